This is an optimization exercise on Yosys and OpenROAD, whose aim is small area, a short achievable clock period and few clock cycles, not a production implementation. Where RTL was checked, it was by simulation tests only, not by an equivalence proof against the original. The runs stand in the order in which they began. Some may have run side by side, so a run need not build on the results above it, and the first need not be the original design. The series may have gaps, and a smaller design here may also do less where the tests do not look. Function not checked in run 2: the RTL went through the layout flow alone. No activity file was given, so power comes from the tool's default toggle rates.

==> design.v <==
module snake_field_unit (
    input  wire         clk,
    input  wire         rst,
    input  wire         in_valid,
    output wire         in_ready,
    input  wire [3:0]   op,
    input  wire [232:0] a,
    input  wire [232:0] b,
    input  wire [7:0]   imm,
    output reg          out_valid,
    output reg  [232:0] out_data,
    output reg          out_err,
    output reg          out_z
);
    localparam M = 233;
    localparam [3:0] OP_ZERO   = 4'h1;
    localparam [3:0] OP_COPY   = 4'h2;
    localparam [3:0] OP_ISZERO = 4'h3;
    localparam [3:0] OP_ADD    = 4'h4;
    localparam [3:0] OP_MULX   = 4'h5;
    localparam [3:0] OP_MUL    = 4'h6;
    localparam [3:0] OP_SQR    = 4'h7;
    localparam [3:0] OP_ITPOW  = 4'h8;
    localparam [3:0] OP_INV    = 4'h9;
    localparam [1:0] S_IDLE = 2'd0;
    localparam [1:0] S_SQ   = 2'd1;
    localparam [1:0] S_MUL  = 2'd2;
    reg [1:0]   state;
    reg         inv_mode;     
    reg         inv_zero;     
    reg [3:0]   step;         
    reg [7:0]   cnt;          
    reg [M-1:0] a0;           
    reg [M-1:0] beta;         
    reg [M-1:0] sq;           
    reg [M-1:0] acc;          
    assign in_ready = (state == S_IDLE);
    wire accept = in_valid && in_ready;
    reg step_by_a0;
    always @* begin
        case (step)
            4'd1, 4'd3, 4'd6: step_by_a0 = 1'b1;
            default:          step_by_a0 = 1'b0;
        endcase
    end
    reg [7:0] next_nsq;
    always @* begin
        case (step)
            4'd0:    next_nsq = 8'd1;
            4'd1:    next_nsq = 8'd3;
            4'd2:    next_nsq = 8'd1;
            4'd3:    next_nsq = 8'd7;
            4'd4:    next_nsq = 8'd14;
            4'd5:    next_nsq = 8'd1;
            4'd6:    next_nsq = 8'd29;
            4'd7:    next_nsq = 8'd58;
            4'd8:    next_nsq = 8'd116;
            default: next_nsq = 8'd1;
        endcase
    end
    reg [2*M-2:0] sq_wide;
    reg [M-1:0]   sq_next;
    integer i;
    always @* begin
        sq_wide = {(2*M-1){1'b0}};
        for (i = 0; i < M; i = i + 1)
            sq_wide[2*i] = sq[i];
        for (i = 2*M-2; i >= M; i = i - 1) begin
            sq_wide[i-M]      = sq_wide[i-M] ^ sq_wide[i];
            sq_wide[i-M+74]   = sq_wide[i-M+74] ^ sq_wide[i];
        end
        sq_next = sq_wide[M-1:0];
    end
    reg [M-1:0] acc_x;
    always @* begin
        acc_x = {acc[M-2:0], 1'b0};
        if (acc[M-1]) begin
            acc_x[0]  = acc_x[0] ^ 1'b1;
            acc_x[74] = acc_x[74] ^ 1'b1;
        end
    end
    reg [M-1:0] a_x;
    always @* begin
        a_x = {a[M-2:0], 1'b0};
        if (a[M-1]) begin
            a_x[0]  = a_x[0] ^ 1'b1;
            a_x[74] = a_x[74] ^ 1'b1;
        end
    end
    wire [M-1:0] mul_a    = (inv_mode && !step_by_a0) ? beta : a0;
    wire [M-1:0] acc_next = acc_x ^ (sq[M-1] ? mul_a : {M{1'b0}});
    always @(posedge clk) begin
        if (rst) begin
            state     <= S_IDLE;
            inv_mode  <= 1'b0;
            inv_zero  <= 1'b0;
            step      <= 4'd0;
            cnt       <= 8'd0;
            a0        <= {M{1'b0}};
            beta      <= {M{1'b0}};
            sq        <= {M{1'b0}};
            acc       <= {M{1'b0}};
            out_valid <= 1'b0;
            out_data  <= {M{1'b0}};
            out_err   <= 1'b0;
            out_z     <= 1'b0;
        end else begin
            out_valid <= 1'b0;
            case (state)
                S_IDLE: begin
                    if (accept) begin
                        out_err  <= 1'b0;
                        out_z    <= 1'b0;
                        out_data <= {M{1'b0}};
                        inv_mode <= 1'b0;
                        case (op)
                            OP_ZERO: begin
                                out_valid <= 1'b1;
                            end
                            OP_COPY: begin
                                out_data  <= a;
                                out_valid <= 1'b1;
                            end
                            OP_ISZERO: begin
                                out_z     <= (a == {M{1'b0}});
                                out_valid <= 1'b1;
                            end
                            OP_ADD: begin
                                out_data  <= a ^ b;
                                out_valid <= 1'b1;
                            end
                            OP_MULX: begin
                                out_data  <= a_x;
                                out_valid <= 1'b1;
                            end
                            OP_MUL: begin
                                a0    <= a;
                                sq    <= b;
                                acc   <= {M{1'b0}};
                                cnt   <= 8'd232;
                                state <= S_MUL;
                            end
                            OP_SQR: begin
                                sq    <= a;
                                cnt   <= 8'd1;
                                state <= S_SQ;
                            end
                            OP_ITPOW: begin
                                if (imm == 8'd0) begin
                                    out_data  <= a;
                                    out_valid <= 1'b1;
                                end else begin
                                    sq    <= a;
                                    cnt   <= imm;
                                    state <= S_SQ;
                                end
                            end
                            OP_INV: begin
                                inv_mode <= 1'b1;
                                inv_zero <= (a == {M{1'b0}});
                                a0       <= a;
                                beta     <= a;
                                sq       <= a;
                                step     <= 4'd0;
                                cnt      <= 8'd1;
                                state    <= S_SQ;
                            end
                            default: begin
                                out_err   <= 1'b1;
                                out_valid <= 1'b1;
                            end
                        endcase
                    end
                end
                S_SQ: begin
                    sq  <= sq_next;
                    cnt <= cnt - 8'd1;
                    if (cnt == 8'd1) begin
                        if (inv_mode && step != 4'd10) begin
                            acc   <= {M{1'b0}};
                            cnt   <= 8'd232;
                            state <= S_MUL;
                        end else begin
                            if (inv_mode && inv_zero)
                                out_err  <= 1'b1;
                            else
                                out_data <= sq_next;
                            out_valid <= 1'b1;
                            state     <= S_IDLE;
                        end
                    end
                end
                S_MUL: begin
                    acc <= acc_next;
                    sq  <= {sq[M-2:0], 1'b0};
                    cnt <= cnt - 8'd1;
                    if (cnt == 8'd0) begin
                        if (inv_mode) begin
                            beta  <= acc_next;
                            sq    <= acc_next;
                            step  <= step + 4'd1;
                            cnt   <= next_nsq;
                            state <= S_SQ;
                        end else begin
                            out_data  <= acc_next;
                            out_valid <= 1'b1;
                            state     <= S_IDLE;
                        end
                    end
                end
                default: state <= S_IDLE;
            endcase
        end
    end
endmodule
==> run.sh <==
#!/bin/bash
# synth_recipe.tcl (not shown) runs the flow's synth.tcl, then flattens the netlist and writes it again
# the make line also repeats each setting of config.mk as NAME=value (left out here)
make -C /OpenROAD-flow-scripts/flow DESIGN_CONFIG=/design/flow/config.mk WORK_HOME=/design/flow/orfs CLKGATE_MAP_FILE= SYNTH_SCRIPT=/design/flow/synth_recipe.tcl finish
==> config.mk <==
export PLATFORM = sky130hd
export DESIGN_NAME = snake_field_unit
export DESIGN_NICKNAME = snake_field_unit
export VERILOG_FILES = /design/flow/design.v
export SDC_FILE = /design/flow/constraint.sdc
export NUM_CORES = 4
export LEC_CHECK = 0
export CAP_MARGIN = 20
export CELL_PAD_IN_SITES_DETAIL_PLACEMENT = 1
export CELL_PAD_IN_SITES_GLOBAL_PLACEMENT = 2
export CORE_MARGIN = 2
export CORE_UTILIZATION = 35
export SLEW_MARGIN = 20
==> constraint.sdc <==
create_clock -name core_clock -period 5.0 [get_ports {clk}]
set_input_delay 1.0000 -clock core_clock [delete_from_list [all_inputs] [get_ports {clk}]]
set_output_delay 1.0000 -clock core_clock [all_outputs]
set_load 0.01 [all_outputs]
==> results.sh, run 1 <==
export IMPL_synth_top_area_share_pct=30.8
export IMPL_cts_tree="done"
export IMPL_start_kind="input port"
export IMPL_holdBufCountCts=0
export IMPL_slew_viol_final=0
export IMPL_fin_crit_sh_pct=75.1
export IMPL_via_per_inst=6.76
export IMPL_synthFlopType="dfxtp_1"
export IMPL_via_count=92700
export IMPL_synth_common_cells="nand2_1 (1581), dfxtp_1 (1191), o21ai_0 (1007)"
export IMPL_hpwl_um=332000
export IMPL_grt_pass1_vias=88800
export IMPL_post_cts_buffers=0
export IMPL_hold_viol=0
export IMPL_cts_clk_slew_worst_paths_ns=0.06
export IMPL_fmax_ghz=0.266
export IMPL_cell_internal_pwr_mw=19.6
export IMPL_hold_class="flop to flop"
export IMPL_critPathRequiredTime_ns=5.72
export IMPL_async_flop_share_pct=0
export IMPL_ys_warnings_count=1
export IMPL_crit_type="input port to flop"
export IMPL_setup_viol=0
export IMPL_antenna_found_initial=54
export IMPL_initial_core_util_pct=35.2
export IMPL_synth_area_leaders="dfxtp_1 (31%), nand2_1 (7.7%), o21ai_0 (6.5%)"
export IMPL_drt_iter0_drc=10300
export IMPL_core_um2=220000
export IMPL_dr_pass1_iters=6
export IMPL_die_w_um=474
export IMPL_synth_net_count=11100
export IMPL_clk_latency_ns=0.84
export IMPL_synthCells=10600
export IMPL_slew_headroom_pct=9.02
export IMPL_clkPwrFrac_pct=37.6
export IMPL_grt_pass1_wl_um=696000
export IMPL_die_h_um=474
export IMPL_yosysTopAreaCell="dfxtp_1"
export IMPL_cp_end_kind="flop"
export IMPL_tightest_slew_ns=1.36
export IMPL_synth_avg_cell_area_um2=7.32
export IMPL_setup_slack_ns=1.24
export IMPL_htree_levels=4
export IMPL_avgRoutedWirePerCell_um=36.4
export IMPL_status="no timing/DRC/antenna violations"
export IMPL_grt_usage_pct=42.5
export IMPL_clock_sinks=1191
export IMPL_place_area_um2=87400
export IMPL_numPortBuffers=717
export IMPL_fin_nets=11100
export IMPL_utilization_pct=42.2
export IMPL_grt_start_max_net_pins=172
export IMPL_post_cts_resized=0
export IMPL_cts_buffers=159
export IMPL_area_delta_synth_final_pct=19.8
export IMPL_critPathMaxFanout=34
export IMPL_p_leak_nw=30.5
export IMPL_post_synth_top_count_cell="nand2_1"
export IMPL_peakVddDrop_mv=0.371
export IMPL_gp_congestion=0.957
export IMPL_cap_violations=0
export IMPL_grt_overflow_total=0
export IMPL_rsz0062_at_grt="no"
export IMPL_die_area_um2=225000
export IMPL_fin_area_um2=92800
export IMPL_p_sw_share_pct=38.5
export IMPL_period_needed_ns=3.76
export IMPL_synth_edff_count=0
export IMPL_synth_cell_types=75
export IMPL_p_comb_share_pct=26.0
export IMPL_cts_root_buf="clkbuf_16"
export IMPL_p_seq_share_pct=36.4
export IMPL_pre_cts_slack_ns=0.476
export IMPL_cellPowerDensity_nw_per_um2=343
export IMPL_arrival_ns=4.48
export IMPL_yosysSeqAreaShare_pct=30.8
export IMPL_netlist_area_um2=77500
export IMPL_p_switching_mw=12.2
export IMPL_routed_wl_um=500000
export IMPL_row_count=172
export IMPL_drive_gt1_share_pct=7.42
export IMPL_pin_count=718
export IMPL_tns_ns=0
export IMPL_ys_ff_latch=1191
export IMPL_route_detailed_drc=0
export IMPL_drtAntennaViolNets=0
export IMPL_fin_skew_ns=0.0246
export IMPL_clockBufferDepth=3
## power groups by stage
stage,combinational [mW],clock [mW],sequential [mW]
floorplan,3.71,0,10.9
global placement,7.85,0,11.6
detailed placement,7.95,0,11.7
CTS,7.99,12.0,11.5
global route,8.51,12.4,11.5
finish,8.27,12.0,11.6
## cell type report
type,instances,area (um^2)
multi-input combinational,8090,48900
tap,2958,3700
fill,26600,127000
clock buffer,254,4950
inverter,172,674
antenna,26,65.1
clock inverter,40,307
timing repair buffer,984,10400
sequential,1191,23900
## worst paths after layout
| check | startpoint | to | slack [ns] | cells past startpoint |
|---|---|---|---|---|
| worst max-delay path | op[3] | next_nsq[2] | 1.24 | 12 |
| worst min-delay path | acc[113] | acc[113] | 0.45 | 2 |
| worst max register to register | state[0] | sq[65] | 1.26 | 7 |
| worst min register to register | acc[113] | acc[113] | 0.45 | 2 |
## cell usage in the layout (no fill, tap or decap), types with 59 or more instances in the layout
cell type	n
nand2_1	1578
dfxtp_1	1187
o21ai_0	1007
a21oi_1	867
clkdlybuf4s50_1	716
nor2_1	678
a31oi_1	503
a311oi_1	260
nand2b_1	234
xor2_1	234
nand3b_1	234
mux2_2	215
o21ai_1	184
a41o_1	176
buf_4	173
inv_1	167
nor4_1	165
clkbuf_16	165
a211o_1	154
nand3_1	152
and3_1	146
mux2i_1	126
o41ai_1	122
nor3_1	120
nand4_1	116
o22a_1	96
buf_12	94
nor2b_1	81
a2111oi_0	81
nor4b_1	81
a211oi_1	80
a311o_1	79
o2111a_1	74
a32oi_1	59
## worst max-delay path, stage by stage
cell and delay (ns):
clkdlybuf4s50_1 0.66, and4bb_2 0.45, nand2_4 0.12, a21o_4 0.13, buf_4 0.45, nand2_1 0.15
a21oi_1 0.33, inv_1 0.15, ha_1 0.25, nor3b_1 0.14, or4_1 0.48, o311a_1 0.14
## state kept, by name (all words and copies together), names as in the netlist, 2 cells and up
| name | count |
|---|---|
| acc | 233 |
| cnt | 8 |
| sq | 233 |
| a0 | 233 |
| step | 4 |
| next_nsq | 7 |
| beta | 233 |
| state | 2 |
| out_data | 233 |
## metrics by stage
stage	hold WS, ns	cells	power [mW]
3_3_place_gp	0.434	13400	19.5
5_1_grt	0.475	13700	32.4
3_5_place_dp	0.442	13400	19.6
2_1_floorplan	0.425	10600	14.6
4_1_cts	0.455	13700	31.5
6_report	0.453	13700	31.8
## metal layers
layer / track usage, % / wire length [um] / up-vias
li1: - / - / 39300
met1: 55.6 / 206000 / 47200
met2: 60.4 / 203000 / 5129
met3: 11.5 / 51700 / 1118
met4: 29.2 / 38600 / 44
met5: 0 / 294 / -
## cells by family after synthesis
group	share of synthesized area (%)
AND/OR/NAND/NOR	22.3
AO/OA/AOI/OAI	32.5
multiplexers	4.80
flip-flops	30.8
adder cells (fa/ha/maj)	0.226
buffers and inverters	6.58
XOR/XNOR	2.76
Testbench counts, summed over its fixed seeds: cycles 298,548.
==> inputs of run 2 (changes only) <==
==> design.v (replaced) <==
module snake_field_unit (
    input  wire         clk,
    input  wire         rst,
    input  wire         in_valid,
    output wire         in_ready,
    input  wire [3:0]   op,
    input  wire [232:0] a,
    input  wire [232:0] b,
    input  wire [7:0]   imm,
    output reg          out_valid,
    output wire [232:0] out_data,
    output reg          out_err,
    output reg          out_z
);
    localparam M  = 233;
    localparam D  = 30;                  
    localparam NC = (M + D - 1) / D;     
    localparam L  = NC * D;              
    localparam CW = $clog2(NC);
    localparam [3:0] OP_ZERO   = 4'h1;
    localparam [3:0] OP_COPY   = 4'h2;
    localparam [3:0] OP_ISZERO = 4'h3;
    localparam [3:0] OP_ADD    = 4'h4;
    localparam [3:0] OP_MULX   = 4'h5;
    localparam [3:0] OP_MUL    = 4'h6;
    localparam [3:0] OP_SQR    = 4'h7;
    localparam [3:0] OP_ITPOW  = 4'h8;
    localparam [3:0] OP_INV    = 4'h9;
    localparam [1:0] S_IDLE = 2'd0;
    localparam [1:0] S_SQ   = 2'd1;
    localparam [1:0] S_MUL  = 2'd2;
    reg [1:0]    state;
    reg          idle;        
    reg          inv_mode;    
    reg          by_a0;       
    reg [3:0]    step;        
    reg [7:0]    rem;         
    reg [3:0]    tap;         
    reg [CW-1:0] cnt;         
    reg [L-1:0]  a0;          
    reg [L-1:0]  beta;        
    reg [D-1:0]  dig;         
    reg [M-1:0]  sq;          
    reg [M-1:0]  acc;         
    assign in_ready = idle;
    assign out_data = sq;
    wire accept = in_valid && idle;
    reg [7:0] nxt_nsq;        
    always @* begin
        case (step)
            4'd0:    nxt_nsq = 8'd1;
            4'd1:    nxt_nsq = 8'd3;
            4'd2:    nxt_nsq = 8'd1;
            4'd3:    nxt_nsq = 8'd7;
            4'd4:    nxt_nsq = 8'd14;
            4'd5:    nxt_nsq = 8'd1;
            4'd6:    nxt_nsq = 8'd29;
            4'd7:    nxt_nsq = 8'd58;
            4'd8:    nxt_nsq = 8'd116;
            default: nxt_nsq = 8'd1;
        endcase
    end
    wire step_by_a0 = (step == 4'd0) || (step == 4'd1) || (step == 4'd3) ||
                      (step == 4'd6);
    function [3:0] fpick;
        input [7:0] n;
        begin
            if (n[7:3] != 5'd0)  fpick = 4'b1000;
            else if (n[2])       fpick = 4'b0100;
            else if (n[1])       fpick = 4'b0010;
            else                 fpick = 4'b0001;
        end
    endfunction
    function [M-1:0] fsq;
        input [M-1:0] v;
        reg [2*M-2:0] w;
        integer i;
        begin
            w = {(2*M-1){1'b0}};
            for (i = 0; i < M; i = i + 1)
                w[2*i] = v[i];
            for (i = 2*M-2; i >= M; i = i - 1) begin
                w[i-M]    = w[i-M] ^ w[i];
                w[i-M+74] = w[i-M+74] ^ w[i];
            end
            fsq = w[M-1:0];
        end
    endfunction
    function [M-1:0] fmulx;
        input [M-1:0] v;
        begin
            fmulx = {v[M-2:0], 1'b0};
            fmulx[0]  = v[M-1];
            fmulx[74] = v[73] ^ v[M-1];
        end
    endfunction
    wire [M-1:0] s1 = fsq(sq);
    wire [M-1:0] s2 = fsq(s1);
    wire [M-1:0] s3 = fsq(s2);
    wire [M-1:0] s4 = fsq(s3);
    wire [M-1:0] s5 = fsq(s4);
    wire [M-1:0] s6 = fsq(s5);
    wire [M-1:0] s7 = fsq(s6);
    wire [M-1:0] s8 = fsq(s7);
    wire [M-1:0] sq_next = ({M{tap[3]}} & s8) | ({M{tap[2]}} & s4) |
                           ({M{tap[1]}} & s2) | ({M{tap[0]}} & s1);
    wire [3:0] took    = tap;
    wire       sq_last = (rem == 8'd0);
    reg [M+D-1:0] t;
    reg [M-1:0]   acc_next;
    integer j;
    always @* begin
        t = {acc, {D{1'b0}}};
        for (j = 0; j < D; j = j + 1)
            if (dig[j]) t = t ^ ({{D{1'b0}}, sq} << j);
        acc_next = t[M-1:0] ^ {{(M-D){1'b0}}, t[M+D-1:M]}
                            ^ ({{(M-D){1'b0}}, t[M+D-1:M]} << 74);
    end
    reg [M-1:0] in_res;
    always @* begin
        case (op)
            OP_COPY, OP_MUL, OP_SQR, OP_ITPOW, OP_INV: in_res = a;
            OP_ADD:  in_res = a ^ b;
            OP_MULX: in_res = fmulx(a);
            default: in_res = {M{1'b0}};
        endcase
    end
    wire a_zero  = (a == {M{1'b0}});
    wire illegal = (op == 4'h0) || (op > OP_INV);
    wire [L-1:0] b_pad = {{(L-M){1'b0}}, b};
    always @(posedge clk) begin
        case (state)
            S_IDLE: begin
                sq   <= in_res;
                a0   <= {{(L-M){1'b0}}, a};
                beta <= b_pad;
                dig  <= b_pad[L-1:L-D];
                acc  <= {M{1'b0}};
                out_z   <= (op == OP_ISZERO) && a_zero;
                out_err <= illegal || ((op == OP_INV) && a_zero);
            end
            S_SQ: begin
                sq  <= sq_next;
                acc <= {M{1'b0}};
                dig <= step_by_a0 ? a0[L-1:L-D] : beta[L-1:L-D];
            end
            default: begin
                acc  <= acc_next;
                a0   <= {a0[L-D-1:0], a0[L-1:L-D]};
                beta <= {beta[L-D-1:0], beta[L-1:L-D]};
                dig  <= by_a0 ? a0[L-D-1:L-2*D] : beta[L-D-1:L-2*D];
                if (cnt == 0) begin
                    sq   <= acc_next;
                    beta <= {{(L-M){1'b0}}, acc_next};
                end
            end
        endcase
        if (rst) begin
            state     <= S_IDLE;
            idle      <= 1'b1;
            inv_mode  <= 1'b0;
            by_a0     <= 1'b0;
            step      <= 4'd0;
            rem       <= 8'd0;
            tap       <= 4'b0001;
            cnt       <= 0;
            out_valid <= 1'b0;
        end else begin
            out_valid <= 1'b0;
            case (state)
                S_IDLE: begin
                    inv_mode <= 1'b0;
                    step     <= 4'd0;
                    by_a0    <= 1'b0;
                    cnt      <= NC - 1;
                    rem      <= 8'd0;
                    tap      <= 4'b0001;
                    if (accept) begin
                        case (op)
                            OP_MUL: begin
                                state <= S_MUL;
                                idle  <= 1'b0;
                            end
                            OP_SQR: begin
                                state <= S_SQ;
                                idle  <= 1'b0;
                            end
                            OP_ITPOW: begin
                                tap <= fpick(imm);
                                rem <= imm - {4'd0, fpick(imm)};
                                if (imm == 8'd0) begin
                                    out_valid <= 1'b1;
                                end else begin
                                    state <= S_SQ;
                                    idle  <= 1'b0;
                                end
                            end
                            OP_INV: begin
                                inv_mode <= 1'b1;
                                state    <= S_SQ;
                                idle     <= 1'b0;
                            end
                            default: begin
                                out_valid <= 1'b1;
                            end
                        endcase
                    end
                end
                S_SQ: begin
                    tap <= fpick(rem);
                    rem <= rem - {4'd0, fpick(rem)};
                    if (sq_last) begin
                        if (inv_mode && step != 4'd10) begin
                            by_a0 <= step_by_a0;
                            cnt   <= NC - 1;
                            state <= S_MUL;
                        end else begin
                            out_valid <= 1'b1;
                            state     <= S_IDLE;
                            idle      <= 1'b1;
                        end
                    end
                end
                default: begin
                    cnt <= cnt - 1'b1;
                    if (cnt == 0) begin
                        if (inv_mode) begin
                            step  <= step + 4'd1;
                            tap   <= fpick(nxt_nsq);
                            rem   <= nxt_nsq - {4'd0, fpick(nxt_nsq)};
                            state <= S_SQ;
                        end else begin
                            out_valid <= 1'b1;
                            state     <= S_IDLE;
                            idle      <= 1'b1;
                        end
                    end
                end
            endcase
        end
    end
endmodule
--- a/config.mk
+++ b/config.mk
@@ -11,3 +11,4 @@
 export CORE_MARGIN = 2
 export CORE_UTILIZATION = 35
+export SETUP_SLACK_MARGIN = 2.5
 export SLEW_MARGIN = 20
==> run 2 against run 1 <==
Against the previous run: the flow now stops in global routing (5_1_grt); synthesized cell count is 110% higher; synthesized area up 110%.
==> results.sh, run 2 <==
export IMPL_ys_warnings_count=1
export IMPL_grt_usage_pct=83.7
export IMPL_cts_buffers=151
export IMPL_die_w_um=680
export IMPL_gp_congestion=1.19
export IMPL_async_flop_share_pct=0
export IMPL_initial_core_util_pct=35.1
export IMPL_grt_start_max_net_pins=183
export IMPL_yosysTopAreaCell="xnor2_1"
export IMPL_synth_avg_cell_area_um2=7.15
export IMPL_netlist_area_um2=160000
export IMPL_failed_stage="global routing (5_1_grt)"
export IMPL_clockBufferDepth=4
export IMPL_numPortBuffers=717
export IMPL_synth_area_leaders="xnor2_1 (32%), nand2_1 (19%), edfxtp_1 (13%)"
export IMPL_synth_cell_types=71
export IMPL_post_synth_top_count_cell="nand2_1"
export IMPL_synth_top_area_share_pct=31.7
export IMPL_row_count=248
export IMPL_grt_overflow_total=1061
export IMPL_synthFlopType="edfxtp_1"
export IMPL_synth_common_cells="nand2_1 (8280), xnor2_1 (5787), xor2_1 (2051)"
export IMPL_synth_edff_count=715
export IMPL_hpwl_um=1110000
export IMPL_pin_count=718
export IMPL_ys_ff_latch=1010
export IMPL_yosysSeqAreaShare_pct=17.1
export IMPL_cts_root_buf="clkbuf_16"
export IMPL_synth_net_count=22900
export IMPL_grt_pass1_wl_um=2650000
export IMPL_synthCells=22400
export IMPL_error="[ERROR GRT-0116] Global routing finished with congestion. Check the congestion regions in the DRC Viewer."
export IMPL_htree_levels=4
export IMPL_status="did not finish"
export IMPL_die_h_um=680
export IMPL_grt_pass1_vias=249000
export IMPL_clock_sinks=1010
## run 2: cell count changes after synthesis, sizes merged, moves of 452 or more
cell and delta:
a31oi -452, dfxtp -896, o21ai -856, xor2 +1888, xnor2 +5880, buf +1175
nand2 +6699, edfxtp +715, a21oi -714
## run 2: what timing repair did
item | CTS
setup endpoints to repair | 1748
hold buffers | 0
setup buffers | 2400
pin swaps | 1997
gates resized for setup | 6359
cloned | 304
## run 2: cell families after synthesis
| group | count (synthesis) | share of synthesized area [%] |
|---|---|---|
| AO/OA/AOI/OAI | 1755 | 7.88 |
| XOR/XNOR | 8137 | 46.6 |
| adder cells (fa/ha/maj) | 22 | 0.186 |
| buffers and inverters | 2199 | 5.84 |
| flip-flops | 1010 | 17.1 |
| multiplexers | 72 | 0.450 |
| AND/OR/NAND/NOR | 9192 | 22.0 |
## run 2: per-layer routing
layer | global-route usage, % | overflow
met1 | 85.4 | 19
met2 | 94.1 | 582
met3 | 73.6 | 30
met4 | 80.1 | 426
met5 | 53.3 | 4
## run 2: metrics by stage
step,instance area (um^2),setup TNS (ns),util [%],instances,setup slack [ns]
after detailed placement,189000,0,41.5,29300,0.163
after floorplan,160000,0,-,22400,0.212
after CTS,253000,0,55.4,32300,1.47
after global placement,189000,-1.06,41.4,29300,-0.653
## run 2: worst max-delay path by stage
| stage | start | slack, ns | to |
|---|---|---|---|
| 4_1_cts | sq[229] | 1.47 | sq[171] |
| 3_5_place_dp | op[1] | 0.16 | sq[77] |
| 3_3_place_gp | op[3] | -0.65 | sq[191] |
| 2_1_floorplan | cnt[0] | 0.21 | sq[0] |
==> inputs of run 3 (changes only) <==
--- a/design.v
+++ b/design.v
@@ -14,8 +14,11 @@
 );
     localparam M  = 233;
-    localparam D  = 30;                  
+    localparam D  = 40;                  
     localparam NC = (M + D - 1) / D;     
     localparam L  = NC * D;              
-    localparam CW = $clog2(NC);
+    localparam CW = 3;                   
+    localparam H  = D / 2;               
+    localparam G  = (H + 1) / 2;         
+    localparam DX = 9 * G;               
     localparam [3:0] OP_ZERO   = 4'h1;
     localparam [3:0] OP_COPY   = 4'h2;
@@ -34,4 +37,5 @@
     reg          inv_mode;    
     reg          by_a0;       
+    reg          sq_first;    
     reg [3:0]    step;        
     reg [7:0]    rem;         
@@ -40,9 +44,9 @@
     reg [L-1:0]  a0;          
     reg [L-1:0]  beta;        
-    reg [D-1:0]  dig;         
+    reg [DX-1:0] dx;          
     reg [M-1:0]  sq;          
     reg [M-1:0]  acc;         
     assign in_ready = idle;
-    assign out_data = sq;
+    assign out_data = acc;
     wire accept = in_valid && idle;
     reg [7:0] nxt_nsq;        
@@ -95,5 +99,5 @@
         end
     endfunction
-    wire [M-1:0] s1 = fsq(sq);
+    wire [M-1:0] s1 = fsq(acc);
     wire [M-1:0] s2 = fsq(s1);
     wire [M-1:0] s3 = fsq(s2);
@@ -105,13 +109,64 @@
     wire [M-1:0] sq_next = ({M{tap[3]}} & s8) | ({M{tap[2]}} & s4) |
                            ({M{tap[1]}} & s2) | ({M{tap[0]}} & s1);
-    wire [3:0] took    = tap;
-    wire       sq_last = (rem == 8'd0);
+    wire sq_last = (rem == 8'd0);
+    wire to_mul  = sq_last && inv_mode && (step != 4'd10);
+    function [DX-1:0] fdexp;
+        input [D-1:0] d;
+        reg [H-1:0]   y;
+        reg [2*G-1:0] yp;
+        integer k;
+        begin
+            for (k = 0; k < 3; k = k + 1) begin
+                y  = (k == 0) ? d[H-1:0] : (k == 1) ? d[D-1:H] : (d[H-1:0] ^ d[D-1:H]);
+                yp = {{(2*G-H){1'b0}}, y};
+                fdexp[(3*k)*G   +: G] = yp[G-1:0];
+                fdexp[(3*k+1)*G +: G] = yp[2*G-1:G];
+                fdexp[(3*k+2)*G +: G] = yp[G-1:0] ^ yp[2*G-1:G];
+            end
+        end
+    endfunction
+    function [2*G-2:0] fclmul_g;
+        input [G-1:0] x;
+        input [G-1:0] y;
+        integer i;
+        begin
+            fclmul_g = {(2*G-1){1'b0}};
+            for (i = 0; i < G; i = i + 1)
+                if (y[i]) fclmul_g = fclmul_g ^ ({{(G-1){1'b0}}, x} << i);
+        end
+    endfunction
+    function [2*H-2:0] fclmul;
+        input [H-1:0]   x;
+        input [3*G-1:0] ye;
+        reg [2*G-1:0] xp;
+        reg [2*G-2:0] ll, hh, mm;
+        reg [4*G-2:0] r;
+        begin
+            xp = {{(2*G-H){1'b0}}, x};
+            ll = fclmul_g(xp[G-1:0], ye[G-1:0]);
+            hh = fclmul_g(xp[2*G-1:G], ye[2*G-1:G]);
+            mm = fclmul_g(xp[G-1:0] ^ xp[2*G-1:G], ye[3*G-1:2*G]);
+            r = {{(2*G){1'b0}}, ll} ^ ({{(2*G){1'b0}}, mm ^ ll ^ hh} << G)
+                ^ ({{(2*G){1'b0}}, hh} << (2*G));
+            fclmul = r[2*H-2:0];
+        end
+    endfunction
+    wire [L-1:0] sq_pad = {{(L-M){1'b0}}, sq};
     reg [M+D-1:0] t;
     reg [M-1:0]   acc_next;
+    reg [2*H-2:0] kl, kh, km;
+    reg [L+D-1:0] kp;
     integer j;
     always @* begin
-        t = {acc, {D{1'b0}}};
-        for (j = 0; j < D; j = j + 1)
-            if (dig[j]) t = t ^ ({{D{1'b0}}, sq} << j);
+        kp = {(L+D){1'b0}};
+        for (j = 0; j < NC; j = j + 1) begin
+            kl = fclmul(sq_pad[j*D +: H], dx[0 +: 3*G]);
+            kh = fclmul(sq_pad[j*D+H +: H], dx[3*G +: 3*G]);
+            km = fclmul(sq_pad[j*D +: H] ^ sq_pad[j*D+H +: H], dx[6*G +: 3*G]);
+            kp = kp ^ ({{(L+D-2*H+1){1'b0}}, kl} << (j*D))
+                    ^ ({{(L+D-2*H+1){1'b0}}, km ^ kl ^ kh} << (j*D+H))
+                    ^ ({{(L+D-2*H+1){1'b0}}, kh} << (j*D+2*H));
+        end
+        t = {acc, {D{1'b0}}} ^ kp[M+D-1:0];
         acc_next = t[M-1:0] ^ {{(M-D){1'b0}}, t[M+D-1:M]}
                             ^ ({{(M-D){1'b0}}, t[M+D-1:M]} << 74);
@@ -120,5 +175,5 @@
     always @* begin
         case (op)
-            OP_COPY, OP_MUL, OP_SQR, OP_ITPOW, OP_INV: in_res = a;
+            OP_COPY, OP_SQR, OP_ITPOW, OP_INV: in_res = a;
             OP_ADD:  in_res = a ^ b;
             OP_MULX: in_res = fmulx(a);
@@ -128,20 +183,29 @@
     wire a_zero  = (a == {M{1'b0}});
     wire illegal = (op == 4'h0) || (op > OP_INV);
+    wire [L-1:0] a_pad = {{(L-M){1'b0}}, a};
     wire [L-1:0] b_pad = {{(L-M){1'b0}}, b};
+    wire [L-1:0] acc_pad = {{(L-M){1'b0}}, acc};
     always @(posedge clk) begin
         case (state)
             S_IDLE: begin
-                sq   <= in_res;
-                a0   <= {{(L-M){1'b0}}, a};
+                acc  <= in_res;
+                sq   <= a;
+                a0   <= a_pad;
                 beta <= b_pad;
-                dig  <= b_pad[L-1:L-D];
-                acc  <= {M{1'b0}};
+                dx   <= fdexp(b_pad[L-1:L-D]);
                 out_z   <= (op == OP_ISZERO) && a_zero;
                 out_err <= illegal || ((op == OP_INV) && a_zero);
             end
             S_SQ: begin
-                sq  <= sq_next;
-                acc <= {M{1'b0}};
-                dig <= step_by_a0 ? a0[L-1:L-D] : beta[L-1:L-D];
+                if (sq_first)
+                    beta <= acc_pad;
+                if (to_mul) begin
+                    sq  <= sq_next;
+                    acc <= {M{1'b0}};
+                end else begin
+                    acc <= sq_next;
+                end
+                dx <= fdexp(step_by_a0 ? a0[L-1:L-D] :
+                            sq_first   ? acc_pad[L-1:L-D] : beta[L-1:L-D]);
             end
             default: begin
@@ -149,9 +213,5 @@
                 a0   <= {a0[L-D-1:0], a0[L-1:L-D]};
                 beta <= {beta[L-D-1:0], beta[L-1:L-D]};
-                dig  <= by_a0 ? a0[L-D-1:L-2*D] : beta[L-D-1:L-2*D];
-                if (cnt == 0) begin
-                    sq   <= acc_next;
-                    beta <= {{(L-M){1'b0}}, acc_next};
-                end
+                dx   <= fdexp(by_a0 ? a0[L-D-1:L-2*D] : beta[L-D-1:L-2*D]);
             end
         endcase
@@ -161,4 +221,5 @@
             inv_mode  <= 1'b0;
             by_a0     <= 1'b0;
+            sq_first  <= 1'b0;
             step      <= 4'd0;
             rem       <= 8'd0;
@@ -173,4 +234,5 @@
                     step     <= 4'd0;
                     by_a0    <= 1'b0;
+                    sq_first <= 1'b1;
                     cnt      <= NC - 1;
                     rem      <= 8'd0;
@@ -208,8 +270,9 @@
                 end
                 S_SQ: begin
-                    tap <= fpick(rem);
-                    rem <= rem - {4'd0, fpick(rem)};
+                    sq_first <= 1'b0;
+                    tap      <= fpick(rem);
+                    rem      <= rem - {4'd0, fpick(rem)};
                     if (sq_last) begin
-                        if (inv_mode && step != 4'd10) begin
+                        if (to_mul) begin
                             by_a0 <= step_by_a0;
                             cnt   <= NC - 1;
@@ -226,8 +289,9 @@
                     if (cnt == 0) begin
                         if (inv_mode) begin
-                            step  <= step + 4'd1;
-                            tap   <= fpick(nxt_nsq);
-                            rem   <= nxt_nsq - {4'd0, fpick(nxt_nsq)};
-                            state <= S_SQ;
+                            step     <= step + 4'd1;
+                            sq_first <= 1'b1;
+                            tap      <= fpick(nxt_nsq);
+                            rem      <= nxt_nsq - {4'd0, fpick(nxt_nsq)};
+                            state    <= S_SQ;
                         end else begin
                             out_valid <= 1'b1;
--- a/config.mk
+++ b/config.mk
@@ -10,5 +10,6 @@
 export CELL_PAD_IN_SITES_GLOBAL_PLACEMENT = 2
 export CORE_MARGIN = 2
-export CORE_UTILIZATION = 35
-export SETUP_SLACK_MARGIN = 2.5
+export CORE_UTILIZATION = 25
+export SETUP_SLACK_MARGIN = 1.3
 export SLEW_MARGIN = 20
+export TNS_END_PERCENT = 0
==> run 3 against run 2 <==
Against the previous run: the layout now fails its checks (capacitance limit, slew limit); synthesized area fell by 3.0%; synthesized cell count fell by 11%.
==> results.sh, run 3 <==
export IMPL_yosysTopAreaCell="xnor2_1"
export IMPL_period_needed_ns=4.19
export IMPL_start_kind="flop"
export IMPL_fmax_ghz=0.239
export IMPL_hpwl_um=1400000
export IMPL_hold_viol=0
export IMPL_grt_pass1_vias=166000
export IMPL_rsz0062_at_grt="yes"
export IMPL_netlist_area_um2=155000
export IMPL_grt_pass1_wl_um=2050000
export IMPL_critPathRequiredTime_ns=5.84
export IMPL_nFillCells=73300
export IMPL_synth_area_leaders="xnor2_1 (24%), nand2_1 (17%), edfxtp_1 (14%)"
export IMPL_setup_slack_ns=0.813
export IMPL_reg_largest_list="a0: 240 flops, beta: 240 flops"
export IMPL_cts_root_buf="clkbuf_16"
export IMPL_cp_cell_sequence="buf_4 -> buf_4 -> xnor2_2 -> buf_4 -> xnor2_1 -> buf_4 -> xor2_2 -> xnor3_1 -> xor2_1 -> a221oi_2 -> buf_4 -> o21ai_0 -> buf_4"
export IMPL_drt_iter0_drc=31700
export IMPL_cp_end_kind="flop"
export IMPL_status="failed layout checks"
export IMPL_routed_wl_um=1690000
export IMPL_cp_slowest_cell="o21ai_0"
export IMPL_pre_cts_slack_ns=-0.575
export IMPL_synth_top_area_share_pct=23.7
export IMPL_cts_clk_slew_worst_paths_ns=0.06
export IMPL_fin_skew_ns=0.174
export IMPL_synthFlopType="edfxtp_1"
export IMPL_tns_ns=0
export IMPL_clk_latency_ns=1.03
export IMPL_area_delta_synth_final_pct=34.8
export IMPL_cap_violations=2
export IMPL_post_synth_top_count_cell="nand2_1"
export IMPL_violations="capacitance limit, slew limit"
export IMPL_clockBufferDepth=4
export IMPL_synth_cell_types=75
export IMPL_async_flop_share_pct=0
export IMPL_avgRoutedWirePerCell_um=53.2
export IMPL_cts_tree="done"
export IMPL_ys_ff_latch=1071
export IMPL_numPortBuffers=717
export IMPL_hold_slack_ns=0.468
export IMPL_slew_headroom_pct=-20.8
export IMPL_grt_overflow_total=0
export IMPL_via_count=185000
export IMPL_mostFrequentLayoutCells="nand2_1 (6942), xnor2_1 (3982), buf_4 (3245)"
export IMPL_gp_congestion=1.16
export IMPL_via_per_inst=5.82
export IMPL_drtAntennaViolNets=0
export IMPL_row_count=289
export IMPL_initial_core_util_pct=25.1
export IMPL_mostFrequentLayoutCell="nand2_1"
export IMPL_cp_buffers_inverters=6
export IMPL_yosysSeqAreaShare_pct=18.4
export IMPL_synthCells=19800
export IMPL_cts_buffers=163
export IMPL_setup_viol=0
export IMPL_ys_warnings_count=1
export IMPL_clock_sinks=1071
export IMPL_critPathMaxStageDelay_ns=0.64
export IMPL_dr_pass1_iters=6
export IMPL_crit_top_cell="buf_4"
export IMPL_fin_nets=23300
export IMPL_die_area_um2=627000
export IMPL_utilization_pct=33.8
export IMPL_synth_net_count=20400
export IMPL_synth_edff_count=715
export IMPL_fin_crit_sh_pct=83.7
export IMPL_pin_count=718
export IMPL_arrival_ns=5.03
export IMPL_hold_class="flop to flop"
export IMPL_grt_start_max_net_pins=125
export IMPL_holdBufCountCts=0
export IMPL_grt_usage_pct=51.7
export IMPL_crit_family="buffers and inverters"
export IMPL_critPathMaxFanout=4
export IMPL_drive_gt1_share_pct=20.7
export IMPL_antenna_found_initial=362
export IMPL_htree_levels=4
export IMPL_core_um2=619000
export IMPL_slew_viol_final=21
export IMPL_synth_common_cells="nand2_1 (6947), xnor2_1 (4194), xor2_1 (1898)"
export IMPL_route_detailed_drc=0
export IMPL_synth_avg_cell_area_um2=7.82
export IMPL_die_h_um=792
export IMPL_tightest_slew_ns=1.81
export IMPL_crit_type="flop to flop"
export IMPL_die_w_um=792
run 3: cell types whose count changed after synthesis, sizes merged, moves of 187 or more:
cell and delta:
xnor3 +633, o21ai +625, mux2i +212, buf -543, xnor2 -1672, nor2 -227, nand2 -1332, xor2 -187
run 3: timing repair:
| action | CTS | global route |
|---|---|---|
| gates resized for setup | 304 | 151 |
| gates cloned | 0 | 1 |
| setup endpoints to repair | 695 | 642 |
| setup buffers | 124 | 79 |
| pin swaps | 15 | 30 |
run 3: metrics by stage:
step           area, um^2  instances
2_1_floorplan      155000      19800
3_3_place_gp       198000      30700
3_5_place_dp       198000      30700
4_1_cts            206000      31100
5_1_grt            209000      31500
6_report           209000      31700
run 3: cells by family (layout without fill, tap and decap cells):
group	count (synthesis)	in the layout	share of synthesized area [%]
and+or+nand+nor	7643	7643	18.9
xor gates and xnor gates	6964	6964	46.9
AOI/OAI and AO/OA	2176	2176	8.98
buffers and inverters	1665	4740	4.64
DFF	1071	1071	18.4
muxes	306	306	1.99
adders and majority gates	22	22	0.192
other	0	521	0
run 3: final cells by class:
class                   instances  area [um^2]  share of cell area (%)
diodes                        521         1300                   0.623
multi-input cells           17100       123000                    58.8
well taps                    8293        10400                    4.96
inverters                      44          196                  0.0939
clock buffers                 196         4290                    2.05
flip-flops and latches       1071        29000                    13.9
repair buffers               4401        39900                    19.1
clock inverters                99         1140                   0.547
run 3: worst paths after layout:
| kind | from | to | slack, ns | cells after the start |
|---|---|---|---|---|
| worst min register to register | a0[87] | a0[127] | 0.47 | 2 |
| worst min-delay path | a0[87] | a0[127] | 0.47 | 2 |
| worst max register to register | acc[177] | sq[167] | 0.81 | 13 |
| worst max-delay path | acc[177] | sq[167] | 0.81 | 13 |
run 3: routing by layer:
metal	GRT usage, %	vias to the layer above	wire (um)	part of all wire (%)
met4	42.7	142	169000	10
met3	20.3	3724	205000	12
met1	63.8	95800	657000	39
met5	0.529	-	1180	0.070
met2	70.0	14500	656000	39
li1	-	70400	-	-
run 3: worst min-delay path, delay by kind of cell, from the launching register on:
kind | cells | cell delay [ns]
flip-flops | 1 | 0.32
AND/OR/NAND/NOR | 2 | 0.11
Testbench counts for the RTL of run 3, summed over its fixed seeds: cycles 12,308.
Power of run 3 is not shown: default switching activity piles up to over one toggle a cycle in this logic, so the estimate is an artifact.
==> inputs of run 4 (changes only) <==
--- a/config.mk
+++ b/config.mk
@@ -11,4 +11,5 @@
 export CORE_MARGIN = 2
 export CORE_UTILIZATION = 25
+export GPL_TIMING_DRIVEN = 0
 export SETUP_SLACK_MARGIN = 1.3
 export SLEW_MARGIN = 20
==> run 4 against run 3 <==
Against the previous run: synthesized area unchanged; synthesized cell count is the same; the run now fails in global routing (5_1_grt).
==> results.sh, run 4 <==
export IMPL_synthCells=19800
export IMPL_clock_sinks=1071
export IMPL_synth_common_cells="nand2_1 (6947), xnor2_1 (4194), xor2_1 (1898)"
export IMPL_synth_cell_types=75
export IMPL_synth_net_count=20400
export IMPL_failed_stage="global routing (5_1_grt)"
export IMPL_grt_start_max_net_pins=91
export IMPL_synthFlopType="edfxtp_1"
export IMPL_pin_count=718
export IMPL_async_flop_share_pct=0
export IMPL_grt_overflow_total=5
export IMPL_grt_pass1_vias=188000
export IMPL_status="did not finish"
export IMPL_die_h_um=792
export IMPL_synth_avg_cell_area_um2=7.82
export IMPL_grt_pass1_wl_um=2630000
export IMPL_numPortBuffers=713
export IMPL_post_synth_top_count_cell="nand2_1"
export IMPL_die_w_um=792
export IMPL_ys_warnings_count=1
export IMPL_grt_usage_pct=67.2
export IMPL_yosysTopAreaCell="xnor2_1"
export IMPL_error="[ERROR GRT-0116] Global routing finished with congestion. Check the congestion regions in the DRC Viewer."
export IMPL_netlist_area_um2=155000
export IMPL_clockBufferDepth=4
export IMPL_hpwl_um=1720000
export IMPL_synth_edff_count=715
export IMPL_row_count=289
export IMPL_place_area_um2=189000
export IMPL_yosysSeqAreaShare_pct=18.4
export IMPL_ys_ff_latch=1071
export IMPL_htree_levels=4
export IMPL_cts_root_buf="clkbuf_16"
export IMPL_synth_area_leaders="xnor2_1 (24%), nand2_1 (17%), edfxtp_1 (14%)"
export IMPL_cts_buffers=140
export IMPL_initial_core_util_pct=25.1
export IMPL_synth_top_area_share_pct=23.7
export IMPL_gp_congestion=1.25
## run 4: how the worst max path moves through the flow
stage / endpoint / slack [ns] / cells past startpoint
2_1_floorplan: sq[0] / -0.83 / 8
3_3_place_gp: sq[195] / -5.58 / 9
3_5_place_dp: acc[141] / -2.31 / 12
4_1_cts: acc[91] / 0.07 / 13
## run 4: stage by stage
| step | instances | worst slack [ns] | hold WS, ns | TNS (ns) |
|---|---|---|---|---|
| detailed placement | 29500 | -2.31 | 0.472 | -354.40 |
| floorplan | 19800 | -0.831 | 0.439 | -194.48 |
| CTS | 30000 | 0.0729 | 0.481 | 0 |
| global placement | 28900 | -5.58 | 0.456 | -3793.02 |
## run 4: metal layers
layer  GRT usage, %  GRT overflow
met1           68.6             0
met2           85.6             4
met3           46.0             0
met4           70.1             1
met5           16.2             0
## run 4: cells by family after synthesis
kind of cell | share of synthesized area, %
and+or+nand+nor | 18.9
AOI/OAI and AO/OA | 8.98
xor gates and xnor gates | 46.9
buffers and inverters | 4.64
muxes | 1.99
adders and majority gates | 0.192
DFF | 18.4
## run 4: timing repair
item / in CTS
gates resized for setup: 1508
setup buffers: 199
pin swaps: 77
hold buffers: 0
setup endpoints to repair: 1225
==> inputs of run 5 (changes only) <==
--- a/config.mk
+++ b/config.mk
@@ -11,5 +11,6 @@
 export CORE_MARGIN = 2
 export CORE_UTILIZATION = 25
-export GPL_TIMING_DRIVEN = 0
+export MIN_ROUTING_LAYER = met2
+export PLACE_DENSITY = 0.45
 export SETUP_SLACK_MARGIN = 1.3
 export SLEW_MARGIN = 20
==> run 5 against run 4 <==
Against the previous run: the flow again stops in global routing (5_1_grt); synthesized cell count stayed put; synthesized area stayed put.
==> results.sh, run 5 <==
export IMPL_synth_cell_types=75
export IMPL_synth_net_count=20400
export IMPL_htree_levels=4
export IMPL_synth_avg_cell_area_um2=7.82
export IMPL_hpwl_um=1390000
export IMPL_post_synth_top_count_cell="nand2_1"
export IMPL_cts_root_buf="clkbuf_16"
export IMPL_synth_top_area_share_pct=23.7
export IMPL_grt_pass1_wl_um=2600000
export IMPL_cts_buffers=171
export IMPL_synthFlopType="edfxtp_1"
export IMPL_numPortBuffers=717
export IMPL_yosysSeqAreaShare_pct=18.4
export IMPL_grt_pass1_vias=295000
export IMPL_async_flop_share_pct=0
export IMPL_synthCells=19800
export IMPL_ys_warnings_count=1
export IMPL_clock_sinks=1071
export IMPL_holdBufCountCts=0
export IMPL_grt_usage_pct=91.3
export IMPL_error="[ERROR GRT-0116] Global routing finished with congestion. Check the congestion regions in the DRC Viewer."
export IMPL_initial_core_util_pct=25.1
export IMPL_row_count=289
export IMPL_place_area_um2=195000
export IMPL_failed_stage="global routing (5_1_grt)"
export IMPL_netlist_area_um2=155000
export IMPL_clockBufferDepth=4
export IMPL_ys_ff_latch=1071
export IMPL_die_w_um=792
export IMPL_die_h_um=792
export IMPL_status="did not finish"
export IMPL_gp_congestion=1.36
export IMPL_yosysTopAreaCell="xnor2_1"
export IMPL_synth_edff_count=715
export IMPL_synth_area_leaders="xnor2_1 (24%), nand2_1 (17%), edfxtp_1 (14%)"
export IMPL_grt_start_max_net_pins=135
export IMPL_grt_overflow_total=11800
export IMPL_synth_common_cells="nand2_1 (6947), xnor2_1 (4194), xor2_1 (1898)"
export IMPL_pin_count=718
[run 5: cell counts after synthesis]
Identical to the previous run, type by type.
[run 5: what timing repair did]
action,CTS
pin swaps,48
setup buffers,200
gates cloned,5
endpoints found under the hold margin,0
resized for setup,509
endpoints found under the setup margin,695
[run 5: metal layers]
layer	overflow	GRT usage, %
met1	-	-
met2	1316	91.2
met3	8892	102
met4	687	75.9
met5	893	85.3
[run 5: worst min path at each step]
stage / end / cells after the start / slack, ns
after floorplan: cnt[0] / 1 / 0.44
after global placement: cnt[0] / 1 / 0.45
after detailed placement: cnt[0] / 1 / 0.47
after CTS: cnt[0] / 1 / 0.48
[run 5: metrics by stage]
stage / setup slack (ns) / instances / hold WS, ns / setup TNS (ns) / util, %
after floorplan: -0.831 / 19800 / 0.439 / -194.48 / -
after global placement: -0.0597 / 30400 / 0.451 / -0.210 / 31.5
after detailed placement: -0.0337 / 30400 / 0.470 / -0.0337 / 31.6
after CTS: 1.06 / 31000 / 0.484 / 0 / 33.3
[run 5: cells by family after synthesis]
| family | Yosys count | share of synthesized area [%] |
|---|---|---|
| AO/OA/AOI/OAI | 2176 | 8.98 |
| XOR/XNOR | 6964 | 46.9 |
| adder cells (fa/ha/maj) | 22 | 0.192 |
| buffers and inverters | 1665 | 4.64 |
| flip-flops | 1071 | 18.4 |
| multiplexers | 306 | 1.99 |
| AND/OR/NAND/NOR | 7643 | 18.9 |
==> inputs of run 6 (changes only) <==
--- a/design.v
+++ b/design.v
@@ -126,12 +126,30 @@
         end
     endfunction
+    localparam F = (G + 1) / 2;
+    function [2*F-2:0] fclmul_f;
+        input [F-1:0] x;
+        input [F-1:0] y;
+        integer i;
+        begin
+            fclmul_f = {(2*F-1){1'b0}};
+            for (i = 0; i < F; i = i + 1)
+                if (y[i]) fclmul_f = fclmul_f ^ ({{(F-1){1'b0}}, x} << i);
+        end
+    endfunction
     function [2*G-2:0] fclmul_g;
         input [G-1:0] x;
         input [G-1:0] y;
-        integer i;
+        reg [2*F-1:0] xp, yp;
+        reg [2*F-2:0] ll, hh, mm;
+        reg [4*F-2:0] r;
         begin
-            fclmul_g = {(2*G-1){1'b0}};
-            for (i = 0; i < G; i = i + 1)
-                if (y[i]) fclmul_g = fclmul_g ^ ({{(G-1){1'b0}}, x} << i);
+            xp = {{(2*F-G){1'b0}}, x};
+            yp = {{(2*F-G){1'b0}}, y};
+            ll = fclmul_f(xp[F-1:0], yp[F-1:0]);
+            hh = fclmul_f(xp[2*F-1:F], yp[2*F-1:F]);
+            mm = fclmul_f(xp[F-1:0] ^ xp[2*F-1:F], yp[F-1:0] ^ yp[2*F-1:F]);
+            r = {{(2*F){1'b0}}, ll} ^ ({{(2*F){1'b0}}, mm ^ ll ^ hh} << F)
+                ^ ({{(2*F){1'b0}}, hh} << (2*F));
+            fclmul_g = r[2*G-2:0];
         end
     endfunction
==> run 6 against run 5 <==
Against the previous run: the flow again stops in global routing (5_1_grt); synthesized area fell by 5.2%; synthesized cell count fell by 8.8%.
==> results.sh, run 6 <==
export IMPL_yosysSeqAreaShare_pct=19.4
export IMPL_cts_buffers=166
export IMPL_synthFlopType="edfxtp_1"
export IMPL_synth_area_leaders="xnor2_1 (23%), edfxtp_1 (15%), xnor3_1 (13%)"
export IMPL_synth_top_area_share_pct=23.4
export IMPL_netlist_area_um2=147000
export IMPL_synth_net_count=18600
export IMPL_hpwl_um=1380000
export IMPL_holdBufCountCts=0
export IMPL_synth_avg_cell_area_um2=8.13
export IMPL_clock_sinks=1071
export IMPL_error="[ERROR GRT-0116] Global routing finished with congestion. Check the congestion regions in the DRC Viewer."
export IMPL_ys_ff_latch=1071
export IMPL_cts_root_buf="clkbuf_16"
export IMPL_gp_congestion=1.48
export IMPL_die_w_um=771
export IMPL_row_count=281
export IMPL_grt_pass1_wl_um=2450000
export IMPL_grt_pass1_vias=279000
export IMPL_ys_warnings_count=1
export IMPL_failed_stage="global routing (5_1_grt)"
export IMPL_synth_common_cells="nand2_1 (4564), xnor2_1 (3937), xor2_1 (1616)"
export IMPL_synthCells=18100
export IMPL_synth_cell_types=68
export IMPL_async_flop_share_pct=0
export IMPL_htree_levels=4
export IMPL_grt_usage_pct=91.6
export IMPL_pre_cts_slack_ns=-0.0515
export IMPL_numPortBuffers=717
export IMPL_post_synth_top_count_cell="nand2_1"
export IMPL_initial_core_util_pct=25.1
export IMPL_die_h_um=771
export IMPL_grt_overflow_total=12600
export IMPL_status="did not finish"
export IMPL_clockBufferDepth=4
export IMPL_grt_start_max_net_pins=168
export IMPL_pin_count=718
export IMPL_synth_edff_count=715
export IMPL_yosysTopAreaCell="xnor2_1"
-- run 6: worst min-delay path by stage --
stage,start,depth (start not counted),endpoint
4_1_cts,a0[107],2,a0[147]
2_1_floorplan,cnt[0],1,cnt[0]
3_3_place_gp,cnt[0],1,cnt[0]
3_5_place_dp,cnt[0],1,cnt[0]
-- run 6: metrics by stage --
step / instances / area, um^2 / util (%)
2_1_floorplan: 18100 / 147000 / -
3_3_place_gp: 28600 / 190000 / 32.4
3_5_place_dp: 28600 / 190000 / 32.5
4_1_cts: 29200 / 202000 / 34.5
-- run 6: what timing repair did --
action | CTS
gates resized for setup | 392
pin swaps | 33
setup buffers | 318
gates cloned | 0
setup endpoints to repair | 497
-- run 6: logic make-up after synthesis --
| group | after synthesis | synth area share (%) |
|---|---|---|
| AND/OR/NAND/NOR | 6473 | 17.1 |
| AO/OA/AOI/OAI | 2245 | 9.70 |
| buffers and inverters | 1446 | 3.97 |
| adder cells (fa/ha/maj) | 22 | 0.202 |
| XOR/XNOR | 6481 | 47.2 |
| flip-flops | 1071 | 19.4 |
| multiplexers | 354 | 2.46 |
-- run 6: per-layer routing --
metal,GRT usage (%),overflow
met1,-,-
met2,91.1,1525
met3,102,9505
met4,75.9,656
met5,86.6,866
Testbench counts for the RTL of run 6, summed over its fixed seeds: cycles 12,308.
==> inputs of run 7 (changes only) <==
--- a/design.v
+++ b/design.v
@@ -126,30 +126,12 @@
         end
     endfunction
-    localparam F = (G + 1) / 2;
-    function [2*F-2:0] fclmul_f;
-        input [F-1:0] x;
-        input [F-1:0] y;
-        integer i;
-        begin
-            fclmul_f = {(2*F-1){1'b0}};
-            for (i = 0; i < F; i = i + 1)
-                if (y[i]) fclmul_f = fclmul_f ^ ({{(F-1){1'b0}}, x} << i);
-        end
-    endfunction
     function [2*G-2:0] fclmul_g;
         input [G-1:0] x;
         input [G-1:0] y;
-        reg [2*F-1:0] xp, yp;
-        reg [2*F-2:0] ll, hh, mm;
-        reg [4*F-2:0] r;
+        integer i;
         begin
-            xp = {{(2*F-G){1'b0}}, x};
-            yp = {{(2*F-G){1'b0}}, y};
-            ll = fclmul_f(xp[F-1:0], yp[F-1:0]);
-            hh = fclmul_f(xp[2*F-1:F], yp[2*F-1:F]);
-            mm = fclmul_f(xp[F-1:0] ^ xp[2*F-1:F], yp[F-1:0] ^ yp[2*F-1:F]);
-            r = {{(2*F){1'b0}}, ll} ^ ({{(2*F){1'b0}}, mm ^ ll ^ hh} << F)
-                ^ ({{(2*F){1'b0}}, hh} << (2*F));
-            fclmul_g = r[2*G-2:0];
+            fclmul_g = {(2*G-1){1'b0}};
+            for (i = 0; i < G; i = i + 1)
+                if (y[i]) fclmul_g = fclmul_g ^ ({{(G-1){1'b0}}, x} << i);
         end
     endfunction
--- a/config.mk
+++ b/config.mk
@@ -6,12 +6,10 @@
 export NUM_CORES = 4
 export LEC_CHECK = 0
-export CAP_MARGIN = 20
+export CAP_MARGIN = 35
 export CELL_PAD_IN_SITES_DETAIL_PLACEMENT = 1
 export CELL_PAD_IN_SITES_GLOBAL_PLACEMENT = 2
 export CORE_MARGIN = 2
 export CORE_UTILIZATION = 25
-export MIN_ROUTING_LAYER = met2
-export PLACE_DENSITY = 0.45
 export SETUP_SLACK_MARGIN = 1.3
-export SLEW_MARGIN = 20
+export SLEW_MARGIN = 35
 export TNS_END_PERCENT = 0
==> run 7 against run 6 <==
Against the previous run: the run now finishes clean; synthesized cell count is 9.7% higher; synthesized area grew 5.5%.
==> results.sh, run 7 <==
export IMPL_period_needed_ns=4.25
export IMPL_cp_end_kind="flop"
export IMPL_cts_buffers=166
export IMPL_critPathRequiredTime_ns=5.87
export IMPL_initial_core_util_pct=25.1
export IMPL_row_count=289
export IMPL_fin_nets=23400
export IMPL_gp_congestion=1.16
export IMPL_worstSetupEndpoint="acc[145]"
export IMPL_area_delta_synth_final_pct=36.1
export IMPL_ys_ff_latch=1071
export IMPL_slew_viol_final=0
export IMPL_ys_warnings_count=1
export IMPL_placedCellCount=30700
export IMPL_hold_viol=0
export IMPL_dr_pass1_iters=10
export IMPL_grt_overflow_total=0
export IMPL_timing_rr_end="acc[145]"
export IMPL_synth_common_cells="nand2_1 (6947), xnor2_1 (4194), xor2_1 (1898)"
export IMPL_setup_viol=0
export IMPL_drt_iter0_drc=32600
export IMPL_reg_largest_list="a0: 240 flops, beta: 240 flops"
export IMPL_die_w_um=792
export IMPL_hpwl_um=1400000
export IMPL_clockBufferDepth=4
export IMPL_slew_headroom_pct=24.1
export IMPL_synth_top_area_share_pct=23.7
export IMPL_via_count=186000
export IMPL_setup_slack_ns=0.749
export IMPL_synth_edff_count=715
export IMPL_netlist_area_um2=155000
export IMPL_fin_skew_ns=0.161
export IMPL_numPortBuffers=717
export IMPL_cap_violations=0
export IMPL_grt_start_max_net_pins=125
export IMPL_crit_type="flop to flop"
export IMPL_synth_net_count=20400
export IMPL_synth_avg_cell_area_um2=7.82
export IMPL_tightest_slew_ns=1.13
export IMPL_synthCells=19800
export IMPL_hold_class="flop to flop"
export IMPL_die_area_um2=627000
export IMPL_antenna_found_initial=365
export IMPL_holdBufCountCts=0
export IMPL_fin_crit_sh_pct=85.0
export IMPL_nFillCells=73200
export IMPL_fin_cells=31800
export IMPL_cts_clk_slew_worst_paths_ns=0.07
export IMPL_critPathMaxFanout=5
export IMPL_grt_pass1_wl_um=2050000
export IMPL_async_flop_share_pct=0
export IMPL_clock_sinks=1071
export IMPL_tns_ns=0
export IMPL_ff2ff_path_depth=14
export IMPL_ff2ff_setup_slack_ns=0.75
export IMPL_die_h_um=792
export IMPL_post_synth_top_count_cell="nand2_1"
export IMPL_synth_area_leaders="xnor2_1 (24%), nand2_1 (17%), edfxtp_1 (14%)"
export IMPL_cp_startpoint="acc[160]"
export IMPL_core_um2=619000
export IMPL_regToRegStartpoint="acc[160]"
export IMPL_start_kind="flop"
export IMPL_cts_tree="done"
export IMPL_grt_usage_pct=51.7
export IMPL_yosysTopAreaCell="xnor2_1"
export IMPL_pre_cts_slack_ns=-0.278
export IMPL_status="no timing/DRC/antenna violations"
export IMPL_hold_slack_ns=0.467
export IMPL_htree_levels=4
export IMPL_pin_count=718
export IMPL_cts_root_buf="clkbuf_16"
export IMPL_grt_pass1_vias=165000
export IMPL_synth_cell_types=75
export IMPL_drtAntennaViolNets=0
export IMPL_avgRoutedWirePerCell_um=53.3
export IMPL_via_per_inst=5.84
export IMPL_clk_latency_ns=1.04
export IMPL_arrival_ns=5.12
export IMPL_yosysSeqAreaShare_pct=18.4
export IMPL_routed_wl_um=1700000
export IMPL_drive_gt1_share_pct=21.4
export IMPL_mostFrequentLayoutCells="nand2_1 (6942), xnor2_1 (3944), buf_4 (3246)"
export IMPL_mostFrequentLayoutCell="nand2_1"
export IMPL_fmax_ghz=0.235
export IMPL_synthFlopType="edfxtp_1"
export IMPL_whs_path_depth=2
export IMPL_rsz0062_at_grt="yes"
export IMPL_route_detailed_drc=0
run 7: changes by cell type after synthesis, sizes merged, moves of 21 or more:
cell | previous run | this run
xor2 | 1636 | 1939
xnor2 | 3949 | 4214
buf | 433 | 795
xnor3 | 839 | 750
a22oi | 130 | 86
o22ai | 104 | 140
nor2 | 1585 | 420
o221ai | 138 | 91
o21ai | 1017 | 963
mux2 | 58 | 22
clkbuf | 962 | 826
nand2b | 31 | 10
nand2 | 4565 | 6948
run 7: area by class of cell:
cell class / instances / area (um^2) / share of cell area [%]
multi-input cells: 17100 / 124000 / 58.6
clock buffers: 198 / 4420 / 2.09
repair buffers: 4457 / 40800 / 19.3
well taps: 8293 / 10400 / 4.91
clock inverters: 105 / 1180 / 0.558
inverters: 44 / 196 / 0.0930
diodes: 562 / 1410 / 0.666
flip-flops and latches: 1071 / 29000 / 13.7
run 7: through the flow:
step | utilization (%) | area, um^2
2_1_floorplan | - | 155000
3_3_place_gp | 31.9 | 198000
3_5_place_dp | 32.0 | 198000
4_1_cts | 33.4 | 207000
5_1_grt | 34.0 | 210000
6_report | 34.1 | 211000
run 7: timing repair:
action,in CTS,in global routing
setup buffers,140,108
gates resized for setup,311,286
pin swaps,19,53
endpoints found under the hold margin,0,0
endpoints found under the setup margin,679,630
cloned,1,6
run 7: how the worst min path moves through the flow:
stage	startpoint	endpoint
floorplan	cnt[0]	cnt[0]
global placement	cnt[0]	cnt[0]
detailed placement	cnt[0]	cnt[0]
CTS	beta[159]	beta[199]
global route	a0[159]	a0[199]
finish	beta[159]	beta[199]
run 7: routing by layer:
| layer | up-vias | global-route usage (%) | part of all wire [%] |
|---|---|---|---|
| met4 | 108 | 42.8 | 10 |
| li1 | 70600 | - | - |
| met5 | - | 0.295 | 0.044 |
| met3 | 3880 | 19.6 | 12 |
| met1 | 96100 | 64.4 | 39 |
| met2 | 15300 | 69.9 | 39 |
run 7: kinds of logic (layout without fill, tap and decap cells):
group | count (synthesis) | count (layout) | synth area share [%]
AO/OA/AOI/OAI | 2176 | 2176 | 8.98
other | 0 | 562 | 0
flip-flops | 1071 | 1071 | 18.4
AND/OR/NAND/NOR | 7643 | 7643 | 18.9
XOR/XNOR | 6964 | 6964 | 46.9
adder cells (fa/ha/maj) | 22 | 22 | 0.192
buffers and inverters | 1665 | 4804 | 4.64
multiplexers | 306 | 306 | 1.99
run 7: critical path, stage by stage, from the launching register on:
cell and delay (ns):
dfxtp_2 0.67, buf_4 0.41, xnor2_1 0.16, xnor2_1 0.29, buf_12 0.18, xnor2_1 0.18
xnor2_1 0.12, buf_4 0.18, xor2_1 0.14, buf_4 0.16, xnor2_1 0.64, a221oi_2 0.18
buf_4 0.24, o22a_1 0.33, o21ai_0 0.20
Testbench counts for the RTL of run 7, summed over its fixed seeds: cycles 12,308.
Power of run 7 is left out for the same reason.
==> inputs of run 8 (changes only) <==
--- a/design.v
+++ b/design.v
@@ -126,12 +126,30 @@
         end
     endfunction
+    localparam F = (G + 1) / 2;
+    function [2*F-2:0] fclmul_f;
+        input [F-1:0] x;
+        input [F-1:0] y;
+        integer i;
+        begin
+            fclmul_f = {(2*F-1){1'b0}};
+            for (i = 0; i < F; i = i + 1)
+                if (y[i]) fclmul_f = fclmul_f ^ ({{(F-1){1'b0}}, x} << i);
+        end
+    endfunction
     function [2*G-2:0] fclmul_g;
         input [G-1:0] x;
         input [G-1:0] y;
-        integer i;
+        reg [2*F-1:0] xp, yp;
+        reg [2*F-2:0] ll, hh, mm;
+        reg [4*F-2:0] r;
         begin
-            fclmul_g = {(2*G-1){1'b0}};
-            for (i = 0; i < G; i = i + 1)
-                if (y[i]) fclmul_g = fclmul_g ^ ({{(G-1){1'b0}}, x} << i);
+            xp = {{(2*F-G){1'b0}}, x};
+            yp = {{(2*F-G){1'b0}}, y};
+            ll = fclmul_f(xp[F-1:0], yp[F-1:0]);
+            hh = fclmul_f(xp[2*F-1:F], yp[2*F-1:F]);
+            mm = fclmul_f(xp[F-1:0] ^ xp[2*F-1:F], yp[F-1:0] ^ yp[2*F-1:F]);
+            r = {{(2*F){1'b0}}, ll} ^ ({{(2*F){1'b0}}, mm ^ ll ^ hh} << F)
+                ^ ({{(2*F){1'b0}}, hh} << (2*F));
+            fclmul_g = r[2*G-2:0];
         end
     endfunction
==> run 8 against run 7 <==
Against the previous run: still clean; flip-flop and latch count unchanged; die area decreased by 5.2%; synthesized cell count shrank 8.8%; critical path depth decreased by 3; largest cell class unchanged; highest routed layer unchanged.
==> results.sh, run 8 <==
export IMPL_status="no timing/DRC/antenna violations"
export IMPL_mostFrequentLayoutCells="nand2_1 (4555), buf_4 (3580), xnor2_1 (3505)"
export IMPL_grt_pass1_wl_um=1940000
export IMPL_cts_tree="done"
export IMPL_route_detailed_drc=0
export IMPL_synth_edff_count=715
export IMPL_die_h_um=771
export IMPL_synthFlopType="edfxtp_1"
export IMPL_clockBufferDepth=4
export IMPL_synth_cell_types=68
export IMPL_crit_family="XOR/XNOR gates"
export IMPL_cp_buffers_inverters=4
export IMPL_hold_class="flop to flop"
export IMPL_start_kind="flop"
export IMPL_via_count=175000
export IMPL_async_flop_share_pct=0
export IMPL_ff2ff_setup_slack_ns=0.71
export IMPL_cts_root_buf="clkbuf_16"
export IMPL_area_delta_synth_final_pct=41.3
export IMPL_place_area_um2=191000
export IMPL_netlist_area_um2=147000
export IMPL_slew_viol_final=0
export IMPL_tightest_slew_ns=1.42
export IMPL_synth_top_area_share_pct=23.4
export IMPL_cap_violations=0
export IMPL_htree_levels=4
export IMPL_cp_end_kind="flop"
export IMPL_hold_viol=0
export IMPL_antenna_found_initial=342
export IMPL_gp_congestion=1.15
export IMPL_synthCells=18100
export IMPL_fin_skew_ns=0.121
export IMPL_fin_crit_sh_pct=85.8
export IMPL_cts_buffers=164
export IMPL_setup_slack_ns=0.712
export IMPL_clk_latency_ns=1.03
export IMPL_setup_viol=0
export IMPL_reg_largest_list="a0: 240 flops, beta: 240 flops"
export IMPL_yosysTopAreaCell="xnor2_1"
export IMPL_cp_cell_sequence="buf_4 -> xor2_2 -> buf_4 -> xnor2_1 -> xnor2_1 -> xor2_1 -> xnor2_1 -> a21boi_0 -> buf_4 -> o21ai_2 -> buf_12"
export IMPL_grt_overflow_total=0
export IMPL_pin_count=718
export IMPL_slew_headroom_pct=4.98
export IMPL_pre_cts_slack_ns=0.0458
export IMPL_grt_usage_pct=51.7
export IMPL_grt_start_max_net_pins=137
export IMPL_critPathMaxFanout=4
export IMPL_holdBufCountCts=0
export IMPL_clock_sinks=1071
export IMPL_synth_common_cells="nand2_1 (4564), xnor2_1 (3937), xor2_1 (1616)"
export IMPL_fin_nets=22100
export IMPL_die_w_um=771
export IMPL_drt_iter0_drc=30000
export IMPL_dr_pass1_iters=8
export IMPL_synth_area_leaders="xnor2_1 (23%), edfxtp_1 (15%), xnor3_1 (13%)"
export IMPL_arrival_ns=4.95
export IMPL_numPortBuffers=717
export IMPL_drive_gt1_share_pct=25.0
export IMPL_hpwl_um=1340000
export IMPL_cp_slowest_cell="xnor2_1"
export IMPL_crit_type="flop to flop"
export IMPL_row_count=281
export IMPL_initial_core_util_pct=25.1
export IMPL_post_synth_top_count_cell="nand2_1"
export IMPL_ys_ff_latch=1071
export IMPL_fin_area_um2=208000
export IMPL_hold_slack_ns=0.471
export IMPL_synth_avg_cell_area_um2=8.13
export IMPL_grt_pass1_vias=159000
export IMPL_critPathRequiredTime_ns=5.67
export IMPL_fmax_ghz=0.233
export IMPL_via_per_inst=5.83
export IMPL_critPathMaxStageDelay_ns=0.95
export IMPL_regArea_um2=28900
export IMPL_rsz0062_at_grt="yes"
export IMPL_ys_warnings_count=1
export IMPL_routed_wl_um=1600000
export IMPL_yosysSeqAreaShare_pct=19.4
export IMPL_period_needed_ns=4.29
export IMPL_multi_input_area_um2=119000
export IMPL_synth_net_count=18600
export IMPL_mostFrequentLayoutCell="nand2_1"
export IMPL_drtAntennaViolNets=0
export IMPL_die_area_um2=595000
export IMPL_nFillCells=68100
export IMPL_avgRoutedWirePerCell_um=53.3
export IMPL_core_um2=586000
export IMPL_cts_clk_slew_worst_paths_ns=0.06
==> run 8: changes by cell type after synthesis, moves of 139 or more <==
cell / change
clkbuf_1: +139
xor2_1: -282
xnor2_1: -257
nor2_1: +1164
buf_2: -265
nand2_1: -2383
==> run 8: cells by family (layout without fill, tap and decap cells) <==
group	Yosys count	count (layout)	share of synthesized area [%]
other	0	466	0
adder cells (fa/ha/maj)	22	22	0.202
multiplexers	354	354	2.46
flip-flops	1071	1071	19.4
AND/OR/NAND/NOR	6473	6473	17.1
AO/OA/AOI/OAI	2245	2245	9.70
buffers and inverters	1446	5127	3.97
XOR/XNOR	6481	6481	47.2
==> run 8: stage by stage <==
stage | setup TNS [ns] | util (%) | instances
detailed placement | 0 | 32.6 | 28800
global placement | -0.644 | 32.5 | 28800
finish | 0 | 35.5 | 30000
CTS | 0 | 34.6 | 29400
global route | 0 | 35.3 | 29700
floorplan | -61.09 | - | 18100
==> run 8: final timing paths <==
check | start | end | cells after the start
setup / recovery | acc[143] | sq[106] | 11
hold / removal | beta[155] | beta[195] | 2
setup reg to reg | acc[143] | sq[106] | 11
hold reg to reg | beta[155] | beta[195] | 2
==> run 8: final cells by class <==
class	count	share of cell area [%]
inverters	51	0.105
well taps	7782	4.68
multi-input cells	15600	57.4
clock inverters	112	0.672
flip-flops and latches	1071	13.9
repair buffers	4778	20.6
clock buffers	186	2.05
diodes	466	0.561
==> run 8: routing by layer <==
| layer | GRT usage, % | routed length [um] | share of wire, % |
|---|---|---|---|
| met1 | 62.9 | 607000 | 38 |
| met5 | 0 | 1120 | 0.070 |
| met2 | 70.3 | 615000 | 38 |
| met3 | 19.9 | 197000 | 12 |
| met4 | 45.1 | 180000 | 11 |
==> run 8: worst register-to-register path: cells and delay by family, from the launching register on <==
kind                      cells  cell delay [ns]
AOI/OAI and AO/OA             2             0.39
buffers and inverters         4             0.93
xor gates and xnor gates      5             1.97
DFF                           1             0.64
==> run 8: timing repair <==
| item | 4_1_cts | 5_1_grt |
|---|---|---|
| gates resized for setup | 470 | 390 |
| pin swaps | 66 | 122 |
| setup buffers | 284 | 141 |
| cloned | 2 | 4 |
| endpoints found under the hold margin | 0 | 0 |
| setup endpoints to repair | 438 | 438 |
Testbench counts for the RTL of run 8, summed over its fixed seeds: cycles 12,308.
Power of run 8 is left out for the same reason.
==> inputs of run 9 (changes only) <==
--- a/design.v
+++ b/design.v
@@ -126,30 +126,12 @@
         end
     endfunction
-    localparam F = (G + 1) / 2;
-    function [2*F-2:0] fclmul_f;
-        input [F-1:0] x;
-        input [F-1:0] y;
-        integer i;
-        begin
-            fclmul_f = {(2*F-1){1'b0}};
-            for (i = 0; i < F; i = i + 1)
-                if (y[i]) fclmul_f = fclmul_f ^ ({{(F-1){1'b0}}, x} << i);
-        end
-    endfunction
     function [2*G-2:0] fclmul_g;
         input [G-1:0] x;
         input [G-1:0] y;
-        reg [2*F-1:0] xp, yp;
-        reg [2*F-2:0] ll, hh, mm;
-        reg [4*F-2:0] r;
+        integer i;
         begin
-            xp = {{(2*F-G){1'b0}}, x};
-            yp = {{(2*F-G){1'b0}}, y};
-            ll = fclmul_f(xp[F-1:0], yp[F-1:0]);
-            hh = fclmul_f(xp[2*F-1:F], yp[2*F-1:F]);
-            mm = fclmul_f(xp[F-1:0] ^ xp[2*F-1:F], yp[F-1:0] ^ yp[2*F-1:F]);
-            r = {{(2*F){1'b0}}, ll} ^ ({{(2*F){1'b0}}, mm ^ ll ^ hh} << F)
-                ^ ({{(2*F){1'b0}}, hh} << (2*F));
-            fclmul_g = r[2*G-2:0];
+            fclmul_g = {(2*G-1){1'b0}};
+            for (i = 0; i < G; i = i + 1)
+                if (y[i]) fclmul_g = fclmul_g ^ ({{(G-1){1'b0}}, x} << i);
         end
     endfunction
--- a/config.mk
+++ b/config.mk
@@ -10,5 +10,6 @@
 export CELL_PAD_IN_SITES_GLOBAL_PLACEMENT = 2
 export CORE_MARGIN = 2
-export CORE_UTILIZATION = 25
+export CORE_UTILIZATION = 22
+export PLACE_DENSITY = 0.5
 export SETUP_SLACK_MARGIN = 1.3
 export SLEW_MARGIN = 35
==> run 9 against run 8 <==
Against the previous run: still clean; critical path depth is 2 lower; routed wire length is 5.8% higher; sequential share of layout area is 0.12 points lower; non-clock buffer count is 443 lower; maximum frequency is 3.4% higher; die area is 20% higher; register-to-register slack better by 0.14 ns; critical endpoint is now sq[99].
==> results.sh, run 9 <==
export IMPL_cts_tree="done"
export IMPL_critPathMaxStageDelay_ns=0.58
export IMPL_synth_top_area_share_pct=23.7
export IMPL_clk_latency_ns=1.06
export IMPL_via_count=182000
export IMPL_synth_common_cells="nand2_1 (6947), xnor2_1 (4194), xor2_1 (1898)"
export IMPL_holdBufCountCts=0
export IMPL_reg_largest_list="a0: 240 flops, beta: 240 flops"
export IMPL_dr_pass1_iters=8
export IMPL_route_detailed_drc=0
export IMPL_pin_count=718
export IMPL_tightest_slew_ns=1.22
export IMPL_fin_nets=23200
export IMPL_area_delta_synth_final_pct=36.0
export IMPL_row_count=308
export IMPL_fin_skew_ns=0.137
export IMPL_synth_area_leaders="xnor2_1 (24%), nand2_1 (17%), edfxtp_1 (14%)"
export IMPL_fin_crit_sh_pct=83.0
export IMPL_cts_buffers=163
export IMPL_fmax_ghz=0.241
export IMPL_gp_congestion=1.15
export IMPL_cts_clk_slew_worst_paths_ns=0.07
export IMPL_synth_cell_types=75
export IMPL_routed_wl_um=1690000
export IMPL_die_area_um2=712000
export IMPL_utilization_pct=30.0
export IMPL_critPathMaxFanout=3
export IMPL_netlist_area_um2=155000
export IMPL_setup_viol=0
export IMPL_mostFrequentLayoutCells="nand2_1 (6938), xnor2_1 (3971), buf_4 (3106)"
export IMPL_cp_end_kind="flop"
export IMPL_ys_ff_latch=1071
export IMPL_grt_overflow_total=0
export IMPL_core_um2=703000
export IMPL_slew_viol_final=0
export IMPL_crit_type="flop to flop"
export IMPL_hold_class="flop to flop"
export IMPL_critPathRequiredTime_ns=5.69
export IMPL_cp_slowest_cell="xnor2_2"
export IMPL_die_w_um=844
export IMPL_start_kind="flop"
export IMPL_hpwl_um=1380000
export IMPL_ys_warnings_count=1
export IMPL_rsz0062_at_grt="yes"
export IMPL_synth_edff_count=715
export IMPL_arrival_ns=4.84
export IMPL_period_needed_ns=4.15
export IMPL_hold_viol=0
export IMPL_cp_cell_sequence="xnor2_2 -> buf_4 -> xor2_1 -> xnor2_1 -> xor2_1 -> xnor2_1 -> xnor2_1 -> a21boi_1 -> o21ai_0"
export IMPL_yosysTopAreaCell="xnor2_1"
export IMPL_yosysSeqAreaShare_pct=18.4
export IMPL_drive_gt1_share_pct=21.0
export IMPL_grt_usage_pct=45.4
export IMPL_grt_start_max_net_pins=130
export IMPL_crit_top_cell="xnor2_1"
export IMPL_antenna_found_initial=363
export IMPL_htree_levels=4
export IMPL_synthFlopType="edfxtp_1"
export IMPL_die_h_um=844
export IMPL_status="no timing/DRC/antenna violations"
export IMPL_slew_headroom_pct=18.6
export IMPL_via_per_inst=5.57
export IMPL_grt_pass1_vias=165000
export IMPL_mostFrequentLayoutCell="nand2_1"
export IMPL_clockBufferDepth=4
export IMPL_cts_root_buf="clkbuf_16"
export IMPL_initial_core_util_pct=22.1
export IMPL_async_flop_share_pct=0
export IMPL_avgRoutedWirePerCell_um=51.8
export IMPL_drtAntennaViolNets=0
export IMPL_synth_avg_cell_area_um2=7.82
export IMPL_numPortBuffers=717
export IMPL_synthCells=19800
export IMPL_drt_iter0_drc=29100
export IMPL_clock_sinks=1071
export IMPL_cap_violations=0
export IMPL_post_synth_top_count_cell="nand2_1"
export IMPL_tns_ns=0
export IMPL_grt_pass1_wl_um=2060000
export IMPL_synth_net_count=20400
## run 9: cell types whose count changed in the layout (fill, tap and decap cells not counted), moves of 99 or more
cell	previous run	this run
xnor3_1	745	646
buf_4	3580	3106
xnor2_2	364	211
xor2_1	1490	1791
nor2_1	1576	415
xnor2_1	3505	3971
nand2_1	4555	6938
## run 9: through the flow
| stage | cell area (um^2) | instances | hold WS [ns] | worst slack (ns) |
|---|---|---|---|---|
| 6_report | 211000 | 32700 | 0.472 | 0.851 |
| 5_1_grt | 210000 | 32400 | 0.489 | 1.05 |
| 4_1_cts | 208000 | 32100 | 0.449 | 1.11 |
| 3_5_place_dp | 197000 | 31500 | 0.456 | 0.170 |
| 3_3_place_gp | 197000 | 31500 | 0.456 | -0.670 |
| 2_1_floorplan | 155000 | 19800 | 0.439 | -0.831 |
## run 9: logic make-up after synthesis
| group | synth area share, % |
|---|---|
| compound gates | 8.98 |
| xor+xnor | 46.9 |
| fa+ha+maj | 0.192 |
| buf+inv | 4.64 |
| flops | 18.4 |
| mux | 1.99 |
| simple gates | 18.9 |
## run 9: path summary, 6_finish.rpt
check | start | cells past startpoint | end | slack [ns]
worst max-delay path | acc[67] | 9 | sq[99] | 0.85
worst min register to register | cnt[0] | 1 | cnt[0] | 0.47
worst min-delay path | cnt[0] | 1 | cnt[0] | 0.47
worst max register to register | acc[67] | 9 | sq[99] | 0.85
## run 9: timing repair
item	in CTS	in global routing
pin swaps	40	47
endpoints found under the setup margin	659	595
setup buffers	222	89
resized for setup	479	217
cloned	3	4
## run 9: routing by layer
metal / vias to the layer above / global-route usage, % / share of wire [%]
li1: 70200 / - / -
met1: 94100 / 55.9 / 39
met2: 13700 / 61.9 / 39
met3: 3683 / 17.8 / 12
met4: 136 / 37.5 / 10
met5: - / 0.293 / 0.068
## run 9: final cells by class
class / instances / area (um^2)
Tap cell: 9300 / 11600
Clock inverter: 81 / 902
Antenna cell: 514 / 1290
Sequential cell: 1071 / 29100
Clock buffer: 212 / 4440
Fill cell: 82400 / 492000
Timing Repair Buffer: 4335 / 39800
Multi-Input combinational cell: 17100 / 124000
Inverter: 44 / 195
## run 9: critical path: cells and delay by family, from the launching register on
kind                   cells  cell delay [ns]
XOR/XNOR                   6             2.09
AO/OA/AOI/OAI              2             0.86
flip-flops                 1             0.52
buffers and inverters      1             0.33
Testbench counts for the RTL of run 9, summed over its fixed seeds: cycles 12,308.
Power of run 9 is left out for the same reason.
==> inputs of run 10 (changes only) <==
--- a/config.mk
+++ b/config.mk
@@ -12,5 +12,5 @@
 export CORE_UTILIZATION = 22
 export PLACE_DENSITY = 0.5
-export SETUP_SLACK_MARGIN = 1.3
+export SETUP_SLACK_MARGIN = 1.7
 export SLEW_MARGIN = 35
 export TNS_END_PERCENT = 0
==> run 10 against run 9 <==
Against the previous run: flip-flop and latch count is the same; via count is essentially flat; hold slack lost 0.0032 ns; global-route usage grew 0.21 points; largest cell class unchanged; highest routed layer unchanged.
==> results.sh, run 10 <==
export IMPL_crit_type="flop to flop"
export IMPL_nFillCells=82300
export IMPL_rsz0062_at_grt="yes"
export IMPL_cap_violations=0
export IMPL_cp_slowest_cell="a222oi_1"
export IMPL_hpwl_um=1380000
export IMPL_grt_start_max_net_pins=130
export IMPL_fmax_ghz=0.247
export IMPL_cts_clk_slew_worst_paths_ns=0.06
export IMPL_core_um2=703000
export IMPL_setup_viol=0
export IMPL_area_delta_synth_final_pct=37.3
export IMPL_gp_congestion=1.15
export IMPL_cts_buffers=163
export IMPL_cp_end_kind="flop"
export IMPL_pre_cts_slack_ns=0.170
export IMPL_yosysTopAreaCell="xnor2_1"
export IMPL_clockBufferDepth=4
export IMPL_synth_avg_cell_area_um2=7.82
export IMPL_post_synth_top_count_cell="nand2_1"
export IMPL_grt_overflow_total=0
export IMPL_synthFlopType="edfxtp_1"
export IMPL_critPathMaxStageDelay_ns=0.80
export IMPL_cts_root_buf="clkbuf_16"
export IMPL_synth_area_leaders="xnor2_1 (24%), nand2_1 (17%), edfxtp_1 (14%)"
export IMPL_grt_pass1_vias=166000
export IMPL_synth_cell_types=75
export IMPL_synth_net_count=20400
export IMPL_die_w_um=844
export IMPL_initial_core_util_pct=22.1
export IMPL_die_h_um=844
export IMPL_dr_pass1_iters=8
export IMPL_netlist_area_um2=155000
export IMPL_hold_class="flop to flop"
export IMPL_pin_count=718
export IMPL_via_per_inst=5.54
export IMPL_ys_warnings_count=1
export IMPL_row_count=308
export IMPL_ys_ff_latch=1071
export IMPL_htree_levels=4
export IMPL_place_area_um2=197000
export IMPL_numPortBuffers=717
export IMPL_setup_slack_ns=0.959
export IMPL_hold_viol=0
export IMPL_synth_edff_count=715
export IMPL_avgRoutedWirePerCell_um=51.7
export IMPL_route_detailed_drc=0
export IMPL_routed_wl_um=1700000
export IMPL_drive_gt1_share_pct=21.6
export IMPL_cts_tree="done"
export IMPL_fin_area_um2=213000
export IMPL_mostFrequentLayoutCells="nand2_1 (6935), xnor2_1 (3943), buf_4 (3127)"
export IMPL_synthCells=19800
export IMPL_cp_cell_sequence="buf_6 -> xor3_2 -> buf_4 -> xnor3_1 -> xnor2_1 -> buf_4 -> buf_4 -> a222oi_1 -> a21boi_2 -> buf_6 -> o21ai_0 -> buf_4"
export IMPL_fin_nets=23300
export IMPL_die_area_um2=712000
export IMPL_slew_headroom_pct=17.3
export IMPL_start_kind="flop"
export IMPL_status="no timing/DRC/antenna violations"
export IMPL_mostFrequentLayoutCell="nand2_1"
export IMPL_grt_usage_pct=45.6
export IMPL_slew_viol_final=0
export IMPL_async_flop_share_pct=0
export IMPL_crit_family="buffers and inverters"
export IMPL_grt_pass1_wl_um=2070000
export IMPL_fin_skew_ns=0.123
export IMPL_antenna_found_initial=359
export IMPL_drt_iter0_drc=28700
export IMPL_drtAntennaViolNets=0
export IMPL_yosysSeqAreaShare_pct=18.4
export IMPL_critPathMaxFanout=6
export IMPL_fin_crit_sh_pct=80.8
export IMPL_period_needed_ns=4.04
export IMPL_synth_common_cells="nand2_1 (6947), xnor2_1 (4194), xor2_1 (1898)"
export IMPL_clock_sinks=1071
export IMPL_regArea_um2=29200
export IMPL_clk_latency_ns=1.05
export IMPL_tightest_slew_ns=1.24
export IMPL_critPathRequiredTime_ns=5.77
export IMPL_via_count=182000
export IMPL_cp_buffers_inverters=6
export IMPL_crit_top_cell="buf_4"
export IMPL_reg_largest_list="a0: 240 flops, beta: 240 flops"
export IMPL_arrival_ns=4.81
export IMPL_synth_top_area_share_pct=23.7
export IMPL_multi_input_area_um2=124000
[run 10: cell counts after synthesis]
Identical to the previous run, type by type.
[run 10: repair_timing]
item / CTS / global route
setup buffers: 333 / 66
endpoints found under the setup margin: 998 / 1037
gates resized for setup: 683 / 166
pin swaps: 82 / 46
gates cloned: 8 / 1
hold buffers: 0 / 0
[run 10: cell families after synthesis]
group           synth area share, %
buf+inv                        4.64
fa+ha+maj                     0.192
flops                          18.4
compound gates                 8.98
simple gates                   18.9
mux                            1.99
xor+xnor                       46.9
[run 10: cell type report]
class                           count  area share, %
Clock inverter                     81          0.423
Timing Repair Buffer             4424           19.3
Clock buffer                      212           2.08
Sequential cell                  1071           13.7
Tap cell                         9300           5.46
Multi-Input combinational cell  17100           58.3
Antenna cell                      567          0.666
Inverter                           44         0.0898
[run 10: routing by layer]
layer	share of wire, %	vias up	GRT usage [%]	routed length, um
met2	39	13300	61.8	659000
met4	10	150	38.9	176000
met1	39	94400	55.7	660000
li1	-	70400	-	-
met3	12	3577	18.3	201000
met5	0.066	-	0.0200	1120
[run 10: worst paths after layout]
check,startpoint,to,slack (ns),cells past startpoint
worst max register to register,acc[209],sq[219],0.96,12
worst max-delay path,acc[209],sq[219],0.96,12
worst min register to register,cnt[0],cnt[0],0.47,1
worst min-delay path,cnt[0],cnt[0],0.47,1
[run 10: worst reg2reg max path: stages, from the launching register on]
cell      delay (ns)
dfxtp_1         0.35
buf_6           0.28
xor3_2          0.57
buf_4           0.20
xnor3_1         0.21
xnor2_1         0.19
buf_4           0.21
buf_4           0.17
a222oi_1        0.80
a21boi_2        0.30
buf_6           0.22
o21ai_0         0.13
buf_4           0.19
[run 10: metrics by stage]
| step | hold WS, ns | std cells | TNS (ns) | util [%] |
|---|---|---|---|---|
| after global placement | 0.456 | 31500 | -0.760 | 28.0 |
| after floorplan | 0.439 | 19800 | -194.48 | - |
| after detailed placement | 0.456 | 31500 | 0 | 28.1 |
| after CTS | 0.449 | 32200 | 0 | 29.9 |
| final | 0.468 | 32800 | 0 | 30.3 |
| after global routing | 0.488 | 32500 | 0 | 30.2 |
Power of run 10 is left out for the same reason.
==> inputs of run 11 (changes only) <==
--- a/design.v
+++ b/design.v
@@ -126,12 +126,30 @@
         end
     endfunction
+    localparam F = (G + 1) / 2;
+    function [2*F-2:0] fclmul_f;
+        input [F-1:0] x;
+        input [F-1:0] y;
+        integer i;
+        begin
+            fclmul_f = {(2*F-1){1'b0}};
+            for (i = 0; i < F; i = i + 1)
+                if (y[i]) fclmul_f = fclmul_f ^ ({{(F-1){1'b0}}, x} << i);
+        end
+    endfunction
     function [2*G-2:0] fclmul_g;
         input [G-1:0] x;
         input [G-1:0] y;
-        integer i;
+        reg [2*F-1:0] xp, yp;
+        reg [2*F-2:0] ll, hh, mm;
+        reg [4*F-2:0] r;
         begin
-            fclmul_g = {(2*G-1){1'b0}};
-            for (i = 0; i < G; i = i + 1)
-                if (y[i]) fclmul_g = fclmul_g ^ ({{(G-1){1'b0}}, x} << i);
+            xp = {{(2*F-G){1'b0}}, x};
+            yp = {{(2*F-G){1'b0}}, y};
+            ll = fclmul_f(xp[F-1:0], yp[F-1:0]);
+            hh = fclmul_f(xp[2*F-1:F], yp[2*F-1:F]);
+            mm = fclmul_f(xp[F-1:0] ^ xp[2*F-1:F], yp[F-1:0] ^ yp[2*F-1:F]);
+            r = {{(2*F){1'b0}}, ll} ^ ({{(2*F){1'b0}}, mm ^ ll ^ hh} << F)
+                ^ ({{(2*F){1'b0}}, hh} << (2*F));
+            fclmul_g = r[2*G-2:0];
         end
     endfunction
--- a/config.mk
+++ b/config.mk
@@ -12,5 +12,5 @@
 export CORE_UTILIZATION = 22
 export PLACE_DENSITY = 0.5
-export SETUP_SLACK_MARGIN = 1.7
+export SETUP_SLACK_MARGIN = 1.5
 export SLEW_MARGIN = 35
 export TNS_END_PERCENT = 0
==> run 11 against run 10 <==
Against the previous run: non-clock buffer count up 417; global-route usage grew 2.0 points; maximum frequency down 5.0%; sequential share of layout area rose by 0.057 points; hold slack got worse by 0.0058 ns; routed wire length decreased by 1.3%; synthesized cell count decreased by 8.8%; cell count fell by 4.7%; count of clock-buffer cells in the layout decreased by 6; synthesized area is 5.2% lower; critical endpoint is now sq[75]; largest cell class unchanged.
==> results.sh, run 11 <==
export IMPL_drtAntennaViolNets=0
export IMPL_pre_cts_slack_ns=-0.234
export IMPL_cts_root_buf="clkbuf_16"
export IMPL_route_detailed_drc=0
export IMPL_via_count=173000
export IMPL_fin_nets=22200
export IMPL_synthCells=18100
export IMPL_synthFlopType="edfxtp_1"
export IMPL_hold_viol=0
export IMPL_die_w_um=822
export IMPL_synth_top_area_share_pct=23.4
export IMPL_nFillCells=77700
export IMPL_pin_count=718
export IMPL_fin_cells=31300
export IMPL_placedCellCount=30000
export IMPL_mostFrequentLayoutCell="nand2_1"
export IMPL_post_synth_top_count_cell="nand2_1"
export IMPL_die_h_um=822
export IMPL_fmax_ghz=0.235
export IMPL_slew_headroom_pct=16.7
export IMPL_crit_type="flop to flop"
export IMPL_cts_buffers=162
export IMPL_grt_pass1_vias=158000
export IMPL_period_needed_ns=4.25
export IMPL_critPathMaxFanout=6
export IMPL_cts_clk_slew_worst_paths_ns=0.07
export IMPL_synth_avg_cell_area_um2=8.13
export IMPL_holdBufCountCts=0
export IMPL_rsz0062_at_grt="yes"
export IMPL_clock_sinks=1071
export IMPL_netlist_area_um2=147000
export IMPL_ff2ff_setup_slack_ns=0.75
export IMPL_ys_ff_latch=1071
export IMPL_yosysSeqAreaShare_pct=19.4
export IMPL_grt_overflow_total=0
export IMPL_clk_latency_ns=1.02
export IMPL_area_delta_synth_final_pct=43.2
export IMPL_routed_wl_um=1670000
export IMPL_mostFrequentLayoutCells="nand2_1 (4552), buf_4 (3574), xnor2_1 (3506)"
export IMPL_yosysTopAreaCell="xnor2_1"
export IMPL_reg_largest_list="a0: 240 flops, beta: 240 flops"
export IMPL_tns_ns=0
export IMPL_setup_slack_ns=0.746
export IMPL_synth_area_leaders="xnor2_1 (23%), edfxtp_1 (15%), xnor3_1 (13%)"
export IMPL_clockBufferDepth=4
export IMPL_via_per_inst=5.53
export IMPL_grt_start_max_net_pins=141
export IMPL_hold_slack_ns=0.463
export IMPL_grt_pass1_wl_um=2030000
export IMPL_critPathRequiredTime_ns=5.79
export IMPL_grt_usage_pct=47.6
export IMPL_slew_viol_final=0
export IMPL_htree_levels=4
export IMPL_synth_common_cells="nand2_1 (4564), xnor2_1 (3937), xor2_1 (1616)"
export IMPL_initial_core_util_pct=22.1
export IMPL_avgRoutedWirePerCell_um=53.5
export IMPL_synth_cell_types=68
export IMPL_hold_class="flop to flop"
export IMPL_ys_warnings_count=1
export IMPL_fin_crit_sh_pct=85.1
export IMPL_numPortBuffers=717
export IMPL_antenna_found_initial=373
export IMPL_drive_gt1_share_pct=25.0
export IMPL_status="no timing/DRC/antenna violations"
export IMPL_hpwl_um=1410000
export IMPL_drt_iter0_drc=28100
export IMPL_setup_viol=0
export IMPL_synth_edff_count=715
export IMPL_die_area_um2=675000
export IMPL_cap_violations=0
export IMPL_async_flop_share_pct=0
export IMPL_synth_net_count=18600
export IMPL_dr_pass1_iters=7
export IMPL_core_um2=667000
export IMPL_fin_skew_ns=0.114
export IMPL_tightest_slew_ns=1.24
export IMPL_cp_end_kind="flop"
export IMPL_multi_input_area_um2=119000
export IMPL_cts_tree="done"
export IMPL_start_kind="flop"
export IMPL_regArea_um2=29000
export IMPL_arrival_ns=5.04
export IMPL_gp_congestion=1.13
export IMPL_row_count=300
run 11: final cells by class:
type	count	share of cell area (%)
Antenna cell	536	0.637
Clock buffer	206	2.06
Clock inverter	91	0.520
Inverter	51	0.105
Multi-Input combinational cell	15600	56.5
Sequential cell	1071	13.7
Tap cell	8909	5.29
Timing Repair Buffer	4841	21.1
run 11: what timing repair did:
item,in CTS,in global routing
gates resized for setup,748,89
cloned,8,0
pin swaps,120,26
setup buffers,382,23
hold endpoints to repair,0,0
endpoints found under the setup margin,688,705
run 11: kinds of logic after synthesis:
| logic type | count (synthesis) | synth area share [%] |
|---|---|---|
| AND/OR/NAND/NOR | 6473 | 17.1 |
| flip-flops | 1071 | 19.4 |
| adder cells (fa/ha/maj) | 22 | 0.202 |
| XOR/XNOR | 6481 | 47.2 |
| multiplexers | 354 | 2.46 |
| AO/OA/AOI/OAI | 2245 | 9.70 |
| buffers and inverters | 1446 | 3.97 |
run 11: routing by layer:
layer  track usage [%]  vias up  wire [um]
met1              58.8    90300     656000
met4              40.6      114     175000
met3              14.5     3107     171000
met2              67.2    12400     672000
li1                  -    66900          -
met5                 0        -        760
run 11: through the flow:
step / cell area [um^2] / utilization [%]
after global placement: 193000 / 29.0
after detailed placement: 194000 / 29.1
after CTS: 208000 / 31.3
final: 211000 / 31.6
after global routing: 210000 / 31.5
after floorplan: 147000 / -
run 11: path summary, 6_finish.rpt:
check | startpoint | to | cells past startpoint
max | acc[174] | sq[75] | 16
min | cnt[0] | cnt[0] | 1
max reg2reg | acc[174] | sq[75] | 16
min reg2reg | cnt[0] | cnt[0] | 1
run 11: worst max-delay path, cell delays in order, from the launching register on:
cell and delay (ns):
dfxtp_1 0.36, buf_12 0.25, xor2_1 0.12, buf_6 0.20, xnor2_2 0.42, xnor2_1 0.14
buf_4 0.18, xnor2_4 0.37, xnor2_1 0.21, xnor2_1 0.15, buf_4 0.20, xor2_1 0.17
buf_4 0.23, a221oi_2 0.09, buf_4 0.20, o21ai_0 0.43, buf_4 0.25
Testbench counts for the RTL of run 11, summed over its fixed seeds: cycles 12,308.
Power of run 11 is left out for the same reason.

afterwards: timing with drivers on the ports:
The results above use ideal ports. As a check the final layouts listed here were re-extracted and re-timed, cells and wires unchanged.
Step 1: set_driving_cell puts a clkbuf_16 on clk and a buf_2 on each other input, an assumption about the parent block.
Step 2 adds t to the input delays and takes it off the output delays; t is the mean of the earliest and latest rising clock arrival at the registers after step 1. Input paths then give back, and output paths get back, about the clock's delay inside the block.
a / b / c = ideal ports / drivers / drivers and shift; a / b = the first two.
run	t, ns	setup WS [ns]	latest minus earliest clock arrival (ns)	pins driven straight from the clock port
run 1	0.924	1.243 / 1.258 / 0.385	0.026 / 0.027	1
run 3	1.083	0.813 / 0.699 / -0.122	0.177 / 0.177	1
run 7	1.091	0.749 / 0.749 / -0.076	0.161 / 0.161	1
run 8	1.117	0.712 / 0.634 / 0.239	0.121 / 0.121	1
run 9	1.122	0.851 / 0.817 / 0.033	0.143 / 0.143	1
run 10	1.122	0.959 / 0.915 / 0.082	0.128 / 0.128	1
run 11	1.111	0.746 / 0.746 / 0.169	0.114 / 0.114	1
For run 3, which loses most, drivers alone change the setup slack by -0.114 ns; drivers and shift together by -0.935 ns.
